What follows belongs to an exercise in optimizing a design on an open flow for small area; a production flow would make more cautious choices. At most, simulation tests tie the RTL to the original design; equivalence was not proved. Order is by start time. A run may have started before the one above it ended, and the first run may already hold edits. Not every run is shown, and edits may drop behaviour that the tests do not exercise. The RTL of runs 1, 3 and 4 was laid out without a check of its function. The clock port is modelled as an ideal driver; clocking choices that lean on that would not hold on a real chip.

`flow/design.v`:
```
module hazard_tracker (
    input  wire       clk,
    input  wire       clear,     
    input  wire       record,    
    input  wire [5:0] dest,
    input  wire [5:0] src1,
    input  wire [5:0] src2,
    input  wire [1:0] kind,
    output wire       hazard
);
    localparam K_UNINIT = 2'b00;
    localparam K_MEMRD  = 2'b01;
    reg [5:0] cur_dest, cur_src1, cur_src2;
    reg [1:0] cur_kind;
    reg [5:0] prev_dest, prev_src1, prev_src2;
    reg [1:0] prev_kind;
    always @(posedge clk) begin
        if (clear) begin
            cur_dest  <= 6'd0; cur_src1  <= 6'd0; cur_src2  <= 6'd0; cur_kind  <= K_UNINIT;
            prev_dest <= 6'd0; prev_src1 <= 6'd0; prev_src2 <= 6'd0; prev_kind <= K_UNINIT;
        end else if (record) begin
            if (cur_kind != K_UNINIT) begin
                prev_dest <= cur_dest;
                prev_src1 <= cur_src1;
                prev_src2 <= cur_src2;
                prev_kind <= cur_kind;
            end
            cur_dest <= dest;
            cur_src1 <= src1;
            cur_src2 <= src2;
            cur_kind <= kind;
        end
    end
    assign hazard = (prev_kind == K_MEMRD) &&
                    ((prev_dest == cur_src1) || (prev_dest == cur_src2));
endmodule
module dcache_model (
    input  wire        clk,
    input  wire        clear,       
    input  wire        rd,          
    input  wire        wr,          
    input  wire [31:0] addr,
    output wire [2:0]  miss_inc,
    output wire        unaligned
);
    localparam ROWS     = 64;
    localparam ROW_BITS = 6;
    localparam OFF_BITS = 4;
    localparam TAG_BITS = 32 - ROW_BITS - OFF_BITS;
    reg [TAG_BITS-1:0] tag   [0:ROWS-1];
    reg [ROWS-1:0]     valid;
    reg [ROWS-1:0]     dirty;
    wire [ROW_BITS-1:0] r0 = addr[OFF_BITS +: ROW_BITS];
    wire [TAG_BITS-1:0] t0 = addr[31 -: TAG_BITS];
    assign unaligned = (addr[1:0] != 2'b00);
    wire                spill    = unaligned && (addr[OFF_BITS-1:2] == {(OFF_BITS-2){1'b1}});
    wire [31:0]         spill_a  = {addr[31:2], 2'b00} + 32'd4;
    wire [ROW_BITS-1:0] r1 = spill_a[OFF_BITS +: ROW_BITS];
    wire [TAG_BITS-1:0] t1 = spill_a[31 -: TAG_BITS];
    function [1:0] line_cost(input is_read, input v, input d, input match);
        begin
            if (is_read)
                line_cost = !v ? 2'd1 : (!match ? (d ? 2'd2 : 2'd1) : 2'd0);
            else
                line_cost = (v && !match) ? 2'd1 : 2'd0;
        end
    endfunction
    wire [1:0] cost0 = line_cost(rd, valid[r0], dirty[r0], tag[r0] == t0);
    wire [1:0] cost1 = line_cost(rd, valid[r1], dirty[r1], tag[r1] == t1);
    assign miss_inc = {1'b0, cost0} + (spill ? {1'b0, cost1} : 3'd0);
    integer i;
    always @(posedge clk) begin
        if (clear) begin
            for (i = 0; i < ROWS; i = i + 1)
                tag[i] <= {TAG_BITS{1'b1}};
            valid <= {ROWS{1'b0}};
            dirty <= {ROWS{1'b0}};
        end else if (rd || wr) begin
            tag[r0]   <= t0;
            dirty[r0] <= wr;
            if (rd)
                valid[r0] <= 1'b1;
            if (spill) begin
                tag[r1]   <= t1;
                dirty[r1] <= wr;
                if (rd)
                    valid[r1] <= 1'b1;
            end
        end
    end
endmodule
module icache_model (
    input  wire        clk,
    input  wire        clear,    
    input  wire        fetch,    
    input  wire [31:0] addr,
    output wire        miss
);
    localparam ROWS     = 32;
    localparam ROW_BITS = 5;
    localparam OFF_BITS = 4;
    localparam TAG_BITS = 32 - ROW_BITS - OFF_BITS;
    reg [TAG_BITS-1:0] tag [0:ROWS-1];
    reg [ROWS-1:0]     valid;
    wire [ROW_BITS-1:0] r = addr[OFF_BITS +: ROW_BITS];
    wire [TAG_BITS-1:0] t = addr[31 -: TAG_BITS];
    assign miss = !valid[r] || (tag[r] != t);
    integer i;
    always @(posedge clk) begin
        if (clear) begin
            for (i = 0; i < ROWS; i = i + 1)
                tag[i] <= {TAG_BITS{1'b1}};
            valid <= {ROWS{1'b0}};
        end else if (fetch) begin
            tag[r]   <= t;
            valid[r] <= 1'b1;
        end
    end
endmodule
module branch_bank (
    input  wire        clk,
    input  wire        clear,     
    input  wire        taken,     
    input  wire        ntaken,    
    input  wire [31:0] pc,
    input  wire [31:0] tgt,
    output reg         b1_hit,
    output reg         b2_hit
);
    localparam K       = 4;
    localparam ENTRIES = 1 << K;
    localparam SNT = 2'b00, WNT = 2'b01, WT = 2'b10, ST = 2'b11;
    reg        b1_state  [0:ENTRIES-1];    
    reg [31:0] b1_target [0:ENTRIES-1];
    reg [1:0]  b2_state  [0:ENTRIES-1];
    reg [31:0] b2_target [0:ENTRIES-1];
    wire [K-1:0] idx = pc[2 +: K];
    wire [31:0]  nt  = pc + 32'd4;
    wire [31:0]  actual = taken ? tgt : nt;
    wire        s1 = b1_state[idx];
    wire [31:0] g1 = b1_target[idx];
    wire [1:0]  s2 = b2_state[idx];
    wire [31:0] g2 = b2_target[idx];
    reg        s1_next;
    reg        w1;           
    reg [1:0]  s2_next;
    reg        w2;           
    always @* begin
        if (taken) begin
            s1_next = 1'b1;
            b1_hit  = s1 && (g1 == actual);
            w1      = !b1_hit;
        end else begin
            s1_next = 1'b0;
            b1_hit  = !s1;
            w1      = s1;
        end
        if (taken) begin
            if (s2 == SNT || s2 == WNT) begin
                b2_hit = 1'b0; s2_next = WT; w2 = 1'b1;
            end else if (g2 != actual) begin
                b2_hit = 1'b0; s2_next = (s2 == ST) ? WT : WNT; w2 = 1'b1;
            end else begin
                b2_hit = 1'b1; s2_next = ST; w2 = 1'b0;
            end
        end else begin
            if (s2 == WT || s2 == ST) begin
                b2_hit = 1'b0; s2_next = WNT; w2 = 1'b1;
            end else if (g2 != actual) begin
                b2_hit = 1'b0; s2_next = (s2 == SNT) ? WNT : WT; w2 = 1'b1;
            end else begin
                b2_hit = 1'b1; s2_next = SNT; w2 = 1'b0;
            end
        end
    end
    integer i;
    always @(posedge clk) begin
        if (clear) begin
            for (i = 0; i < ENTRIES; i = i + 1) begin
                b1_state[i]  <= 1'b1;
                b1_target[i] <= 32'd0;
                b2_state[i]  <= ST;
                b2_target[i] <= 32'd0;
            end
        end else if (taken || ntaken) begin
            b1_state[idx] <= s1_next;
            if (w1)
                b1_target[idx] <= actual;
            b2_state[idx] <= s2_next;
            if (w2)
                b2_target[idx] <= actual;
        end
    end
endmodule
module mc723_core (
    input  wire        clk,
    input  wire        rst,         
    input  wire        cmd_valid,
    input  wire [67:0] cmd,
    output reg  [5:0]  status,      
    output reg         rsp_valid,
    output reg  [63:0] rsp_data
);
    localparam OP_RESET   = 4'h1;
    localparam OP_RECORD  = 4'h2;
    localparam OP_CHECK   = 4'h3;
    localparam OP_DREAD   = 4'h4;
    localparam OP_DWRITE  = 4'h5;
    localparam OP_IFETCH  = 4'h6;
    localparam OP_BTAKEN  = 4'h7;
    localparam OP_BNTAKEN = 4'h8;
    localparam OP_RDCTR   = 4'h9;
    localparam OP_RDSTAT  = 4'hA;
    localparam F_ILLEGAL_OPCODE  = 4'd1;
    localparam F_ILLEGAL_OPERAND = 4'd2;
    localparam F_NOT_READY       = 4'd3;
    localparam F_CHECK_NO_RECORD = 4'd4;
    localparam F_RECORD_NO_CHECK = 4'd5;
    localparam C_HAZ = 0, C_DMISS = 1, C_IMISS = 2, C_UNAL = 3, C_DACC = 4,
               C_IACC = 5, C_AT_HIT = 6, C_AT_MISS = 7, C_NT_HIT = 8,
               C_NT_MISS = 9, C_B1_HIT = 10, C_B1_MISS = 11, C_B2_HIT = 12,
               C_B2_MISS = 13;
    wire [3:0]  op = cmd[67:64];
    wire [31:0] A  = cmd[63:32];
    wire [31:0] B  = cmd[31:0];
    wire       armed = status[5];
    wire       ready = status[4];
    wire [3:0] fault = status[3:0];
    wire [1:0] rec_kind = A[19:18];
    wire [5:0] rec_dest = A[17:12];
    wire [5:0] rec_src1 = A[11:6];
    wire [5:0] rec_src2 = A[5:0];
    wire [3:0] sel      = A[3:0];
    function slot_ok(input [5:0] s);
        slot_ok = s[5] | (s[4:0] == 5'd0);
    endfunction
    reg op_legal;
    reg operand_ok;
    always @* begin
        op_legal   = (op >= OP_RESET) && (op <= OP_RDSTAT);
        operand_ok = 1'b0;
        case (op)
            OP_RESET, OP_CHECK, OP_RDSTAT:
                operand_ok = (A == 32'd0) && (B == 32'd0);
            OP_RECORD:
                operand_ok = (A[31:20] == 12'd0) && (B == 32'd0) &&
                             (rec_kind == 2'b01 || rec_kind == 2'b10) &&
                             slot_ok(rec_dest) && slot_ok(rec_src1) && slot_ok(rec_src2);
            OP_DREAD, OP_DWRITE, OP_IFETCH:
                operand_ok = (B == 32'd0);
            OP_BTAKEN, OP_BNTAKEN:
                operand_ok = 1'b1;
            OP_RDCTR:
                operand_ok = (A[31:4] == 28'd0) && (B == 32'd0) && (sel <= 4'd13);
            default:
                operand_ok = 1'b0;
        endcase
    end
    wire well_formed = cmd_valid && op_legal && operand_ok;
    wire is_reset    = well_formed && (op == OP_RESET);
    wire is_rdstat   = well_formed && (op == OP_RDSTAT);
    wire is_rdctr    = well_formed && (op == OP_RDCTR);
    wire other_cmd   = well_formed && !(op == OP_RESET) && !(op == OP_RDSTAT);
    wire act         = other_cmd && ready && (fault == 4'd0);
    wire do_record  = act && (op == OP_RECORD);
    wire do_check   = act && (op == OP_CHECK);
    wire do_dread   = act && (op == OP_DREAD);
    wire do_dwrite  = act && (op == OP_DWRITE);
    wire do_ifetch  = act && (op == OP_IFETCH);
    wire do_btaken  = act && (op == OP_BTAKEN);
    wire do_bntaken = act && (op == OP_BNTAKEN);
    reg [3:0] new_fault;
    always @* begin
        new_fault = 4'd0;
        if (cmd_valid && !op_legal)
            new_fault = F_ILLEGAL_OPCODE;
        else if (cmd_valid && !operand_ok)
            new_fault = F_ILLEGAL_OPERAND;
        else if (other_cmd && !ready)
            new_fault = F_NOT_READY;
        else if (do_check && !armed)
            new_fault = F_CHECK_NO_RECORD;
        else if (do_record && armed)
            new_fault = F_RECORD_NO_CHECK;
    end
    wire hz_hazard;
    hazard_tracker u_hz (
        .clk      (clk),
        .clear    (is_reset),
        .record   (do_record && !armed),
        .dest     (rec_dest),
        .src1     (rec_src1),
        .src2     (rec_src2),
        .kind     (rec_kind),
        .hazard   (hz_hazard)
    );
    wire [2:0] dmiss_inc;
    wire       unal;
    dcache_model u_dc (
        .clk       (clk),
        .clear     (is_reset),
        .rd        (do_dread),
        .wr        (do_dwrite),
        .addr      (A),
        .miss_inc  (dmiss_inc),
        .unaligned (unal)
    );
    wire imiss;
    icache_model u_ic (
        .clk   (clk),
        .clear (is_reset),
        .fetch (do_ifetch),
        .addr  (A),
        .miss  (imiss)
    );
    wire b1_hit, b2_hit;
    branch_bank u_bp (
        .clk     (clk),
        .clear   (is_reset),
        .taken   (do_btaken),
        .ntaken  (do_bntaken),
        .pc      (A),
        .tgt     (B),
        .b1_hit  (b1_hit),
        .b2_hit  (b2_hit)
    );
    reg  [63:0] ctr [0:13];
    reg  [2:0]  inc [0:13];
    wire do_branch = do_btaken || do_bntaken;
    always @* begin
        inc[C_HAZ]     = {2'b00, do_check && armed && hz_hazard};
        inc[C_DMISS]   = (do_dread || do_dwrite) ? dmiss_inc : 3'd0;
        inc[C_IMISS]   = {2'b00, do_ifetch && imiss};
        inc[C_UNAL]    = {2'b00, (do_dread || do_dwrite) && unal};
        inc[C_DACC]    = {2'b00, do_dread || do_dwrite};
        inc[C_IACC]    = {2'b00, do_ifetch};
        inc[C_AT_HIT]  = {2'b00, do_btaken};
        inc[C_AT_MISS] = {2'b00, do_bntaken};
        inc[C_NT_HIT]  = {2'b00, do_bntaken};
        inc[C_NT_MISS] = {2'b00, do_btaken};
        inc[C_B1_HIT]  = {2'b00, do_branch && b1_hit};
        inc[C_B1_MISS] = {2'b00, do_branch && !b1_hit};
        inc[C_B2_HIT]  = {2'b00, do_branch && b2_hit};
        inc[C_B2_MISS] = {2'b00, do_branch && !b2_hit};
    end
    integer k;
    always @(posedge clk) begin
        for (k = 0; k < 14; k = k + 1) begin
            if (is_reset)
                ctr[k] <= 64'd0;
            else
                ctr[k] <= ctr[k] + {61'd0, inc[k]};
        end
    end
    always @(posedge clk) begin
        if (rst) begin
            status    <= 6'd0;
            rsp_valid <= 1'b0;
        end else begin
            rsp_valid <= is_rdctr || is_rdstat;
            if (is_reset) begin
                status <= 6'b01_0000;
            end else if (new_fault != 4'd0) begin
                if (fault == 4'd0)
                    status[3:0] <= new_fault;
            end else if (do_record) begin
                status[5] <= 1'b1;
            end else if (do_check) begin
                status[5] <= 1'b0;
            end
        end
    end
    always @(posedge clk) begin
        if (is_rdstat)
            rsp_data <= {58'd0, status};
        else if (is_rdctr)
            rsp_data <= ctr[sel];
    end
endmodule
```
`flow/run.sh`:
```
#!/bin/bash
# synth_recipe.tcl (not shown) runs the flow's synth.tcl, then flattens the netlist and writes it again
# the make line also repeats each setting of config.mk as NAME=value (left out here)
make -C /OpenROAD-flow-scripts/flow DESIGN_CONFIG=/design/flow/config.mk WORK_HOME=/design/flow/orfs CLKGATE_MAP_FILE= SYNTH_SCRIPT=/design/flow/synth_recipe.tcl finish
```
`flow/config.mk`:
```
export PLATFORM = sky130hd
export DESIGN_NAME = mc723_core
export DESIGN_NICKNAME = mc723_core
export VERILOG_FILES = /design/flow/design.v
export SDC_FILE = /design/flow/constraint.sdc
export NUM_CORES = 8
export LEC_CHECK = 0
export CAP_MARGIN = 20
export CORE_MARGIN = 2
export CORE_UTILIZATION = 30
export SLEW_MARGIN = 20
```
`flow/constraint.sdc`:
```
create_clock -name core_clock -period 12.0 [get_ports {clk}]
set_input_delay 2.4000 -clock core_clock [delete_from_list [all_inputs] [get_ports {clk}]]
set_output_delay 2.4000 -clock core_clock [all_outputs]
set_load 0.01 [all_outputs]
```
==> flow_metrics.env, run 1 <==
export IMPL_period_share=0.959
export IMPL_grt_use_total=0.286
export IMPL_multi_input_area_sq_mm=0.0916
export IMPL_postRouteAntennaNets=0
export IMPL_synth_edf_count=3206
export IMPL_dp_slack_ps=-245
export IMPL_numCtsBuffers=471
export IMPL_grt_max_degree=182
export IMPL_nFillCells=72578
export IMPL_ioPinCount=142
export IMPL_dr_pass1_iters=10
export IMPL_viasPerCell=6.27
export IMPL_fin_area_sq_mm=0.248
export IMPL_setup_viol_count_final=0
export IMPL_syn_cell_area_sq_mm=0.219
export IMPL_clkTransAtPathRegs_ps=60
export IMPL_yosysWarnings=7
export IMPL_dpl_cell_area_sq_mm=0.232
export IMPL_ys_types=122
export IMPL_holdPathEnd="u_hz.prev_kind[0]$_SDFFE_PP0P_"
export IMPL_avgSynthCellArea_sq_um=10.5
export IMPL_post_cts_resized=0
export IMPL_async_reset_ff_frac=0
export IMPL_r2r_end="ctr[10][56]$_SDFF_PP0_"
export IMPL_worst_r2r_path_depth=24
export IMPL_row_count=313
export IMPL_synth_main_ff_cell="edfxtp_1"
export IMPL_clk_path_buf_depth=4
export IMPL_cts_tree="built"
export IMPL_vias=190724
export IMPL_regArea_sq_mm=0.120
export IMPL_drc=0
export IMPL_crit_path_end_kind="register"
export IMPL_initial_core_util=0.301
export IMPL_hp_class="register to register"
export IMPL_wl_per_cell_um=36.5
export IMPL_arrival_ps=12550
export IMPL_htreeDepth=5
export IMPL_dp_hpwl_um=721000
export IMPL_required_ps=13040
export IMPL_slew_headroom=0.0491
export IMPL_grt_first_pass_wirelength_um=1490000
export IMPL_tightest_slew_ps=1430
export IMPL_hold_start="u_hz.prev_kind[0]$_SDFFE_PP0P_"
export IMPL_drive_above_1_share=0.139
export IMPL_syn_nets=20970
export IMPL_fmax_mhz=86.9
export IMPL_nets=20433
export IMPL_antenna_found_initial=134
export IMPL_crit_path_max_fanout=17
export IMPL_die_w_um=858
export IMPL_wl_met3_um=148000
export IMPL_fin_setup_tns_ps=0
export IMPL_gp_congestion=1.04
export IMPL_crit_type="primary input to register"
export IMPL_ys_ff_latch=4370
export IMPL_highest_layer="met5"
export IMPL_hold_viol_final=0
export IMPL_dr_wl_met2_um=457000
export IMPL_min_period_ps=11510
export IMPL_area_growth_pct=13.2
export IMPL_wl_met1_um=406000
export IMPL_cts_hold_buf=0
export IMPL_die_area_sq_mm=0.737
export IMPL_finClkSkew_ps=197
export IMPL_setup_ws_ps=487
export IMPL_rrSetupSlack_ps=1920
export IMPL_clock_sinks=4370
export IMPL_die_y_um=858
export IMPL_synthCells=20852
export IMPL_rsz0062_at_grt="false"
export IMPL_drt_iter0_markers=33894
export IMPL_start_kind="primary input"
export IMPL_grt_pass1_vias=174563
export IMPL_grt_overflow=0
export IMPL_whs_ps=453
export IMPL_insertion_delay_ps=1210
export IMPL_timing_rr_start="status[2]$_SDFFE_PP0P_"
export IMPL_cts_setup_buffers=0
export IMPL_maxCapViolCount=0
export IMPL_port_buffers=140
export IMPL_drt_total_wl_um=1110000
export IMPL_root_buffer="clkbuf_16"
export IMPL_status="complete, no violations"
export IMPL_synth_seq_area_share=0.546
export IMPL_whs_path_depth=2
export IMPL_finalMaxSlewViolations=0
export IMPL_core_area_sq_mm=0.727
==> kinds of logic (layout without fill, tap and decap cells) <==
group                    count (synthesis)  after routing  share of synthesized area
AO/OA/AOI/OAI                         4369           4369                      0.134
XOR/XNOR                               969            969                     0.0388
adder cells (fa/ha/maj)                 47             47                    0.00275
buffers and inverters                 2100           1964                     0.0417
flip-flops                            4370           4370                      0.546
multiplexers                           906            906                     0.0658
other                                    1             89                  0.0000171
AND/OR/NAND/NOR                       8090           8090                      0.171
==> registers in the layout, indices dropped and copies added, names as in the netlist, 16 cells and up <==
signal	flops
u_dc.valid	64
u_bp.b2_state	32
u_bp.b1_target	512
u_bp.b2_target	512
u_ic.valid	32
ctr	896
u_dc.dirty	64
u_ic.tag	736
u_dc.tag	1408
rsp_data	64
u_bp.b1_state	16
==> how the worst max path moves through the flow <==
stage                         start                     end  slack (ps)
after global placement      cmd[66]  ctr[10][56]$_SDFF_PP0_        -470
after detailed placement    cmd[66]  ctr[10][56]$_SDFF_PP0_        -240
after floorplan             cmd[37]   ctr[0][63]$_SDFF_PP0_        3460
final                     cmd_valid  ctr[10][56]$_SDFF_PP0_         490
after CTS                   cmd[66]  ctr[10][56]$_SDFF_PP0_         930
after global routing      cmd_valid  ctr[10][56]$_SDFF_PP0_         440
==> Yosys cell counts, types with 131 or more instances <==
master       n  area (sq um)
buf_2      295          1480
o21ai_0    762          3810
nand2b_1   476          2980
and3_1     306          1910
nand3_1    860          4300
edfxtp_1  3206         96300
buf_1      192           721
or2_2      405          2530
xnor2_1    362          3170
or3_1      160          1000
nand4_1    316          1980
xor2_1     605          5300
a21oi_1   1127          5640
a221oi_1   282          2470
o22ai_1    347          2170
nor2_1    3256         12200
mux4_2     351          7910
clkbuf_1  1343          5040
a222oi_1   143          1430
mux2i_1    319          3190
a31oi_1    131           820
a22oi_1    567          4260
nor3_1     219          1100
mux2_2     189          2130
dfxtp_1   1164         23300
nand2_1   1660          6230
a22o_1     165          1450
o221ai_1   173          1520
==> cell usage in the layout (no fill, tap or decap), drive strengths merged, types with 95 or more instances in the layout <==
master | netlist | final
nor3 | 223 | 223
o21ai | 771 | 771
o22ai | 347 | 347
a31oi | 132 | 132
o221ai | 173 | 173
nand4 | 317 | 317
mux2 | 189 | 189
a21oi | 1127 | 1127
edfxtp | 3206 | 3206
dfxtp | 1164 | 1164
or3 | 160 | 160
a22oi | 567 | 567
clkbuf | 1361 | 605
nor2 | 3258 | 3258
or2 | 406 | 406
a22o | 165 | 165
clkinv | 10 | 200
buf | 630 | 869
nand3 | 863 | 863
clkdlybuf4s50 | 0 | 112
inv | 98 | 117
mux2i | 323 | 323
nand2b | 476 | 476
nand2 | 1676 | 1676
xor2 | 606 | 606
nor4 | 95 | 95
a222oi | 143 | 143
a221oi | 282 | 282
and3 | 307 | 307
mux4 | 394 | 394
and2 | 120 | 120
xnor2 | 363 | 363
==> layout make-up <==
| cell class | count | area share |
|---|---|---|
| clock buffer | 604 | 0.0519 |
| sequential | 4370 | 0.482 |
| timing repair buffer | 982 | 0.0347 |
| antenna | 88 | 0.000888 |
| clock inverter | 270 | 0.0110 |
| multi-input combinational | 14382 | 0.369 |
| inverter | 108 | 0.00181 |
| tap | 9607 | 0.0485 |
==> metal layers <==
layer	up-vias	GRT usage
li1	75882	-
met1	95403	0.364
met2	15657	0.412
met3	3730	0.0908
met4	52	0.201
met5	-	0.00258
==> stage by stage <==
step	utilization	instances
after detailed placement	0.319	29440
after floorplan	-	20852
after global placement	0.319	29436
after global routing	0.341	30338
final	0.341	30411
after CTS	0.341	30314
==> worst max-delay path, stage by stage <==
cell	delay [ps]
clkdlybuf4s50_1	700
nor4b_1	590
nand3_4	630
inv_2	850
buf_4	320
mux2i_1	220
buf_4	270
inv_1	140
xnor2_1	180
nand4_1	140
nor4_1	330
and4_1	400
nand3_2	150
a21oi_2	720
buf_4	280
ha_1	250
ha_1	260
nand4_1	170
or3_1	700
nor4_1	1040
nand2_1	400
nor2_1	290
nand4_1	380
or3_1	460
a21oi_1	200
Power of run 1 is not shown: the default activity estimate is doubtful for this run.
==> inputs of run 2 (changes only) <==
==> flow/design.v (replaced) <==
module hazard_tracker (
    input  wire       clk,
    input  wire       clear,     
    input  wire       record,    
    input  wire [5:0] dest,
    input  wire [5:0] src1,
    input  wire [5:0] src2,
    input  wire [1:0] kind,
    output reg        hazard
);
    reg [5:0] cur_d;
    always @(posedge clk) begin
        if (clear) begin
            cur_d[5:4] <= 2'b01;
            hazard     <= 1'b0;
        end else if (record) begin
            hazard     <= (cur_d == src1) || (cur_d == src2);
            cur_d[5:4] <= (kind == 2'b01) ? dest[5:4] : 2'b01;
        end
        if (record)
            cur_d[3:0] <= dest[3:0];
    end
endmodule
module dcache_model (
    input  wire        clk,
    input  wire        clear,       
    input  wire        rd,          
    input  wire        wr,          
    input  wire [31:0] addr,
    output wire [2:0]  miss_inc,
    output wire        unaligned
);
    reg [21:0] tag_e [0:31];
    reg [21:0] tag_o [0:31];
    reg [31:0] val_e, val_o, dty_e, dty_o;
    wire [4:0]  h  = addr[9:5];
    wire        b  = addr[4];            
    wire [21:0] t0 = addr[31:10];
    assign unaligned = (addr[1:0] != 2'b00);
    wire spill = unaligned && (addr[3:2] == 2'b11);
    wire        act_e = !b || spill;
    wire [4:0]  ie    = h + {4'd0, b};
    wire        wrap  = b && (h == 5'd31);
    wire [21:0] te    = wrap ? t0 + 22'd1 : t0;
    wire        act_o = b || spill;
    wire [4:0]  io    = h;
    function [1:0] line_cost(input is_read, input v, input d, input match);
        begin
            if (is_read)
                line_cost = !v ? 2'd1 : (!match ? (d ? 2'd2 : 2'd1) : 2'd0);
            else
                line_cost = (v && !match) ? 2'd1 : 2'd0;
        end
    endfunction
    wire [1:0] cost_e = act_e ? line_cost(rd, val_e[ie], dty_e[ie], tag_e[ie] == te) : 2'd0;
    wire [1:0] cost_o = act_o ? line_cost(rd, val_o[io], dty_o[io], tag_o[io] == t0) : 2'd0;
    assign miss_inc = {1'b0, cost_e} + {1'b0, cost_o};
    wire we_e = (rd || wr) && act_e;
    wire we_o = (rd || wr) && act_o;
    always @(posedge clk) begin
        if (clear) begin
            val_e <= 32'd0;
            val_o <= 32'd0;
        end else begin
            if (we_e && rd) val_e[ie] <= 1'b1;
            if (we_o && rd) val_o[io] <= 1'b1;
        end
        if (we_e) begin
            tag_e[ie] <= te;
            dty_e[ie] <= wr;
        end
        if (we_o) begin
            tag_o[io] <= t0;
            dty_o[io] <= wr;
        end
    end
endmodule
module icache_model (
    input  wire        clk,
    input  wire        clear,    
    input  wire        fetch,    
    input  wire [31:0] addr,
    output wire        miss
);
    reg [22:0] tag [0:31];
    reg [31:0] valid;
    wire [4:0]  r = addr[8:4];
    wire [22:0] t = addr[31:9];
    assign miss = !valid[r] || (tag[r] != t);
    always @(posedge clk) begin
        if (clear)
            valid <= 32'd0;
        else if (fetch)
            valid[r] <= 1'b1;
        if (fetch)
            tag[r] <= t;
    end
endmodule
module branch_bank (
    input  wire        clk,
    input  wire        clear,     
    input  wire        taken,     
    input  wire        ntaken,    
    input  wire [31:0] pc,
    input  wire [31:0] tgt,
    output reg         b1_hit,
    output reg         b2_hit
);
    localparam SNT = 2'b00, WNT = 2'b01, WT = 2'b10, ST = 2'b11;
    reg [31:0] target [0:15];
    reg [15:0] s1;                    
    reg [1:0]  s2 [0:15];
    wire [3:0]  idx    = pc[5:2];
    wire [31:0] actual = taken ? tgt : {pc[31:2] + 30'd1, pc[1:0]};
    wire        t1 = s1[idx];
    wire [1:0]  t2 = s2[idx];
    wire        eq = (target[idx] == actual);
    reg [1:0] s2_next;
    always @* begin
        b1_hit = taken ? (t1 && eq) : !t1;
        if (taken) begin
            if (!t2[1]) begin
                b2_hit = 1'b0; s2_next = WT;
            end else if (!eq) begin
                b2_hit = 1'b0; s2_next = (t2 == ST) ? WT : WNT;
            end else begin
                b2_hit = 1'b1; s2_next = ST;
            end
        end else begin
            if (t2[1]) begin
                b2_hit = 1'b0; s2_next = WNT;
            end else if (!eq) begin
                b2_hit = 1'b0; s2_next = (t2 == SNT) ? WNT : WT;
            end else begin
                b2_hit = 1'b1; s2_next = SNT;
            end
        end
    end
    wire        br    = taken || ntaken;
    wire [31:0] wdata = clear ? 32'd0 : actual;
    integer i;
    always @(posedge clk) begin
        for (i = 0; i < 16; i = i + 1) begin
            if (clear || (br && idx == i))
                target[i] <= wdata;
        end
        if (clear) begin
            s1 <= 16'hFFFF;
            for (i = 0; i < 16; i = i + 1)
                s2[i] <= ST;
        end else if (br) begin
            s1[idx] <= taken;
            s2[idx] <= s2_next;
        end
    end
endmodule
module mc723_core (
    input  wire        clk,
    input  wire        rst,         
    input  wire        cmd_valid,
    input  wire [67:0] cmd,
    output wire [5:0]  status,      
    output reg         rsp_valid,
    output wire [63:0] rsp_data
);
    localparam OP_RESET   = 4'h1;
    localparam OP_RECORD  = 4'h2;
    localparam OP_CHECK   = 4'h3;
    localparam OP_DREAD   = 4'h4;
    localparam OP_DWRITE  = 4'h5;
    localparam OP_IFETCH  = 4'h6;
    localparam OP_BTAKEN  = 4'h7;
    localparam OP_BNTAKEN = 4'h8;
    localparam OP_RDCTR   = 4'h9;
    localparam OP_RDSTAT  = 4'hA;
    localparam F_ILLEGAL_OPCODE  = 3'd1;
    localparam F_ILLEGAL_OPERAND = 3'd2;
    localparam F_NOT_READY       = 3'd3;
    localparam F_CHECK_NO_RECORD = 3'd4;
    localparam F_RECORD_NO_CHECK = 3'd5;
    wire [3:0]  op = cmd[67:64];
    wire [31:0] A  = cmd[63:32];
    wire [31:0] B  = cmd[31:0];
    reg       armed;
    reg       ready;
    reg [2:0] fault;
    assign status = {armed, ready, 1'b0, fault};
    wire [1:0] rec_kind = A[19:18];
    wire [5:0] rec_dest = A[17:12];
    wire [5:0] rec_src1 = A[11:6];
    wire [5:0] rec_src2 = A[5:0];
    wire [3:0] sel      = A[3:0];
    function slot_ok(input [5:0] s);
        slot_ok = s[5] | (s[4:0] == 5'd0);
    endfunction
    reg op_legal;
    reg operand_ok;
    always @* begin
        op_legal   = (op >= OP_RESET) && (op <= OP_RDSTAT);
        operand_ok = 1'b0;
        case (op)
            OP_RESET, OP_CHECK, OP_RDSTAT:
                operand_ok = (A == 32'd0) && (B == 32'd0);
            OP_RECORD:
                operand_ok = (A[31:20] == 12'd0) && (B == 32'd0) &&
                             (rec_kind == 2'b01 || rec_kind == 2'b10) &&
                             slot_ok(rec_dest) && slot_ok(rec_src1) && slot_ok(rec_src2);
            OP_DREAD, OP_DWRITE, OP_IFETCH:
                operand_ok = (B == 32'd0);
            OP_BTAKEN, OP_BNTAKEN:
                operand_ok = 1'b1;
            OP_RDCTR:
                operand_ok = (A[31:4] == 28'd0) && (B == 32'd0) && (sel <= 4'd13);
            default:
                operand_ok = 1'b0;
        endcase
    end
    wire well_formed = cmd_valid && op_legal && operand_ok;
    wire is_reset    = well_formed && (op == OP_RESET);
    wire is_rdstat   = well_formed && (op == OP_RDSTAT);
    wire is_rdctr    = well_formed && (op == OP_RDCTR);
    wire other_cmd   = well_formed && !(op == OP_RESET) && !(op == OP_RDSTAT);
    wire act         = other_cmd && ready && (fault == 3'd0);
    wire do_record  = act && (op == OP_RECORD);
    wire do_check   = act && (op == OP_CHECK);
    wire do_dread   = act && (op == OP_DREAD);
    wire do_dwrite  = act && (op == OP_DWRITE);
    wire do_ifetch  = act && (op == OP_IFETCH);
    wire do_btaken  = act && (op == OP_BTAKEN);
    wire do_bntaken = act && (op == OP_BNTAKEN);
    reg [2:0] new_fault;
    always @* begin
        new_fault = 3'd0;
        if (cmd_valid && !op_legal)
            new_fault = F_ILLEGAL_OPCODE;
        else if (cmd_valid && !operand_ok)
            new_fault = F_ILLEGAL_OPERAND;
        else if (other_cmd && !ready)
            new_fault = F_NOT_READY;
        else if (do_check && !armed)
            new_fault = F_CHECK_NO_RECORD;
        else if (do_record && armed)
            new_fault = F_RECORD_NO_CHECK;
    end
    wire hz_hazard;
    hazard_tracker u_hz (
        .clk      (clk),
        .clear    (is_reset),
        .record   (do_record && !armed),
        .dest     (rec_dest),
        .src1     (rec_src1),
        .src2     (rec_src2),
        .kind     (rec_kind),
        .hazard   (hz_hazard)
    );
    wire [2:0] dmiss_inc;
    wire       unal;
    dcache_model u_dc (
        .clk       (clk),
        .clear     (is_reset),
        .rd        (do_dread),
        .wr        (do_dwrite),
        .addr      (A),
        .miss_inc  (dmiss_inc),
        .unaligned (unal)
    );
    wire imiss;
    icache_model u_ic (
        .clk   (clk),
        .clear (is_reset),
        .fetch (do_ifetch),
        .addr  (A),
        .miss  (imiss)
    );
    wire b1_hit, b2_hit;
    branch_bank u_bp (
        .clk     (clk),
        .clear   (is_reset),
        .taken   (do_btaken),
        .ntaken  (do_bntaken),
        .pc      (A),
        .tgt     (B),
        .b1_hit  (b1_hit),
        .b2_hit  (b2_hit)
    );
    wire do_data   = do_dread || do_dwrite;
    wire do_branch = do_btaken || do_bntaken;
    reg [63:0] c_haz, c_dmiss, c_imiss, c_unal, c_dacc, c_iacc;
    reg [63:0] c_tk, c_br, c_b1h, c_b2h;
    always @(posedge clk) begin
        if (is_reset) begin
            c_haz <= 64'd0; c_dmiss <= 64'd0; c_imiss <= 64'd0; c_unal <= 64'd0;
            c_dacc <= 64'd0; c_iacc <= 64'd0; c_tk <= 64'd0; c_br <= 64'd0;
            c_b1h <= 64'd0; c_b2h <= 64'd0;
        end else begin
            c_haz   <= c_haz   + {63'd0, do_check && armed && hz_hazard};
            c_dmiss <= c_dmiss + {61'd0, do_data ? dmiss_inc : 3'd0};
            c_imiss <= c_imiss + {63'd0, do_ifetch && imiss};
            c_unal  <= c_unal  + {63'd0, do_data && unal};
            c_dacc  <= c_dacc  + {63'd0, do_data};
            c_iacc  <= c_iacc  + {63'd0, do_ifetch};
            c_tk    <= c_tk    + {63'd0, do_btaken};
            c_br    <= c_br    + {63'd0, do_branch};
            c_b1h   <= c_b1h   + {63'd0, do_branch && b1_hit};
            c_b2h   <= c_b2h   + {63'd0, do_branch && b2_hit};
        end
    end
    always @(posedge clk) begin
        if (rst) begin
            armed     <= 1'b0;
            ready     <= 1'b0;
            fault     <= 3'd0;
            rsp_valid <= 1'b0;
        end else begin
            rsp_valid <= is_rdctr || is_rdstat;
            if (is_reset) begin
                armed <= 1'b0;
                ready <= 1'b1;
                fault <= 3'd0;
            end else if (new_fault != 3'd0) begin
                if (fault == 3'd0)
                    fault <= new_fault;
            end else if (do_record) begin
                armed <= 1'b1;
            end else if (do_check) begin
                armed <= 1'b0;
            end
        end
    end
    reg [3:0] rsel;
    always @(posedge clk)
        rsel <= (op == OP_RDSTAT) ? 4'hF : sel;
    reg [63:0] direct;
    reg [63:0] subtr;
    reg        use_sub;
    always @* begin
        direct  = 64'd0;
        subtr   = c_tk;
        use_sub = 1'b0;
        case (rsel)
            4'd0:  direct = c_haz;
            4'd1:  direct = c_dmiss;
            4'd2:  direct = c_imiss;
            4'd3:  direct = c_unal;
            4'd4:  direct = c_dacc;
            4'd5:  direct = c_iacc;
            4'd6:  direct = c_tk;
            4'd7:  begin subtr = c_tk;  use_sub = 1'b1; end
            4'd8:  begin subtr = c_tk;  use_sub = 1'b1; end
            4'd9:  direct = c_tk;
            4'd10: direct = c_b1h;
            4'd11: begin subtr = c_b1h; use_sub = 1'b1; end
            4'd12: direct = c_b2h;
            4'd13: begin subtr = c_b2h; use_sub = 1'b1; end
            default: direct = {58'd0, status};
        endcase
    end
    assign rsp_data = use_sub ? c_br - subtr : direct;
endmodule
==> run 2 against run 1 <==
Compared with the run above:
- fmax up 10%
- routed wire length shrank 59%
- clock skew decreased by 95 ps
- cell count is 42% lower
- critical endpoint is now rsp_data[55]
- still clean
- area after synthesis shrank 32%
- final area shrank 30%
- first-iteration DRC count shrank 65%
==> flow_metrics.env, run 2 <==
export IMPL_grt_overflow=0
export IMPL_grt_first_pass_wirelength_um=650000
export IMPL_vias=94725
export IMPL_cts_setup_buffers=0
export IMPL_drt_iter0_markers=11788
export IMPL_post_cts_resized=0
export IMPL_instances_no_fill=17696
export IMPL_status="complete, no violations"
export IMPL_syn_nets=10634
export IMPL_numCtsBuffers=364
export IMPL_drc=0
export IMPL_syn_cell_area_sq_mm=0.150
export IMPL_fin_setup_tns_ps=0
export IMPL_htreeDepth=5
export IMPL_yosysMostFrequentCell="edfxtp_1"
export IMPL_clk_path_buf_depth=4
export IMPL_crit_path_max_fanout=63
export IMPL_arrival_ps=8040
export IMPL_whs_ps=449
export IMPL_async_reset_ff_frac=0
export IMPL_die_w_um=710
export IMPL_yosysWarnings=6
export IMPL_wl_per_cell_um=25.5
export IMPL_synthCells=10447
export IMPL_synth_xor_xnor_area_share=0.0457
export IMPL_area_growth_pct=15.6
export IMPL_final_common_cell="edfxtp_1"
export IMPL_nets=10921
export IMPL_gp_congestion=0.858
export IMPL_finalMaxSlewViolations=0
export IMPL_initial_core_util=0.301
export IMPL_core_area_sq_mm=0.497
export IMPL_hold_viol_final=0
export IMPL_ys_types=105
export IMPL_reg_largest_list="u_ic.tag: 736 flops, u_dc.tag_e: 704 flops, u_dc.tag_o: 704 flops"
export IMPL_drive_above_1_share=0.162
export IMPL_grt_pass1_vias=91607
export IMPL_synth_adder_area_share=0.00986
export IMPL_synth_top_area_share=0.553
export IMPL_grt_max_degree=155
export IMPL_ioPinCount=142
export IMPL_grt_use_total=0.173
export IMPL_viasPerCell=5.35
export IMPL_die_y_um=710
export IMPL_maxCapViolCount=0
export IMPL_min_period_ps=10440
export IMPL_clock_sinks=3521
export IMPL_clkTransAtPathRegs_ps=60
export IMPL_synth_seq_area_share=0.656
export IMPL_synth_compound_area_frac=0.0828
export IMPL_cp_slowest_stage_delay_ps=760
export IMPL_setup_viol_count_final=0
export IMPL_start_kind="register"
export IMPL_crit_path_end_kind="output pin"
export IMPL_drt_total_wl_um=451000
export IMPL_insertion_delay_ps=990
export IMPL_cts_tree="built"
export IMPL_tightest_slew_ps=1170
export IMPL_synthTopCellsByCount="edfxtp_1 (2,756), nor2_1 (998), dfxtp_1 (765), nand2_1 (597), mux4_2 (575)"
export IMPL_crit_chain="nand2b_1 > nor2_4 > buf_4 > a22o_1 > a21oi_1 > ha_1 > nor2b_1 > o311a_1 > o2111ai_1 > a211oi_1 > o211a_1 > a21oi_1 > nor3_1 > nor3_1 > xor2_1 > o21ai_1 > clkdlybuf4s50_1"
export IMPL_required_ps=9600
export IMPL_slew_headroom=0.211
export IMPL_antenna_found_initial=16
export IMPL_ys_ff_latch=3521
export IMPL_avgSynthCellArea_sq_um=14.3
export IMPL_place_inst=17023
export IMPL_crit_type="register to output pin"
export IMPL_postRouteAntennaNets=0
export IMPL_die_area_sq_mm=0.504
export IMPL_port_buffers=140
export IMPL_top_register="u_ic.tag"
export IMPL_dp_hpwl_um=286000
export IMPL_netlist_top_cells_area="edfxtp_1 (55%), dfxtp_1 (10%), mux4_2 (8.7%)"
export IMPL_cts_hold_buf=0
export IMPL_nFillCells=47605
export IMPL_synth_main_ff_cell="edfxtp_1"
export IMPL_yosys_area_share_simple=0.0890
export IMPL_root_buffer="clkbuf_16"
export IMPL_crit_path_top_delay_cell="a21oi_1"
export IMPL_row_count=259
export IMPL_finClkSkew_ps=102
export IMPL_largest_reg_flops=736
export IMPL_synth_edf_count=2756
export IMPL_rsz0062_at_grt="false"
export IMPL_dr_pass1_iters=26
export IMPL_synth_area_mux_share=0.0975
export IMPL_final_cell_mix="edfxtp_1 (2,756), nor2_1 (900), dfxtp_1 (765)"
export IMPL_fmax_mhz=95.7
export IMPL_synth_comb_area_leader="multiplexers"
export IMPL_hp_class="register to register"
export IMPL_period_share=0.870
export IMPL_yosysTopAreaCell="edfxtp_1"
-- run 2: changes by cell type after synthesis, moves of 224 or more --
| cell | delta |
|---|---|
| dfxtp_1 | -399 |
| o21ai_0 | -386 |
| a22oi_1 | -303 |
| edfxtp_1 | -450 |
| o22ai_1 | -234 |
| nand3_1 | -519 |
| nand2b_1 | -453 |
| clkbuf_1 | -965 |
| nor2_1 | -2258 |
| or2_2 | -388 |
| a21oi_1 | -791 |
| mux4_2 | +224 |
| nand2_1 | -1063 |
-- run 2: logic make-up (layout without fill, tap and decap cells) --
logic type,after synthesis,after routing
DFF,3521,3521
buffers and inverters,705,1293
other,1,7
and+or+nand+nor,2794,2794
adders and majority gates,116,116
AOI/OAI and AO/OA,1794,1794
xor gates and xnor gates,780,780
muxes,736,736
-- run 2: area by class of cell --
type / instances / area (sq um) / share of cell area
sequential: 3521 / 98100 / 0.568
multi-input combinational: 6221 / 49500 / 0.287
clock buffer: 462 / 9930 / 0.0575
tap: 6655 / 8330 / 0.0482
timing repair buffer: 521 / 4430 / 0.0256
clock inverter: 205 / 2110 / 0.0122
inverter: 105 / 398 / 0.00230
antenna: 6 / 15.0 / 0.0000869
-- run 2: final timing paths --
kind              slack, ps  depth (start not counted)                     endpoint                   startpoint
setup / recovery       1560                         17                 rsp_data[55]           rsel[0]$_SDFF_PP1_
hold / removal          450                          2  u_dc.val_e[25]$_SDFFE_PP0P_  u_dc.val_e[25]$_SDFFE_PP0P_
setup reg to reg       3720                         21         c_b2h[63]$_SDFF_PP0_           ready$_SDFFE_PP0P_
hold reg to reg         450                          2  u_dc.val_e[25]$_SDFFE_PP0P_  u_dc.val_e[25]$_SDFFE_PP0P_
-- run 2: per-layer routing --
| metal | up-vias | GRT usage | share of wire |
|---|---|---|---|
| met5 | - | 0 | 0.000095 |
| met1 | 48574 | 0.240 | 0.42 |
| met4 | 6 | 0.0625 | 0.038 |
| li1 | 41204 | - | - |
| met2 | 4165 | 0.274 | 0.46 |
| met3 | 776 | 0.0279 | 0.083 |
-- run 2: worst max-delay path, delay by kind of cell (launching register included) --
family	cells	cell delay [ps]
compound gates	8	2880
xor+xnor	1	190
fa+ha+maj	1	300
buf+inv	2	1270
flops	1	640
simple gates	5	1820
-- run 2: metrics by stage --
stage	utilization	worst slack (ps)	cell area (sq um)
2_1_floorplan	-	1840	150000
3_3_place_gp	0.323	665	161000
3_5_place_dp	0.323	743	161000
4_1_cts	0.348	1360	173000
5_1_grt	0.348	1170	173000
6_report	0.348	1560	173000
Power of run 2 is not shown: the default activity estimate is doubtful for this run.
==> inputs of run 3 (changes only) <==
--- a/flow/design.v
+++ b/flow/design.v
@@ -40,8 +40,24 @@
     wire spill = unaligned && (addr[3:2] == 2'b11);
+    wire [31:0] oh_o  = 32'd1 << h;
+    wire        act_o = b || spill;
+    wire [31:0] oh_e  = b ? {oh_o[30:0], oh_o[31]} : oh_o;
     wire        act_e = !b || spill;
-    wire [4:0]  ie    = h + {4'd0, b};
     wire        wrap  = b && (h == 5'd31);
     wire [21:0] te    = wrap ? t0 + 22'd1 : t0;
-    wire        act_o = b || spill;
-    wire [4:0]  io    = h;
+    reg [21:0] rt_e, rt_o;
+    reg        rv_e, rv_o, rd_e, rd_o;
+    integer i;
+    always @* begin
+        rt_e = 22'd0; rt_o = 22'd0;
+        rv_e = 1'b0;  rv_o = 1'b0;
+        rd_e = 1'b0;  rd_o = 1'b0;
+        for (i = 0; i < 32; i = i + 1) begin
+            rt_e = rt_e | (tag_e[i] & {22{oh_e[i]}});
+            rt_o = rt_o | (tag_o[i] & {22{oh_o[i]}});
+            rv_e = rv_e | (val_e[i] & oh_e[i]);
+            rv_o = rv_o | (val_o[i] & oh_o[i]);
+            rd_e = rd_e | (dty_e[i] & oh_e[i]);
+            rd_o = rd_o | (dty_o[i] & oh_o[i]);
+        end
+    end
     function [1:0] line_cost(input is_read, input v, input d, input match);
@@ -54,7 +70,7 @@
     endfunction
-    wire [1:0] cost_e = act_e ? line_cost(rd, val_e[ie], dty_e[ie], tag_e[ie] == te) : 2'd0;
-    wire [1:0] cost_o = act_o ? line_cost(rd, val_o[io], dty_o[io], tag_o[io] == t0) : 2'd0;
+    wire [1:0] cost_e = act_e ? line_cost(rd, rv_e, rd_e, rt_e == te) : 2'd0;
+    wire [1:0] cost_o = act_o ? line_cost(rd, rv_o, rd_o, rt_o == t0) : 2'd0;
     assign miss_inc = {1'b0, cost_e} + {1'b0, cost_o};
-    wire we_e = (rd || wr) && act_e;
-    wire we_o = (rd || wr) && act_o;
+    wire [31:0] we_e = ((rd || wr) && act_e) ? oh_e : 32'd0;
+    wire [31:0] we_o = ((rd || wr) && act_o) ? oh_o : 32'd0;
     always @(posedge clk) begin
@@ -63,13 +79,15 @@
             val_o <= 32'd0;
-        end else begin
-            if (we_e && rd) val_e[ie] <= 1'b1;
-            if (we_o && rd) val_o[io] <= 1'b1;
+        end else if (rd) begin
+            val_e <= val_e | we_e;
+            val_o <= val_o | we_o;
         end
-        if (we_e) begin
-            tag_e[ie] <= te;
-            dty_e[ie] <= wr;
-        end
-        if (we_o) begin
-            tag_o[io] <= t0;
-            dty_o[io] <= wr;
+        for (i = 0; i < 32; i = i + 1) begin
+            if (we_e[i]) begin
+                tag_e[i] <= te;
+                dty_e[i] <= wr;
+            end
+            if (we_o[i]) begin
+                tag_o[i] <= t0;
+                dty_o[i] <= wr;
+            end
         end
@@ -86,5 +104,17 @@
     reg [31:0] valid;
-    wire [4:0]  r = addr[8:4];
-    wire [22:0] t = addr[31:9];
-    assign miss = !valid[r] || (tag[r] != t);
+    wire [4:0]  r  = addr[8:4];
+    wire [22:0] t  = addr[31:9];
+    wire [31:0] oh = 32'd1 << r;
+    reg [22:0] rt;
+    reg        rv;
+    integer i;
+    always @* begin
+        rt = 23'd0;
+        rv = 1'b0;
+        for (i = 0; i < 32; i = i + 1) begin
+            rt = rt | (tag[i] & {23{oh[i]}});
+            rv = rv | (valid[i] & oh[i]);
+        end
+    end
+    assign miss = !rv || (rt != t);
     always @(posedge clk) begin
@@ -93,5 +123,6 @@
         else if (fetch)
-            valid[r] <= 1'b1;
-        if (fetch)
-            tag[r] <= t;
+            valid <= valid | oh;
+        for (i = 0; i < 32; i = i + 1)
+            if (fetch && oh[i])
+                tag[i] <= t;
     end
@@ -114,5 +145,18 @@
     wire [31:0] actual = taken ? tgt : {pc[31:2] + 30'd1, pc[1:0]};
-    wire        t1 = s1[idx];
-    wire [1:0]  t2 = s2[idx];
-    wire        eq = (target[idx] == actual);
+    wire [15:0] oh = 16'd1 << idx;
+    reg [31:0] g;
+    reg        t1;
+    reg [1:0]  t2;
+    integer i;
+    always @* begin
+        g  = 32'd0;
+        t1 = 1'b0;
+        t2 = 2'd0;
+        for (i = 0; i < 16; i = i + 1) begin
+            g  = g  | (target[i] & {32{oh[i]}});
+            t1 = t1 | (s1[i] & oh[i]);
+            t2 = t2 | (s2[i] & {2{oh[i]}});
+        end
+    end
+    wire eq = (g == actual);
     reg [1:0] s2_next;
@@ -140,15 +184,13 @@
     wire [31:0] wdata = clear ? 32'd0 : actual;
-    integer i;
     always @(posedge clk) begin
         for (i = 0; i < 16; i = i + 1) begin
-            if (clear || (br && idx == i))
+            if (clear || (br && oh[i]))
                 target[i] <= wdata;
-        end
-        if (clear) begin
-            s1 <= 16'hFFFF;
-            for (i = 0; i < 16; i = i + 1)
+            if (clear) begin
+                s1[i] <= 1'b1;
                 s2[i] <= ST;
-        end else if (br) begin
-            s1[idx] <= taken;
-            s2[idx] <= s2_next;
+            end else if (br && oh[i]) begin
+                s1[i] <= taken;
+                s2[i] <= s2_next;
+            end
         end
@@ -287,22 +329,14 @@
     wire do_branch = do_btaken || do_bntaken;
-    reg [63:0] c_haz, c_dmiss, c_imiss, c_unal, c_dacc, c_iacc;
-    reg [63:0] c_tk, c_br, c_b1h, c_b2h;
-    always @(posedge clk) begin
-        if (is_reset) begin
-            c_haz <= 64'd0; c_dmiss <= 64'd0; c_imiss <= 64'd0; c_unal <= 64'd0;
-            c_dacc <= 64'd0; c_iacc <= 64'd0; c_tk <= 64'd0; c_br <= 64'd0;
-            c_b1h <= 64'd0; c_b2h <= 64'd0;
-        end else begin
-            c_haz   <= c_haz   + {63'd0, do_check && armed && hz_hazard};
-            c_dmiss <= c_dmiss + {61'd0, do_data ? dmiss_inc : 3'd0};
-            c_imiss <= c_imiss + {63'd0, do_ifetch && imiss};
-            c_unal  <= c_unal  + {63'd0, do_data && unal};
-            c_dacc  <= c_dacc  + {63'd0, do_data};
-            c_iacc  <= c_iacc  + {63'd0, do_ifetch};
-            c_tk    <= c_tk    + {63'd0, do_btaken};
-            c_br    <= c_br    + {63'd0, do_branch};
-            c_b1h   <= c_b1h   + {63'd0, do_branch && b1_hit};
-            c_b2h   <= c_b2h   + {63'd0, do_branch && b2_hit};
-        end
-    end
+    wire [63:0] c_haz, c_dmiss, c_imiss, c_unal, c_dacc, c_iacc;
+    wire [63:0] c_tk, c_br, c_b1h, c_b2h;
+    ctr64 #(.W(1)) u_haz   (.clk(clk), .clear(is_reset), .inc(do_check && armed && hz_hazard), .q(c_haz));
+    ctr64 #(.W(3)) u_dmiss (.clk(clk), .clear(is_reset), .inc(do_data ? dmiss_inc : 3'd0),     .q(c_dmiss));
+    ctr64 #(.W(1)) u_imiss (.clk(clk), .clear(is_reset), .inc(do_ifetch && imiss),            .q(c_imiss));
+    ctr64 #(.W(1)) u_unal  (.clk(clk), .clear(is_reset), .inc(do_data && unal),               .q(c_unal));
+    ctr64 #(.W(1)) u_dacc  (.clk(clk), .clear(is_reset), .inc(do_data),                       .q(c_dacc));
+    ctr64 #(.W(1)) u_iacc  (.clk(clk), .clear(is_reset), .inc(do_ifetch),                     .q(c_iacc));
+    ctr64 #(.W(1)) u_tk    (.clk(clk), .clear(is_reset), .inc(do_btaken),                     .q(c_tk));
+    ctr64 #(.W(1)) u_br    (.clk(clk), .clear(is_reset), .inc(do_branch),                     .q(c_br));
+    ctr64 #(.W(1)) u_b1h   (.clk(clk), .clear(is_reset), .inc(do_branch && b1_hit),           .q(c_b1h));
+    ctr64 #(.W(1)) u_b2h   (.clk(clk), .clear(is_reset), .inc(do_branch && b2_hit),           .q(c_b2h));
     always @(posedge clk) begin
@@ -359 +393,33 @@
 endmodule
+module ctr64 #(
+    parameter W = 1
+) (
+    input  wire         clk,
+    input  wire         clear,
+    input  wire [W-1:0] inc,
+    output reg  [63:0]  q
+);
+    wire [W:0]  lo = {1'b0, q[W-1:0]} + {1'b0, inc};
+    wire [64:0] c;         
+    wire [7:0]  cb;        
+    assign cb[0] = lo[W];
+    genvar i;
+    generate
+        for (i = 0; i < 8; i = i + 1) begin : blk
+            if (i > 0)
+                assign cb[i] = cb[i-1] & (&q[8*i-1 : 8*(i-1) + ((i == 1) ? W : 0)]);
+        end
+        for (i = W; i < 64; i = i + 1) begin : bt
+            if (i == W || i % 8 == 0)
+                assign c[i] = cb[i / 8];
+            else
+                assign c[i] = c[i-1] & q[i-1];
+        end
+    endgenerate
+    always @(posedge clk) begin
+        if (clear)
+            q <= 64'd0;
+        else
+            q <= {q[63:W] ^ c[63:W], lo[W-1:0]};
+    end
+endmodule
--- a/flow/config.mk
+++ b/flow/config.mk
@@ -10,2 +10,3 @@
 export CORE_UTILIZATION = 30
+export CTS_BUF_LIST = sky130_fd_sc_hd__clkbuf_4
 export SLEW_MARGIN = 20
==> run 3 against run 2 <==
Compared with the run above:
- still clean on timing, DRC and antenna
- global-route usage grew 2.5 points
- fmax shrank 6.0%
- highest routed layer unchanged
- largest cell class unchanged
- synthesized cell count shrank 3.1%
- critical path depth grew 3
- first-iteration DRC count grew 30%
- final area shrank 3.8%
- critical path type unchanged
- sequential cell count is the same
- die area shrank 3.9%
- area after synthesis shrank 4.0%
- via count grew 5.4%
==> flow_metrics.env, run 3 <==
export IMPL_fin_area_sq_mm=0.166
export IMPL_cts_tree="built"
export IMPL_grt_first_pass_wirelength_um=701000
export IMPL_crit_path_end_kind="output pin"
export IMPL_synth_seq_area_share=0.681
export IMPL_required_ps=9600
export IMPL_ys_types=104
export IMPL_largest_reg_flops=736
export IMPL_yosysWarnings=12
export IMPL_gr_usage_met1=0.270
export IMPL_min_period_ps=11110
export IMPL_drive_above_1_share=0.189
export IMPL_nets=11681
export IMPL_synth_main_ff_cell="edfxtp_1"
export IMPL_root_buffer="clkbuf_4"
export IMPL_crit_chain="nand2b_1 > nor2_4 > buf_4 > a22oi_1 > nand2_1 > ha_1 > inv_1 > fa_1 > a211oi_1 > o21bai_1 > o21ai_0 > a21oi_1 > o211ai_1 > a21oi_1 > o21ai_0 > o211ai_1 > a311oi_1 > o21ai_0 > o21ai_0 > clkdlybuf4s50_1"
export IMPL_core_area_sq_mm=0.478
export IMPL_wl_per_cell_um=27.7
export IMPL_clock_sinks=3521
export IMPL_grt_overflow=0
export IMPL_crit_type="register to output pin"
export IMPL_synth_adder_area_share=0.0557
export IMPL_drc=0
export IMPL_synthCells=10121
export IMPL_initial_core_util=0.301
export IMPL_synth_xor_xnor_area_share=0.0176
export IMPL_period_share=0.926
export IMPL_ioPinCount=142
export IMPL_setup_viol_count_final=0
export IMPL_gp_congestion=0.904
export IMPL_arrival_ps=8710
export IMPL_vias=99837
export IMPL_syn_cell_area_sq_mm=0.144
export IMPL_grtUsageMet2=0.299
export IMPL_cp_buffers_inverters=3
export IMPL_synth_edf_count=2724
export IMPL_start_kind="register"
export IMPL_yosysTopAreaCell="edfxtp_1"
export IMPL_async_reset_ff_frac=0
export IMPL_synth_comb_area_leader="compound AO/OA/AOI/OAI gates"
export IMPL_clkTransAtPathRegs_ps=60
export IMPL_nFillCells=46254
export IMPL_synthTopCellsByCount="edfxtp_1 (2,724), a22oi_1 (832), dfxtp_1 (797), ha_1 (635), and2_1 (601)"
export IMPL_die_y_um=696
export IMPL_clk_path_buf_depth=4
export IMPL_ys_ff_latch=3521
export IMPL_finalMaxSlewViolations=0
export IMPL_status="complete, no violations"
export IMPL_cp_slowest_stage_delay_ps=740
export IMPL_insertion_delay_ps=1780
export IMPL_rsz0062_at_grt="false"
export IMPL_die_area_sq_mm=0.484
export IMPL_crit_family="compound AO/OA/AOI/OAI gates"
export IMPL_yosys_area_share_simple=0.0960
export IMPL_grt_max_degree=188
export IMPL_slew_headroom=0.155
export IMPL_dr_pass1_iters=8
export IMPL_die_w_um=696
export IMPL_crit_path_max_fanout=64
export IMPL_grt_pass1_vias=95365
export IMPL_dpl_cell_area_sq_mm=0.155
export IMPL_cts_setup_buffers=0
export IMPL_top_usage_layer="met2"
export IMPL_avgSynthCellArea_sq_um=14.2
export IMPL_crit_path_top_delay_cell="clkdlybuf4s50_1"
export IMPL_reg_largest_list="u_ic.tag: 736 flops, u_dc.tag_e: 704 flops, u_dc.tag_o: 704 flops"
export IMPL_cts_hold_buf=0
export IMPL_fmax_mhz=90.0
export IMPL_finClkSkew_ps=302
export IMPL_drt_iter0_markers=15310
export IMPL_post_cts_resized=0
export IMPL_antenna_found_initial=34
export IMPL_syn_nets=10830
export IMPL_final_cell_mix="edfxtp_1 (2,724), clkbuf_4 (1,289), a22oi_1 (832)"
export IMPL_grt_use_total=0.198
export IMPL_final_common_cell="edfxtp_1"
export IMPL_tightest_slew_ps=1270
export IMPL_synth_compound_area_frac=0.118
export IMPL_area_growth_pct=15.8
export IMPL_viasPerCell=5.53
export IMPL_htreeDepth=6
export IMPL_grtUsageMet3=0.0564
export IMPL_numCtsBuffers=861
export IMPL_hold_viol_final=0
export IMPL_cp_common_cell="o21ai_0"
export IMPL_yosysMostFrequentCell="edfxtp_1"
export IMPL_maxCapViolCount=0
export IMPL_top_register="u_ic.tag"
export IMPL_netlist_top_cells_area="edfxtp_1 (57%), dfxtp_1 (11%), ha_1 (5.5%)"
export IMPL_dp_hpwl_um=309000
export IMPL_synth_area_mux_share=0.0114
export IMPL_drt_total_wl_um=500000
export IMPL_synth_top_area_share=0.570
export IMPL_row_count=254
export IMPL_port_buffers=140
export IMPL_hp_class="register to register"
export IMPL_postRouteAntennaNets=0
## run 3: final cells by class
type	count	area (sq um)	area share
inverters	76	285	0.00172
well taps	6400	8010	0.0482
multi-input cells	5908	44000	0.265
clock buffers	1289	9680	0.0582
flip-flops and latches	3521	97800	0.588
clock inverters	209	1400	0.00844
repair buffers	604	4990	0.0300
diodes	31	77.6	0.000467
## run 3: routing by layer
layer  part of all wire  wire length, um  up-vias
li1                   -                -    42171
met1               0.40           198000    49691
met2               0.44           219000     6851
met3               0.13            64300     1102
met4              0.037            18300       22
met5            0.00029              146        -
## run 3: cell families (layout without fill, tap and decap cells)
logic type,count (synthesis),in the layout
flops,3521,3521
simple gates,2532,2532
compound gates,2296,2296
buf+inv,692,2178
fa+ha+maj,638,638
xor+xnor,289,289
mux,152,152
other cells,1,32
## run 3: worst register-to-register path, delay by kind of cell, from the launching register on
family	cells	cell delay, ps
adders and majority gates	8	1420
and+or+nand+nor	15	5140
AOI/OAI and AO/OA	2	870
DFF	1	300
buffers and inverters	4	960
xor gates and xnor gates	1	530
## run 3: worst paths after layout
kind / to / cells after the start / start / slack, ps
min: u_hz.hazard$_SDFFE_PP0P_ / 2 / u_hz.hazard$_SDFFE_PP0P_ / 460
min reg2reg: u_hz.hazard$_SDFFE_PP0P_ / 2 / u_hz.hazard$_SDFFE_PP0P_ / 460
max: rsp_data[62] / 20 / rsel[0]$_SDFF_PP1_ / 890
max reg2reg: u_b1h.q[62]$_SDFF_PP0_ / 30 / fault[0]$_SDFFE_PP0P_ / 2530
## run 3: stage by stage
step	worst slack, ps	TNS, ps	hold slack (ps)	util	std cells
global route	399	0	479	0.348	18016
finish	892	0	461	0.348	18038
CTS	680	0	460	0.348	18007
global placement	-88.1	-165	447	0.324	16505
floorplan	2460	0	432	-	10121
detailed placement	18.5	0	452	0.325	16509
Power of run 3 is not shown: the default activity estimate is doubtful for this run.
==> inputs of run 4 (changes only) <==
--- a/flow/config.mk
+++ b/flow/config.mk
@@ -9,4 +9,5 @@
 export CORE_MARGIN = 2
-export CORE_UTILIZATION = 30
+export CORE_UTILIZATION = 55
 export CTS_BUF_LIST = sky130_fd_sc_hd__clkbuf_4
+export CTS_CLUSTER_SIZE = 30
 export SLEW_MARGIN = 20
==> run 4 against run 3 <==
Compared with the run above:
- still clean
- die area decreased by 45%
- area after synthesis unchanged
- synthesized cell count did not move
- fmax fell by 4.2%
- routed wire length is 0.33% higher
- via count up 0.66%
- register-to-register slack improved by 450 ps
- global-route usage grew 17 points
- final area fell by 2.1%
- first-iteration DRC count is 5.7% lower
- worst setup slack lost 490 ps
- critical path type unchanged
- critical endpoint is now rsp_data[57]
- largest cell class unchanged
==> flow_metrics.env, run 4 <==
export IMPL_grt_overflow=0
export IMPL_antenna_found_initial=24
export IMPL_htreeDepth=6
export IMPL_largest_reg_flops=736
export IMPL_synth_seq_area_share=0.681
export IMPL_ys_types=104
export IMPL_initial_core_util=0.553
export IMPL_synthTopCellsByCount="edfxtp_1 (2,724), a22oi_1 (832), dfxtp_1 (797), ha_1 (635), and2_1 (601)"
export IMPL_clkTransAtPathRegs_ps=70
export IMPL_rrSetupSlack_ps=2980
export IMPL_wl_per_cell_um=33.3
export IMPL_cts_hold_buf=0
export IMPL_row_count=187
export IMPL_setup_viol_count_final=0
export IMPL_finClkSkew_ps=134
export IMPL_period_share=0.966
export IMPL_ioPinCount=142
export IMPL_ys_ff_latch=3521
export IMPL_core_area_sq_mm=0.260
export IMPL_clock_sinks=3521
export IMPL_start_kind="register"
export IMPL_hp_class="register to register"
export IMPL_syn_cell_area_sq_mm=0.144
export IMPL_required_ps=9600
export IMPL_grt_pass1_vias=97525
export IMPL_final_cell_mix="edfxtp_1 (2,724), clkbuf_4 (1,334), a22oi_1 (832)"
export IMPL_port_buffers=140
export IMPL_finalMaxSlewViolations=0
export IMPL_min_period_ps=11600
export IMPL_synth_edf_count=2724
export IMPL_yosysTopAreaCell="edfxtp_1"
export IMPL_insertion_delay_ps=1630
export IMPL_status="complete, no violations"
export IMPL_avgSynthCellArea_sq_um=14.2
export IMPL_die_area_sq_mm=0.265
export IMPL_drc=0
export IMPL_fin_setup_tns_ps=0
export IMPL_syn_nets=10830
export IMPL_grt_max_degree=240
export IMPL_viasPerCell=6.67
export IMPL_tightest_slew_ps=1330
export IMPL_synth_main_ff_cell="edfxtp_1"
export IMPL_vias=100493
export IMPL_cts_setup_buffers=0
export IMPL_yosysMostFrequentCell="edfxtp_1"
export IMPL_grt_use_total=0.371
export IMPL_final_util=0.627
export IMPL_fmax_mhz=86.2
export IMPL_whs_path_depth=1
export IMPL_synthCells=10121
export IMPL_nFillCells=20144
export IMPL_drive_above_1_share=0.191
export IMPL_grt_first_pass_wirelength_um=704000
export IMPL_die_w_um=515
export IMPL_yosysWarnings=12
export IMPL_rsz0062_at_grt="false"
export IMPL_arrival_ps=9200
export IMPL_root_buffer="clkbuf_4"
export IMPL_r2r_end="u_b2h.q[63]$_SDFF_PP0_"
export IMPL_holdPathEnd="u_ic.valid[2]$_SDFFE_PP0P_"
export IMPL_maxCapViolCount=0
export IMPL_slew_headroom=0.107
export IMPL_reg_largest_list="u_ic.tag: 736 flops, u_dc.tag_e: 704 flops, u_dc.tag_o: 704 flops"
export IMPL_top_register="u_ic.tag"
export IMPL_die_y_um=515
export IMPL_final_common_cell="edfxtp_1"
export IMPL_drt_total_wl_um=501000
export IMPL_worst_r2r_path_depth=31
export IMPL_crit_path_max_fanout=64
export IMPL_clk_path_buf_depth=4
export IMPL_drt_iter0_markers=14438
export IMPL_netlist_top_cells_area="edfxtp_1 (57%), dfxtp_1 (11%), ha_1 (5.5%)"
export IMPL_hold_viol_final=0
export IMPL_postRouteAntennaNets=0
export IMPL_nets=11697
export IMPL_hold_start="u_ic.valid[2]$_SDFFE_PP0P_"
export IMPL_timing_rr_start="ready$_SDFFE_PP0P_"
export IMPL_cts_tree="built"
export IMPL_dr_pass1_iters=7
export IMPL_synth_top_area_share=0.570
export IMPL_dp_hpwl_um=308000
export IMPL_crit_path_end_kind="output pin"
export IMPL_post_cts_resized=0
export IMPL_area_growth_pct=13.3
export IMPL_async_reset_ff_frac=0
export IMPL_crit_type="register to output pin"
export IMPL_gp_congestion=0.911
export IMPL_numCtsBuffers=872
run 4: area by class of cell:
class,instances,area [sq um],share of cell area
inverter,76,285,0.00175
timing repair buffer,609,5170,0.0318
multi-input combinational,5908,44000,0.270
tap,3402,4260,0.0262
clock buffer,1334,10000,0.0615
antenna,19,47.5,0.000292
sequential,3521,97800,0.601
clock inverter,204,1200,0.00737
run 4: layer usage:
layer | global-route usage | vias up | routed length [um] | share of wire
li1 | - | 42208 | - | -
met1 | 0.487 | 50084 | 185000 | 0.37
met2 | 0.592 | 6875 | 232000 | 0.46
met3 | 0.0761 | 1310 | 57600 | 0.11
met4 | 0.177 | 16 | 26200 | 0.052
met5 | 0.00237 | - | 179 | 0.00036
run 4: per-stage QoR:
step | hold WS (ps) | setup WS (ps) | cell area (sq um) | std cells
4_1_cts | 468 | 635 | 163000 | 15053
3_5_place_dp | 453 | 601 | 151000 | 13515
6_report | 467 | 402 | 163000 | 15073
5_1_grt | 481 | 206 | 163000 | 15062
2_1_floorplan | 432 | 2460 | 144000 | 10121
3_3_place_gp | 446 | 592 | 151000 | 13512
run 4: kinds of logic after synthesis:
group           Yosys count  synth area share
mux                     152            0.0114
other cells               1         0.0000261
simple gates           2532            0.0960
xor+xnor                289            0.0176
fa+ha+maj               638            0.0557
buf+inv                 692            0.0205
compound gates         2296             0.118
flops                  3521             0.681
run 4: worst max path at each step:
stage / end / cells after the start / slack [ps] / start
after floorplan: u_dmiss.q[62]$_SDFF_PP0_ / 37 / 2460 / cmd[37]
after global placement: u_dmiss.q[63]$_SDFF_PP0_ / 40 / 590 / cmd[41]
after detailed placement: u_dmiss.q[63]$_SDFF_PP0_ / 40 / 600 / cmd[41]
after CTS: rsp_data[57] / 18 / 630 / rsel[0]$_SDFF_PP1_
after global routing: rsp_data[61] / 18 / 210 / rsel[0]$_SDFF_PP1_
final: rsp_data[57] / 18 / 400 / rsel[0]$_SDFF_PP1_
run 4: worst max-delay path: stages, from the launching register on:
cell and delay, ps:
dfxtp_1 600, nand2b_1 320, nor2_4 220, buf_4 620, a22o_1 280, a21oi_1 50, ha_1 370, o21ai_0 110
a21oi_1 530, o31ai_1 320, a2111o_1 600, a211o_1 340, nand3_1 320, o22ai_1 240, o21ai_0 630, a41oi_1 240
xor2_1 180, o21ai_0 840, clkdlybuf4s50_1 710
Power of run 4 is not shown: the default activity estimate is doubtful for this run.
==> inputs of run 5 (changes only) <==
--- a/flow/design.v
+++ b/flow/design.v
@@ -329,10 +329,13 @@
     wire do_branch = do_btaken || do_bntaken;
-    wire [63:0] c_haz, c_dmiss, c_imiss, c_unal, c_dacc, c_iacc;
+    wire [7:0]  lo   [0:5];
+    wire [5:0]  ovf;
+    reg  [55:0] hi   [0:5];
+    reg  [5:0]  pend;
+    ctr_lo #(.W(1)) u_haz   (.clk(clk), .clear(is_reset), .inc(do_check && armed && hz_hazard), .q(lo[0]), .ovf(ovf[0]));
+    ctr_lo #(.W(3)) u_dmiss (.clk(clk), .clear(is_reset), .inc(do_data ? dmiss_inc : 3'd0),     .q(lo[1]), .ovf(ovf[1]));
+    ctr_lo #(.W(1)) u_imiss (.clk(clk), .clear(is_reset), .inc(do_ifetch && imiss),            .q(lo[2]), .ovf(ovf[2]));
+    ctr_lo #(.W(1)) u_unal  (.clk(clk), .clear(is_reset), .inc(do_data && unal),               .q(lo[3]), .ovf(ovf[3]));
+    ctr_lo #(.W(1)) u_dacc  (.clk(clk), .clear(is_reset), .inc(do_data),                       .q(lo[4]), .ovf(ovf[4]));
+    ctr_lo #(.W(1)) u_iacc  (.clk(clk), .clear(is_reset), .inc(do_ifetch),                     .q(lo[5]), .ovf(ovf[5]));
     wire [63:0] c_tk, c_br, c_b1h, c_b2h;
-    ctr64 #(.W(1)) u_haz   (.clk(clk), .clear(is_reset), .inc(do_check && armed && hz_hazard), .q(c_haz));
-    ctr64 #(.W(3)) u_dmiss (.clk(clk), .clear(is_reset), .inc(do_data ? dmiss_inc : 3'd0),     .q(c_dmiss));
-    ctr64 #(.W(1)) u_imiss (.clk(clk), .clear(is_reset), .inc(do_ifetch && imiss),            .q(c_imiss));
-    ctr64 #(.W(1)) u_unal  (.clk(clk), .clear(is_reset), .inc(do_data && unal),               .q(c_unal));
-    ctr64 #(.W(1)) u_dacc  (.clk(clk), .clear(is_reset), .inc(do_data),                       .q(c_dacc));
-    ctr64 #(.W(1)) u_iacc  (.clk(clk), .clear(is_reset), .inc(do_ifetch),                     .q(c_iacc));
     ctr64 #(.W(1)) u_tk    (.clk(clk), .clear(is_reset), .inc(do_btaken),                     .q(c_tk));
@@ -366,28 +369,54 @@
         rsel <= (op == OP_RDSTAT) ? 4'hF : sel;
-    reg [63:0] direct;
-    reg [63:0] subtr;
+    wire       free = !rsp_valid;
+    reg  [2:0] svc;            
+    always @* begin
+        svc = 3'd0;
+        if      (pend[0]) svc = 3'd0;
+        else if (pend[1]) svc = 3'd1;
+        else if (pend[2]) svc = 3'd2;
+        else if (pend[3]) svc = 3'd3;
+        else if (pend[4]) svc = 3'd4;
+        else if (pend[5]) svc = 3'd5;
+    end
+    wire [3:0] msel = free ? {1'b0, svc} : rsel;
+    reg [63:0] x;
     reg        use_sub;
+    reg        add256;
     always @* begin
-        direct  = 64'd0;
-        subtr   = c_tk;
+        x       = 64'd0;
         use_sub = 1'b0;
-        case (rsel)
-            4'd0:  direct = c_haz;
-            4'd1:  direct = c_dmiss;
-            4'd2:  direct = c_imiss;
-            4'd3:  direct = c_unal;
-            4'd4:  direct = c_dacc;
-            4'd5:  direct = c_iacc;
-            4'd6:  direct = c_tk;
-            4'd7:  begin subtr = c_tk;  use_sub = 1'b1; end
-            4'd8:  begin subtr = c_tk;  use_sub = 1'b1; end
-            4'd9:  direct = c_tk;
-            4'd10: direct = c_b1h;
-            4'd11: begin subtr = c_b1h; use_sub = 1'b1; end
-            4'd12: direct = c_b2h;
-            4'd13: begin subtr = c_b2h; use_sub = 1'b1; end
-            default: direct = {58'd0, status};
+        add256  = 1'b0;
+        case (msel)
+            4'd0:  begin x = {hi[0], lo[0]}; add256 = free || pend[0]; end
+            4'd1:  begin x = {hi[1], lo[1]}; add256 = free || pend[1]; end
+            4'd2:  begin x = {hi[2], lo[2]}; add256 = free || pend[2]; end
+            4'd3:  begin x = {hi[3], lo[3]}; add256 = free || pend[3]; end
+            4'd4:  begin x = {hi[4], lo[4]}; add256 = free || pend[4]; end
+            4'd5:  begin x = {hi[5], lo[5]}; add256 = free || pend[5]; end
+            4'd6:  x = c_tk;
+            4'd7:  begin x = c_tk;  use_sub = 1'b1; end
+            4'd8:  begin x = c_tk;  use_sub = 1'b1; end
+            4'd9:  x = c_tk;
+            4'd10: x = c_b1h;
+            4'd11: begin x = c_b1h; use_sub = 1'b1; end
+            4'd12: x = c_b2h;
+            4'd13: begin x = c_b2h; use_sub = 1'b1; end
+            default: x = {58'd0, status};
         endcase
     end
-    assign rsp_data = use_sub ? c_br - subtr : direct;
+    wire [63:0] a   = use_sub ? c_br : {55'd0, add256, 8'd0};
+    wire [63:0] sum = a + (x ^ {64{use_sub}}) + {63'd0, use_sub};
+    assign rsp_data = sum;
+    wire [55:0] hbus = is_reset ? 56'd0 : sum[63:8];
+    integer k;
+    always @(posedge clk) begin
+        for (k = 0; k < 6; k = k + 1) begin
+            if (is_reset || (free && pend[k] && svc == k))
+                hi[k] <= hbus;
+            if (is_reset)
+                pend[k] <= 1'b0;
+            else
+                pend[k] <= (pend[k] && !(free && svc == k)) || ovf[k];
+        end
+    end
 endmodule
@@ -424,2 +453,20 @@
     end
+endmodule
+module ctr_lo #(
+    parameter W = 1
+) (
+    input  wire         clk,
+    input  wire         clear,
+    input  wire [W-1:0] inc,
+    output reg  [7:0]   q,
+    output wire         ovf
+);
+    wire [8:0] s = {1'b0, q} + {{(9-W){1'b0}}, inc};
+    assign ovf = s[8];
+    always @(posedge clk) begin
+        if (clear)
+            q <= 8'd0;
+        else
+            q <= s[7:0];
+    end
 endmodule
--- a/flow/config.mk
+++ b/flow/config.mk
@@ -9,5 +9,6 @@
 export CORE_MARGIN = 2
-export CORE_UTILIZATION = 55
-export CTS_BUF_LIST = sky130_fd_sc_hd__clkbuf_4
-export CTS_CLUSTER_SIZE = 30
+export CORE_UTILIZATION = 30
+export CTS_BUF_LIST = sky130_fd_sc_hd__clkbuf_16
+export CTS_CLUSTER_DIAMETER = 100
+export CTS_CLUSTER_SIZE = 25
 export SLEW_MARGIN = 20
==> run 5 against run 4 <==
Compared with the run above:
- highest routed layer unchanged
- register-to-register slack worse by 580 ps
- critical path type unchanged
- critical endpoint is now rsp_data[62]
- area after synthesis is 2.5% lower
- synthesized cell count is 7.3% lower
==> flow_metrics.env, run 5 <==
export IMPL_syn_nets=9765
export IMPL_async_reset_ff_frac=0
export IMPL_drt_iter0_markers=14166
export IMPL_crit_type="register to output pin"
export IMPL_final_util=0.337
export IMPL_gp_congestion=0.904
export IMPL_finalMaxSlewViolations=0
export IMPL_clkTransAtPathRegs_ps=100
export IMPL_grt_use_total=0.189
export IMPL_wl_per_cell_um=29.4
export IMPL_drive_above_1_share=0.105
export IMPL_reg_largest_list="u_ic.tag: 736 flops, u_dc.tag_e: 704 flops, u_dc.tag_o: 704 flops"
export IMPL_synthTopCellsByCount="edfxtp_1 (3,060), a22oi_1 (828), nand2_1 (497), clkbuf_1 (480), dfxtp_1 (467)"
export IMPL_arrival_ps=8990
export IMPL_yosysMostFrequentCell="edfxtp_1"
export IMPL_final_cell_mix="edfxtp_1 (3,060), a22oi_1 (828), nand2_1 (473)"
export IMPL_die_w_um=687
export IMPL_finClkSkew_ps=98.3
export IMPL_crit_path_top_delay_cell="clkdlybuf4s50_1"
export IMPL_synthCells=9380
export IMPL_yosysWarnings=15
export IMPL_post_cts_resized=0
export IMPL_whs_ps=473
export IMPL_cts_hold_buf=0
export IMPL_hp_class="register to register"
export IMPL_drc=0
export IMPL_postRouteAntennaNets=0
export IMPL_slew_headroom=0.139
export IMPL_die_y_um=687
export IMPL_crit_path_end_kind="output pin"
export IMPL_row_count=250
export IMPL_yosysTopAreaCell="edfxtp_1"
export IMPL_netlist_top_cells_area="edfxtp_1 (66%), dfxtp_1 (6.7%), a22oi_1 (4.4%)"
export IMPL_crit_family="compound AO/OA/AOI/OAI gates"
export IMPL_hold_viol_final=0
export IMPL_maxCapViolCount=0
export IMPL_synth_edf_count=3060
export IMPL_largest_reg_flops=736
export IMPL_final_common_cell="edfxtp_1"
export IMPL_avgSynthCellArea_sq_um=14.9
export IMPL_antenna_found_initial=32
export IMPL_vias=89619
export IMPL_min_period_ps=11390
export IMPL_rsz0062_at_grt="false"
export IMPL_nFillCells=44702
export IMPL_cts_tree="built"
export IMPL_fmax_mhz=87.8
export IMPL_core_area_sq_mm=0.464
export IMPL_grt_first_pass_wirelength_um=647000
export IMPL_synth_main_ff_cell="edfxtp_1"
export IMPL_cts_setup_buffers=0
export IMPL_numCtsBuffers=168
export IMPL_drt_total_wl_um=465000
export IMPL_cp_slowest_stage_delay_ps=670
export IMPL_insertion_delay_ps=940
export IMPL_synth_seq_area_share=0.723
export IMPL_area_growth_pct=11.6
export IMPL_root_buffer="clkbuf_16"
export IMPL_crit_chain="or3_1 > o21a_4 > o22ai_1 > a32oi_1 > mux2i_4 > buf_4 > and2_4 > xnor2_1 > fa_1 > a21o_1 > a221o_1 > a221oi_1 > o211ai_1 > o311ai_0 > nand2_1 > a2111o_1 > nand2_1 > a31oi_1 > a311oi_1 > xnor2_1 > clkdlybuf4s50_1"
export IMPL_ys_ff_latch=3527
export IMPL_grt_overflow=0
export IMPL_grt_max_degree=160
export IMPL_period_share=0.949
export IMPL_synth_top_area_share=0.656
export IMPL_setup_viol_count_final=0
export IMPL_tightest_slew_ps=1290
export IMPL_dr_pass1_iters=10
export IMPL_ioPinCount=142
export IMPL_ys_types=91
export IMPL_status="complete, no violations"
export IMPL_nets=9920
export IMPL_viasPerCell=5.66
export IMPL_fin_setup_tns_ps=0
export IMPL_crit_path_max_fanout=62
export IMPL_syn_cell_area_sq_mm=0.140
export IMPL_grt_pass1_vias=83956
export IMPL_cp_buffers_inverters=2
export IMPL_dp_hpwl_um=269000
export IMPL_clock_sinks=3527
export IMPL_required_ps=9600
export IMPL_clk_path_buf_depth=4
export IMPL_die_area_sq_mm=0.472
export IMPL_initial_core_util=0.302
export IMPL_port_buffers=140
export IMPL_top_register="u_ic.tag"
export IMPL_htreeDepth=4
export IMPL_start_kind="register"
run 5: changes by cell type in the layout (fill, tap and decap cells not counted), sizes merged, moves of 60 or more:
cell / change
a22o: -77
and2: -292
buf: -60
clkbuf: -1165
clkinv: -153
dfxtp: -330
edfxtp: +336
ha: -324
nand2: +197
nand3: -97
nand4: -78
xor2: +81
run 5: area by class of cell:
type / instances / area (sq um) / share of cell area
antenna: 12 / 30.0 / 0.000192
clock inverter: 104 / 683 / 0.00437
sequential: 3527 / 101000 / 0.647
clock buffer: 169 / 4230 / 0.0270
tap: 6174 / 7720 / 0.0494
multi-input combinational: 5226 / 37800 / 0.242
inverter: 60 / 225 / 0.00144
timing repair buffer: 552 / 4450 / 0.0285
run 5: logic make-up (layout without fill, tap and decap cells):
logic type,Yosys count,in the layout,share of synthesized area
DFF,3527,3527,0.723
and+or+nand+nor,2214,2214,0.0807
AOI/OAI and AO/OA,2159,2159,0.115
buffers and inverters,627,885,0.0174
xor gates and xnor gates,351,351,0.0219
adders and majority gates,314,314,0.0282
muxes,187,187,0.0145
other,1,13,0.0000268
run 5: per-layer routing:
| metal | vias up | global-route usage | wire, um |
|---|---|---|---|
| met5 | - | 0 | 170 |
| met4 | 28 | 0.0572 | 16600 |
| met3 | 870 | 0.0445 | 55600 |
| met2 | 5644 | 0.293 | 207000 |
| met1 | 45798 | 0.262 | 186000 |
| li1 | 37279 | - | - |
run 5: final timing paths:
path | startpoint | endpoint | slack, ps | depth (start not counted)
hold reg to reg | u_ic.valid[23]$_SDFFE_PP0P_ | u_ic.valid[23]$_SDFFE_PP0P_ | 470 | 1
hold / removal | u_ic.valid[23]$_SDFFE_PP0P_ | u_ic.valid[23]$_SDFFE_PP0P_ | 470 | 1
setup reg to reg | fault[1]$_SDFFE_PP0P_ | u_b1h.q[63]$_SDFF_PP0_ | 2400 | 29
setup / recovery | pend[0]$_SDFF_PP0_ | rsp_data[62] | 610 | 21
run 5: per-stage QoR:
step,cell area (sq um),std cells,setup slack (ps)
2_1_floorplan,140000,9380,3150
3_3_place_gp,151000,15537,-371
3_5_place_dp,151000,15539,-110
4_1_cts,156000,15812,452
5_1_grt,156000,15816,86.0
6_report,156000,15824,611
Power of run 5 is not shown: the default activity estimate is doubtful for this run.
==> inputs of run 6 (changes only) <==
--- a/flow/config.mk
+++ b/flow/config.mk
@@ -9,3 +9,3 @@
 export CORE_MARGIN = 2
-export CORE_UTILIZATION = 30
+export CORE_UTILIZATION = 45
 export CTS_BUF_LIST = sky130_fd_sc_hd__clkbuf_16
==> run 6 against run 5 <==
Compared with the run above:
- global-route usage grew 10 points
- cell count fell by 13%
- worst setup slack improved by 89 ps
- clock skew decreased by 19 ps
- routed wire length grew 2.3%
- critical path type unchanged
==> flow_metrics.env, run 6 <==
export IMPL_core_area_sq_mm=0.309
export IMPL_synth_seq_area_share=0.723
export IMPL_grt_first_pass_wirelength_um=660000
export IMPL_grt_max_degree=167
export IMPL_ys_types=91
export IMPL_vias=90773
export IMPL_maxCapViolCount=0
export IMPL_slew_headroom=0.175
export IMPL_row_count=204
export IMPL_die_y_um=562
export IMPL_fin_setup_tns_ps=0
export IMPL_final_util=0.497
export IMPL_yosysTopAreaCell="edfxtp_1"
export IMPL_multi_input_area_sq_mm=0.0376
export IMPL_final_common_cell="edfxtp_1"
export IMPL_numCtsBuffers=170
export IMPL_crit_chain="or3_1 > o21a_4 > o22ai_1 > a32oi_1 > mux2i_4 > buf_4 > and2_4 > buf_4 > xor2_1 > ha_1 > nand4_1 > nor3_1 > and4_1 > and4_1 > o211ai_1 > a211oi_1 > nor2_1 > o21ai_0 > a211oi_1 > o21ai_0 > xor2_1 > clkdlybuf4s50_1"
export IMPL_netlist_top_cells_area="edfxtp_1 (66%), dfxtp_1 (6.7%), a22oi_1 (4.4%)"
export IMPL_synth_main_ff_cell="edfxtp_1"
export IMPL_grtUsageMet3=0.0597
export IMPL_yosysWarnings=15
export IMPL_crit_path_end_kind="output pin"
export IMPL_die_area_sq_mm=0.316
export IMPL_viasPerCell=6.60
export IMPL_crit_type="register to output pin"
export IMPL_wl_per_cell_um=34.6
export IMPL_async_reset_ff_frac=0
export IMPL_grtUsageMet2=0.443
export IMPL_insertion_delay_ps=920
export IMPL_synth_edf_count=3060
export IMPL_crit_path_start="pend[0]$_SDFF_PP0_"
export IMPL_required_ps=9600
export IMPL_top_usage_layer="met2"
export IMPL_r2r_end="u_b2h.q[63]$_SDFF_PP0_"
export IMPL_top_register="u_ic.tag"
export IMPL_post_cts_resized=0
export IMPL_regArea_sq_mm=0.101
export IMPL_rrSetupSlack_ps=2970
export IMPL_cts_hold_buf=0
export IMPL_gp_congestion=0.921
export IMPL_finClkSkew_ps=79.5
export IMPL_syn_cell_area_sq_mm=0.140
export IMPL_synthTopCellsByCount="edfxtp_1 (3,060), a22oi_1 (828), nand2_1 (497), clkbuf_1 (480), dfxtp_1 (467)"
export IMPL_final_cell_mix="edfxtp_1 (3,060), a22oi_1 (828), nand2_1 (473)"
export IMPL_synthCells=9380
export IMPL_port_buffers=140
export IMPL_finalMaxSlewViolations=0
export IMPL_ioPinCount=142
export IMPL_worst_r2r_path_depth=29
export IMPL_grt_use_total=0.293
export IMPL_yosysMostFrequentCell="edfxtp_1"
export IMPL_area_growth_pct=9.70
export IMPL_syn_nets=9765
export IMPL_setup_viol_count_final=0
export IMPL_tightest_slew_ps=1240
export IMPL_hp_class="register to register"
export IMPL_largest_reg_flops=736
export IMPL_clock_sinks=3527
export IMPL_clk_path_buf_depth=4
export IMPL_hold_viol_final=0
export IMPL_gr_usage_met1=0.419
export IMPL_root_buffer="clkbuf_16"
export IMPL_drt_total_wl_um=475000
export IMPL_start_kind="register"
export IMPL_fmax_mhz=88.5
export IMPL_clkTransAtPathRegs_ps=100
export IMPL_cp_endpoint="rsp_data[59]"
export IMPL_nets=9940
export IMPL_period_share=0.942
export IMPL_grt_pass1_vias=85391
export IMPL_nFillCells=25985
export IMPL_ys_ff_latch=3527
export IMPL_postRouteAntennaNets=0
export IMPL_cts_tree="built"
export IMPL_timing_rr_start="ready$_SDFFE_PP0P_"
export IMPL_status="complete, no violations"
export IMPL_min_period_ps=11300
export IMPL_avgSynthCellArea_sq_um=14.9
export IMPL_drive_above_1_share=0.105
export IMPL_cts_setup_buffers=0
export IMPL_rsz0062_at_grt="false"
export IMPL_cp_slowest_stage_delay_ps=630
export IMPL_dp_hpwl_um=283000
export IMPL_drc=0
export IMPL_arrival_ps=8900
export IMPL_die_w_um=562
export IMPL_drt_iter0_markers=14929
export IMPL_crit_path_max_fanout=62
export IMPL_synth_top_area_share=0.656
export IMPL_reg_largest_list="u_ic.tag: 736 flops, u_dc.tag_e: 704 flops, u_dc.tag_o: 704 flops"
export IMPL_initial_core_util=0.453
export IMPL_crit_path_top_delay_cell="buf_4"
export IMPL_antenna_found_initial=25
export IMPL_grt_overflow=0
export IMPL_dr_pass1_iters=8
export IMPL_htreeDepth=4
## run 6: cell counts after synthesis
No cell type changed its count.
## run 6: through the flow
step                instances  cell area (sq um)  hold WS [ps]  setup slack (ps)
CTS                     13747             154000           475               624
detailed placement      13502             149000           453               268
global placement        13501             149000           447               212
floorplan                9380             140000           436              3150
finish                  13760             154000           475               700
global route            13752             154000           486               104
## run 6: worst min-delay path by stage
stage,startpoint,end,slack [ps],depth (start not counted)
floorplan,u_dc.val_e[17]$_SDFFE_PP0P_,u_dc.val_e[17]$_SDFFE_PP0P_,440,2
global placement,u_ic.valid[0]$_SDFFE_PP0P_,u_ic.valid[0]$_SDFFE_PP0P_,450,1
detailed placement,u_ic.valid[5]$_SDFFE_PP0P_,u_ic.valid[5]$_SDFFE_PP0P_,450,1
CTS,u_ic.valid[5]$_SDFFE_PP0P_,u_ic.valid[5]$_SDFFE_PP0P_,480,1
global route,u_ic.valid[5]$_SDFFE_PP0P_,u_ic.valid[5]$_SDFFE_PP0P_,490,1
finish,u_ic.valid[5]$_SDFFE_PP0P_,u_ic.valid[5]$_SDFFE_PP0P_,470,1
## run 6: critical path, delay by kind of cell (launching register included)
family,cells,cell delay (ps)
DFF,1,420
muxes,1,250
adders and majority gates,1,420
and+or+nand+nor,7,2070
AOI/OAI and AO/OA,8,2680
buffers and inverters,3,1690
xor gates and xnor gates,2,500
## run 6: final cells by class
type | instances | share of cell area
antenna | 12 | 0.000195
clock buffer | 172 | 0.0280
timing repair buffer | 570 | 0.0302
tap | 4120 | 0.0335
sequential | 3527 | 0.659
clock inverter | 73 | 0.00312
inverter | 60 | 0.00147
multi-input combinational | 5226 | 0.245
## run 6: kinds of logic (layout without fill, tap and decap cells)
kind of cell | count (synthesis) | in the layout | share of synthesized area
buf+inv | 627 | 875 | 0.0174
flops | 3527 | 3527 | 0.723
fa+ha+maj | 314 | 314 | 0.0282
simple gates | 2214 | 2214 | 0.0807
compound gates | 2159 | 2159 | 0.115
other cells | 1 | 13 | 0.0000268
mux | 187 | 187 | 0.0145
xor+xnor | 351 | 351 | 0.0219
## run 6: per-layer routing
layer | up-vias | part of all wire | wire length, um
li1 | 37289 | - | -
met1 | 46242 | 0.40 | 188000
met2 | 6227 | 0.44 | 209000
met3 | 999 | 0.12 | 58100
met4 | 16 | 0.042 | 20100
met5 | - | 0.00022 | 104
Power of run 6 is not shown: the default activity estimate is doubtful for this run.
==> inputs of run 7 (changes only) <==
==> flow/flow/run.sh (new file) <==
#!/bin/bash
# Own layout flow: the standard flow (standard.sh) with two changes.
#  1. After the standard synthesis, the logic between the registers is mapped
#     again by ABC for area (remap.tcl). The registers stay the standard
#     synthesis's instances: the same names and the same cells.
#  2. The clock tree is built without dummy loads, from clkbuf_16 buffers
#     driving clusters of up to 25 sinks.
# Each tool's output goes to a log_*.txt file in the work folder.
set -euo pipefail
W=$(pwd)
F=$W/flow
R=$W/orfs/results/$FLOW_PLATFORM/mc723_core/base
PLAT=$FLOW_HOME/platforms/$FLOW_PLATFORM
YOSYS=$FLOW_HOME/../tools/install/yosys/bin/yosys
[[ -x $YOSYS ]] || YOSYS=yosys

# 1. standard synthesis
bash standard.sh synth > $W/log_synth.txt 2>&1
cp $R/1_2_yosys.v $W/std_1_2_yosys.v

# 2. area re-mapping of the logic
export REMAP_SEQ=$F/seqcells.txt
export REMAP_IN=$W/std_1_2_yosys.v
export REMAP_OUT=$W/remap_1_2_yosys.v
export REMAP_LIB=$PLAT/lib/sky130_fd_sc_hd__tt_025C_1v80.lib
export REMAP_TOP=$FLOW_TOP
export REMAP_ABC=$F/area.abc
export REMAP_DONTUSE="$(sed -n '/DONT_USE_CELLS += /,/^$/p' $PLAT/config.mk | grep -o 'sky130_fd_sc_hd__[a-z0-9_]*' | tr '\n' ' ')"
$YOSYS -c $F/remap.tcl > $W/log_remap.txt 2>&1
cp $REMAP_OUT $R/1_2_yosys.v
touch $R/1_2_yosys.v

# 3. the rest of the standard flow
export CTS_ARGS="-sink_clustering_enable -repair_clock_nets -dont_use_dummy_load -buf_list sky130_fd_sc_hd__clkbuf_16 -sink_clustering_size 25 -sink_clustering_max_diameter 100"
bash standard.sh finish > $W/log_finish.txt 2>&1
==> flow/flow/area.abc (new file) <==
&get -n
&st
&dc2
&dch -f
&nf -a -k -p -R 1000 -C 32 -F 8 -A 4
&put
topo
==> flow/flow/remap.tcl (new file) <==
# Re-maps the combinational logic of the standard synthesis netlist for area.
# The registers stay the very instances the standard synthesis made (same
# names, same cells); only the logic between them is mapped again.
# usage: yosys -c remap.tcl  (env: REMAP_IN, REMAP_OUT, REMAP_LIB, REMAP_TOP, REMAP_ABC, REMAP_DONTUSE)
yosys -import
set lib $::env(REMAP_LIB)
read_liberty -ignore_miss_func $lib
read_verilog $::env(REMAP_IN)
# every cell with state stays a black box (the list is the library's cells
# with an ff or latch group)
set fh [open $::env(REMAP_SEQ) r]
set seq [read $fh]
close $fh
foreach c $seq { blackbox =$c }
hierarchy -top $::env(REMAP_TOP)
flatten -wb
opt_clean -purge
tee -o log_remap_before.stat stat
set du {}
foreach c $::env(REMAP_DONTUSE) { lappend du -dont_use $c }
abc -liberty $lib {*}$du -script $::env(REMAP_ABC)
opt_clean -purge
hilomap -singleton -hicell sky130_fd_sc_hd__conb_1 HI -locell sky130_fd_sc_hd__conb_1 LO
splitnets
opt_clean -purge
insbuf -buf sky130_fd_sc_hd__buf_4 A X
write_verilog -noattr -nohex -nodec $::env(REMAP_OUT)
# check the result against the library's cells as black boxes
design -reset
read_liberty -lib $lib
read_verilog $::env(REMAP_OUT)
hierarchy -check -top $::env(REMAP_TOP)
check -assert -mapped
tee -o log_remap_after.stat stat -liberty $lib
==> flow/flow/seqcells.txt (new file) <==
sky130_fd_sc_hd__dfbbn_1 sky130_fd_sc_hd__dfbbn_2 sky130_fd_sc_hd__dfbbp_1 sky130_fd_sc_hd__dfrbp_1 sky130_fd_sc_hd__dfrbp_2 sky130_fd_sc_hd__dfrtn_1 sky130_fd_sc_hd__dfrtp_1 sky130_fd_sc_hd__dfrtp_2 sky130_fd_sc_hd__dfrtp_4 sky130_fd_sc_hd__dfsbp_1 sky130_fd_sc_hd__dfsbp_2 sky130_fd_sc_hd__dfstp_1 sky130_fd_sc_hd__dfstp_2 sky130_fd_sc_hd__dfstp_4 sky130_fd_sc_hd__dfxbp_1 sky130_fd_sc_hd__dfxbp_2 sky130_fd_sc_hd__dfxtp_1 sky130_fd_sc_hd__dfxtp_2 sky130_fd_sc_hd__dfxtp_4 sky130_fd_sc_hd__dlclkp_1 sky130_fd_sc_hd__dlclkp_2 sky130_fd_sc_hd__dlclkp_4 sky130_fd_sc_hd__dlrbn_1 sky130_fd_sc_hd__dlrbn_2 sky130_fd_sc_hd__dlrbp_1 sky130_fd_sc_hd__dlrbp_2 sky130_fd_sc_hd__dlrtn_1 sky130_fd_sc_hd__dlrtn_2 sky130_fd_sc_hd__dlrtn_4 sky130_fd_sc_hd__dlrtp_1 sky130_fd_sc_hd__dlrtp_2 sky130_fd_sc_hd__dlrtp_4 sky130_fd_sc_hd__dlxbn_1 sky130_fd_sc_hd__dlxbn_2 sky130_fd_sc_hd__dlxbp_1 sky130_fd_sc_hd__dlxtn_1 sky130_fd_sc_hd__dlxtn_2 sky130_fd_sc_hd__dlxtn_4 sky130_fd_sc_hd__dlxtp_1 sky130_fd_sc_hd__edfxbp_1 sky130_fd_sc_hd__edfxtp_1 sky130_fd_sc_hd__lpflow_inputisolatch_1 sky130_fd_sc_hd__sdfbbn_1 sky130_fd_sc_hd__sdfbbn_2 sky130_fd_sc_hd__sdfbbp_1 sky130_fd_sc_hd__sdfrbp_1 sky130_fd_sc_hd__sdfrbp_2 sky130_fd_sc_hd__sdfrtn_1 sky130_fd_sc_hd__sdfrtp_1 sky130_fd_sc_hd__sdfrtp_2 sky130_fd_sc_hd__sdfrtp_4 sky130_fd_sc_hd__sdfsbp_1 sky130_fd_sc_hd__sdfsbp_2 sky130_fd_sc_hd__sdfstp_1 sky130_fd_sc_hd__sdfstp_2 sky130_fd_sc_hd__sdfstp_4 sky130_fd_sc_hd__sdfxbp_1 sky130_fd_sc_hd__sdfxbp_2 sky130_fd_sc_hd__sdfxtp_1 sky130_fd_sc_hd__sdfxtp_2 sky130_fd_sc_hd__sdfxtp_4 sky130_fd_sc_hd__sdlclkp_1 sky130_fd_sc_hd__sdlclkp_2 sky130_fd_sc_hd__sdlclkp_4 sky130_fd_sc_hd__sedfxbp_1 sky130_fd_sc_hd__sedfxbp_2 sky130_fd_sc_hd__sedfxtp_1 sky130_fd_sc_hd__sedfxtp_2 sky130_fd_sc_hd__sedfxtp_4
==> flow/standard.sh (new file) <==
#!/bin/bash
# synth_recipe.tcl (not shown) runs the flow's synth.tcl, then flattens the netlist and writes it again
# the make line also repeats each setting of config.mk as NAME=value (left out here)
make -C /OpenROAD-flow-scripts/flow DESIGN_CONFIG=/design/flow/config.mk WORK_HOME=/design/flow/orfs CLKGATE_MAP_FILE= SYNTH_SCRIPT=/design/flow/synth_recipe.tcl "${@:-finish}"
--- a/flow/config.mk
+++ b/flow/config.mk
@@ -9,6 +9,3 @@
 export CORE_MARGIN = 2
-export CORE_UTILIZATION = 45
-export CTS_BUF_LIST = sky130_fd_sc_hd__clkbuf_16
-export CTS_CLUSTER_DIAMETER = 100
-export CTS_CLUSTER_SIZE = 25
+export CORE_UTILIZATION = 30
 export SLEW_MARGIN = 20
removed: flow/run.sh
==> run 7 against run 6 <==
Compared with the run above:
- largest cell class unchanged
- critical path type unchanged
- highest routed layer unchanged
- synthesized cell count fell by 8.8%
- die area rose by 41%
- sequential share of layout area rose by 0.80 points
- still clean
- final area fell by 1.2%
- area after synthesis fell by 5.5%
==> flow_metrics.env, run 7 <==
export IMPL_port_buffers=140
export IMPL_drive_above_1_share=0.118
export IMPL_fin_area_sq_mm=0.152
export IMPL_status="complete, no violations"
export IMPL_die_w_um=668
export IMPL_dp_hpwl_um=277000
export IMPL_drt_iter0_markers=16122
export IMPL_r2r_end="u_b2h.q[63]$_SDFF_PP0_"
export IMPL_grt_first_pass_wirelength_um=655000
export IMPL_holdPathEnd="u_dc.val_o[12]$_SDFFE_PP0P_"
export IMPL_worst_r2r_path_depth=45
export IMPL_nets=9551
export IMPL_cp_slowest_stage_delay_ps=600
export IMPL_whs_path_depth=2
export IMPL_clk_path_buf_depth=4
export IMPL_top_register="u_ic.tag"
export IMPL_clock_sinks=3527
export IMPL_final_cell_mix="edfxtp_1 (3,060), buf_4 (599), a222oi_1 (584)"
export IMPL_period_share=0.954
export IMPL_fmax_mhz=87.4
export IMPL_cp_common_cell="nand2_1"
export IMPL_htreeDepth=4
export IMPL_finClkSkew_ps=116
export IMPL_setup_ws_ps=555
export IMPL_reg_largest_list="u_ic.tag: 736 flops, u_dc.tag_e: 704 flops, u_dc.tag_o: 704 flops"
export IMPL_avgSynthCellArea_sq_um=15.5
export IMPL_crit_path_top_delay_cell="clkdlybuf4s50_1"
export IMPL_wl_met3_um=53400
export IMPL_syn_nets=8628
export IMPL_rrSetupSlack_ps=2090
export IMPL_wl_met1_um=176000
export IMPL_nFillCells=41962
export IMPL_drc=0
export IMPL_grt_overflow=0
export IMPL_drt_total_wl_um=472000
export IMPL_grt_use_total=0.204
export IMPL_cts_tree="built"
export IMPL_crit_type="register to output pin"
export IMPL_synthCells=8557
export IMPL_hold_start="u_dc.val_o[12]$_SDFFE_PP0P_"
export IMPL_dr_pass1_iters=10
export IMPL_postRouteAntennaNets=0
export IMPL_crit_path_end_kind="output pin"
export IMPL_finalMaxSlewViolations=0
export IMPL_vias=90081
export IMPL_min_period_ps=11450
export IMPL_row_count=244
export IMPL_die_area_sq_mm=0.447
export IMPL_hp_class="register to register"
export IMPL_dr_wl_met2_um=216000
export IMPL_hold_viol_final=0
export IMPL_arrival_ps=9050
export IMPL_die_y_um=668
export IMPL_viasPerCell=5.85
export IMPL_grt_max_degree=140
export IMPL_numCtsBuffers=165
export IMPL_syn_cell_area_sq_mm=0.132
export IMPL_tightest_slew_ps=1220
export IMPL_initial_core_util=0.301
export IMPL_clkTransAtPathRegs_ps=100
export IMPL_setup_viol_count_final=0
export IMPL_insertion_delay_ps=1000
export IMPL_root_buffer="clkbuf_16"
export IMPL_required_ps=9600
export IMPL_gp_congestion=0.946
export IMPL_dp_slack_ps=-900
export IMPL_slew_headroom=0.180
export IMPL_antenna_found_initial=19
export IMPL_largest_reg_flops=736
export IMPL_final_common_cell="edfxtp_1"
export IMPL_crit_path_max_fanout=9
export IMPL_wl_per_cell_um=30.7
export IMPL_core_area_sq_mm=0.441
export IMPL_highest_layer="met5"
export IMPL_dpl_cell_area_sq_mm=0.147
export IMPL_start_kind="register"
export IMPL_area_growth_pct=14.6
export IMPL_ioPinCount=142
export IMPL_yosysWarnings=15
export IMPL_maxCapViolCount=0
export IMPL_grt_pass1_vias=84154
export IMPL_timing_rr_start="fault[2]$_SDFFE_PP0P_"
## run 7: per-layer routing
layer,vias up,GRT usage
met5,-,0
met4,6,0.0956
met3,1079,0.0377
met2,5972,0.327
met1,45684,0.267
li1,37340,-
## run 7: layout make-up
type / count / area [sq um] / area share
Antenna cell: 12 / 30.0 / 0.000198
Clock buffer: 165 / 4130 / 0.0272
Inverter: 85 / 333 / 0.00219
Multi-Input combinational cell: 4940 / 32500 / 0.214
Sequential cell: 3527 / 101000 / 0.667
Tap cell: 5904 / 7390 / 0.0487
Timing Repair Buffer: 761 / 6180 / 0.0407
## run 7: worst max-delay path: cells and delay by family, from the launching register on
| family | cells | cell delay [ps] |
|---|---|---|
| flip-flops | 1 | 470 |
| buffers and inverters | 5 | 1250 |
| XOR/XNOR | 1 | 210 |
| AO/OA/AOI/OAI | 15 | 2900 |
| AND/OR/NAND/NOR | 24 | 3320 |
## run 7: worst max path at each step
stage | start | to | slack [ps] | depth (start not counted)
after floorplan | cmd[41] | hi[4][0]$_DFFE_PP_ | -3030 | 8
after global placement | cmd[35] | u_b2h.q[63]$_SDFF_PP0_ | -710 | 44
after detailed placement | cmd[35] | u_b2h.q[63]$_SDFF_PP0_ | -900 | 44
after CTS | pend[4]$_SDFF_PP0_ | rsp_data[62] | 10 | 43
after global routing | rsp_valid$_SDFF_PP0_ | rsp_data[56] | -40 | 45
final | rsp_valid$_SDFF_PP0_ | rsp_data[56] | 550 | 45
## run 7: what timing repair did
action	4_1_cts	5_1_grt
setup buffers	0	3
hold buffers	0	0
gates resized for setup	2	41
pin swaps	0	3
setup endpoints to repair	3	31
## run 7: stage by stage
stage / TNS [ps] / utilization / std cells / hold WS (ps)
after CTS: 0 / 0.344 / 15378 / 445
final: 0 / 0.345 / 15394 / 446
after detailed placement: -10300 / 0.335 / 15213 / 430
after floorplan: -1407180 / - / 8557 / 420
after global routing: -44.1 / 0.345 / 15392 / 458
after global placement: -5510 / 0.335 / 15211 / 427
Power of run 7 is not shown: the default activity estimate is doubtful for this run.
==> inputs of run 8 (changes only) <==
--- a/flow/design.v
+++ b/flow/design.v
@@ -366,6 +366,6 @@
     end
-    reg [3:0] rsel;
-    always @(posedge clk)
-        rsel <= (op == OP_RDSTAT) ? 4'hF : sel;
     wire       free = !rsp_valid;
+    reg  [3:0] msel;
+    wire [5:0] served;         
+    wire [5:0] left = pend & ~served;
     reg  [2:0] svc;            
@@ -373,10 +373,11 @@
         svc = 3'd0;
-        if      (pend[0]) svc = 3'd0;
-        else if (pend[1]) svc = 3'd1;
-        else if (pend[2]) svc = 3'd2;
-        else if (pend[3]) svc = 3'd3;
-        else if (pend[4]) svc = 3'd4;
-        else if (pend[5]) svc = 3'd5;
+        if      (left[0]) svc = 3'd0;
+        else if (left[1]) svc = 3'd1;
+        else if (left[2]) svc = 3'd2;
+        else if (left[3]) svc = 3'd3;
+        else if (left[4]) svc = 3'd4;
+        else if (left[5]) svc = 3'd5;
     end
-    wire [3:0] msel = free ? {1'b0, svc} : rsel;
+    always @(posedge clk)
+        msel <= (is_rdctr || is_rdstat) ? ((op == OP_RDSTAT) ? 4'hF : sel) : {1'b0, svc};
     reg [63:0] x;
@@ -409,2 +410,8 @@
     assign rsp_data = sum;
+    genvar g;
+    generate
+        for (g = 0; g < 6; g = g + 1) begin : srv
+            assign served[g] = free && pend[g] && (msel == g);
+        end
+    endgenerate
     wire [55:0] hbus = is_reset ? 56'd0 : sum[63:8];
@@ -413,3 +420,3 @@
         for (k = 0; k < 6; k = k + 1) begin
-            if (is_reset || (free && pend[k] && svc == k))
+            if (is_reset || served[k])
                 hi[k] <= hbus;
@@ -418,3 +425,3 @@
             else
-                pend[k] <= (pend[k] && !(free && svc == k)) || ovf[k];
+                pend[k] <= left[k] || ovf[k];
         end
--- a/flow/flow/run.sh
+++ b/flow/flow/run.sh
@@ -6,5 +6,6 @@
 #  2. The clock tree is built without dummy loads, from clkbuf_16 buffers
-#     driving clusters of up to 25 sinks.
+#     driving clusters of up to CTS_SIZE sinks.
 # Each tool's output goes to a log_*.txt file in the work folder.
 set -euo pipefail
+CTS_SIZE=25
 W=$(pwd)
@@ -33,3 +34,3 @@
 # 3. the rest of the standard flow
-export CTS_ARGS="-sink_clustering_enable -repair_clock_nets -dont_use_dummy_load -buf_list sky130_fd_sc_hd__clkbuf_16 -sink_clustering_size 25 -sink_clustering_max_diameter 100"
+export CTS_ARGS="-sink_clustering_enable -repair_clock_nets -dont_use_dummy_load -buf_list sky130_fd_sc_hd__clkbuf_16 -sink_clustering_size $CTS_SIZE -sink_clustering_max_diameter 100"
 bash standard.sh finish > $W/log_finish.txt 2>&1
==> flow/flow/area.abc (replaced) <==
&get -n
&st
&dc2
&dch -f
&nf -a -k -p -R 30 -C 32 -F 8 -A 4
&put
topo
==> run 8 against run 7 <==
Compared with the run above:
- clock skew up 20 ps
- register-to-register slack better by 410 ps
- sequential share of layout area up 0.64 points
- highest routed layer unchanged
- area after synthesis about the same
- cell count down 2.3%
- critical path type unchanged
==> flow_metrics.env, run 8 <==
export IMPL_status="complete, no violations"
export IMPL_rsz0062_at_grt="false"
export IMPL_grt_first_pass_wirelength_um=668000
export IMPL_hp_class="register to register"
export IMPL_die_y_um=668
export IMPL_setup_viol_count_final=0
export IMPL_root_buffer="clkbuf_16"
export IMPL_dr_pass1_iters=13
export IMPL_port_buffers=140
export IMPL_drc=0
export IMPL_numCtsBuffers=168
export IMPL_die_w_um=668
export IMPL_top_register="u_ic.tag"
export IMPL_required_ps=9600
export IMPL_largest_reg_flops=736
export IMPL_arrival_ps=9240
export IMPL_min_period_ps=11640
export IMPL_syn_nets=8432
export IMPL_drt_iter0_markers=16601
export IMPL_avgSynthCellArea_sq_um=15.8
export IMPL_grt_max_degree=144
export IMPL_ioPinCount=142
export IMPL_clk_path_buf_depth=4
export IMPL_antenna_found_initial=17
export IMPL_grt_use_total=0.208
export IMPL_fin_area_sq_mm=0.150
export IMPL_grt_overflow=0
export IMPL_maxCapViolCount=0
export IMPL_drive_above_1_share=0.107
export IMPL_crit_path_max_fanout=41
export IMPL_reg_largest_list="u_ic.tag: 736 flops, u_dc.tag_e: 704 flops, u_dc.tag_o: 704 flops"
export IMPL_area_growth_pct=13.7
export IMPL_cts_setup_buffers=0
export IMPL_fin_setup_tns_ps=0
export IMPL_postRouteAntennaNets=0
export IMPL_finalMaxSlewViolations=0
export IMPL_hold_viol_final=0
export IMPL_nets=9225
export IMPL_dpl_cell_area_sq_mm=0.146
export IMPL_final_cell_mix="edfxtp_1 (3,060), a222oi_1 (612), a22oi_1 (504)"
export IMPL_synthCells=8361
export IMPL_fmax_mhz=85.9
export IMPL_row_count=243
export IMPL_insertion_delay_ps=930
export IMPL_vias=90674
export IMPL_final_common_cell="edfxtp_1"
export IMPL_slew_headroom=0.185
export IMPL_cts_tree="built"
export IMPL_crit_path_end_kind="output pin"
export IMPL_initial_core_util=0.302
export IMPL_wl_per_cell_um=32.1
export IMPL_gp_congestion=0.915
export IMPL_clock_sinks=3527
export IMPL_viasPerCell=6.03
export IMPL_clkTransAtPathRegs_ps=100
export IMPL_yosysWarnings=15
export IMPL_start_kind="register"
export IMPL_core_area_sq_mm=0.439
export IMPL_finClkSkew_ps=137
export IMPL_crit_type="register to output pin"
export IMPL_tightest_slew_ps=1220
export IMPL_grt_pass1_vias=85668
export IMPL_dp_hpwl_um=282000
export IMPL_period_share=0.970
export IMPL_die_area_sq_mm=0.446
export IMPL_drt_total_wl_um=483000
export IMPL_htreeDepth=4
export IMPL_syn_cell_area_sq_mm=0.132
run 8: final cells by class:
cell class	instances	area, sq um
repair buffers	628	5040
fillers	41581	288000
clock buffers	168	4200
multi-input cells	4774	32300
inverters	55	206
flip-flops and latches	3527	101000
diodes	10	25.0
well taps	5880	7360
run 8: path summary, 6_finish.rpt:
kind	start	end	slack, ps	depth (start not counted)
max	msel[2]$_DFF_P_	rsp_data[53]	360	26
min	u_ic.valid[6]$_SDFFE_PP0P_	u_ic.valid[6]$_SDFFE_PP0P_	480	1
max reg2reg	ready$_SDFFE_PP0P_	u_b2h.q[63]$_SDFF_PP0_	2500	31
min reg2reg	u_ic.valid[6]$_SDFFE_PP0P_	u_ic.valid[6]$_SDFFE_PP0P_	480	1
run 8: layer usage:
layer	global-route usage	share of wire
met1	0.271	0.36
met2	0.329	0.45
met3	0.0470	0.13
met4	0.0990	0.057
met5	0	0.00018
run 8: stage by stage:
step	util	hold slack (ps)	worst slack [ps]	instances
finish	0.343	476	362	15042
global route	0.343	490	5.55	15038
CTS	0.343	477	45.9	15032
detailed placement	0.333	456	297	14864
global placement	0.333	445	293	14863
floorplan	-	430	131	8361
run 8: critical path, cell delays in order (launching register included):
cell             delay (ps)
dfxtp_2                 630
buf_4                   270
nor4bb_4                 80
buf_6                   250
a222oi_1                400
clkinv_1                120
o22ai_1                 230
xnor2_1                 150
and2_0                  210
o41ai_2                 510
a211oi_1                160
o31ai_1                 490
nor2_1                  140
nor3_1                  200
nor2_1                   90
a21o_1                  220
a311o_1                 450
a221o_1                 400
a41oi_1                 310
nand2b_1                240
o41ai_1                 150
a221oi_1                530
o22ai_1                 260
a22oi_1                 420
o41ai_1                 150
xor2_1                  460
clkdlybuf4s50_1         780
run 8: repair_timing:
item / 4_1_cts / 5_1_grt
gates resized for setup: 6 / 11
hold buffers: 0 / 0
endpoints found under the setup margin: 6 / 7
Power of run 8 is not shown: the default activity estimate is doubtful for this run.
==> inputs of run 9 (changes only) <==
--- a/flow/flow/run.sh
+++ b/flow/flow/run.sh
@@ -5,7 +5,9 @@
 #     synthesis's instances: the same names and the same cells.
-#  2. The clock tree is built without dummy loads, from clkbuf_16 buffers
-#     driving clusters of up to CTS_SIZE sinks.
+#  2. The clock tree is built without dummy loads, from clkbuf_8 buffers
+#     driving clusters of up to CTS_SIZE sinks; a leaf buffer whose sinks'
+#     estimated clock slew is high is then upsized (fixleaf.tcl).
+#  3. The ports are buffered, as the standard flow does, with buf_2 cells.
 # Each tool's output goes to a log_*.txt file in the work folder.
 set -euo pipefail
-CTS_SIZE=25
+CTS_SIZE=16
 W=$(pwd)
@@ -34,3 +36,9 @@
 # 3. the rest of the standard flow
-export CTS_ARGS="-sink_clustering_enable -repair_clock_nets -dont_use_dummy_load -buf_list sky130_fd_sc_hd__clkbuf_16 -sink_clustering_size $CTS_SIZE -sink_clustering_max_diameter 100"
+export CTS_ARGS="-sink_clustering_enable -repair_clock_nets -dont_use_dummy_load -buf_list sky130_fd_sc_hd__clkbuf_8 -sink_clustering_size $CTS_SIZE -sink_clustering_max_diameter 100"
+export BUFFER_PORTS_ARGS="-buffer_cell sky130_fd_sc_hd__buf_2"
+bash standard.sh cts > $W/log_cts.txt 2>&1
+OPENROAD=$FLOW_HOME/../tools/install/OpenROAD/bin/openroad
+[[ -x $OPENROAD ]] || OPENROAD=openroad
+FIXLEAF_DB=$R/4_cts.odb FIXLEAF_SDC=$R/4_cts.sdc FIXLEAF_SLEW=0.105 FIXLEAF_CELL=sky130_fd_sc_hd__clkbuf_16 \
+  $OPENROAD -no_init -exit $F/fixleaf.tcl > $W/log_fixleaf.txt 2>&1
 bash standard.sh finish > $W/log_finish.txt 2>&1
==> flow/flow/fixleaf.tcl (new file) <==
# After clock tree synthesis: a leaf clock buffer whose sinks' clock slew
# (estimated from the placement) exceeds FIXLEAF_SLEW ns is upsized to
# FIXLEAF_CELL, and the placement is legalized again.
set plat $::env(FLOW_HOME)/platforms/$::env(FLOW_PLATFORM)
read_lef $plat/lef/sky130_fd_sc_hd.tlef
read_lef $plat/lef/sky130_fd_sc_hd_merged.lef
read_liberty $plat/lib/sky130_fd_sc_hd__tt_025C_1v80.lib
read_db $::env(FIXLEAF_DB)
read_sdc $::env(FIXLEAF_SDC)
source $plat/setRC.tcl
estimate_parasitics -placement
set thr $::env(FIXLEAF_SLEW)
set fixed 0
foreach net [get_nets clknet_leaf_*] {
  set worst 0
  foreach pin [get_pins -of_objects $net -filter "direction == input"] {
    foreach e {rise fall} { foreach an {min max} {
      set x [get_property $pin slew_${an}_$e]
      if {$x > $worst} { set worst $x }
    }}
  }
  if {$worst > $thr} {
    foreach drv [get_pins -of_objects $net -filter "direction == output"] {
      set inst [get_cells -of_objects $drv]
      set cell [get_property [get_lib_cells -of_objects $inst] name]
      if {$cell ne $::env(FIXLEAF_CELL)} {
        puts "upsize [get_full_name $inst] ($cell, slew $worst)"
        replace_cell $inst $::env(FIXLEAF_CELL)
        incr fixed
      }
    }
  }
}
puts "upsized $fixed leaf buffers"
if {$fixed > 0} {
  detailed_placement
  check_placement -verbose
}
write_db $::env(FIXLEAF_DB)
--- a/flow/config.mk
+++ b/flow/config.mk
@@ -10,2 +10,3 @@
 export CORE_UTILIZATION = 30
+export PLACE_DENSITY = 0.8
 export SLEW_MARGIN = 20
==> run 9 against run 8 <==
Compared with the run above:
- worst hold slack worse by 2.7 ps
- core utilization down 0.39 points
- sequential cell count unchanged
- first-iteration DRC count up 25%
- global-route usage down 1.8 points
==> flow_metrics.env, run 9 <==
export IMPL_initial_core_util=0.302
export IMPL_avgSynthCellArea_sq_um=15.8
export IMPL_largest_reg_flops=736
export IMPL_required_ps=9600
export IMPL_start_kind="register"
export IMPL_synthCells=8361
export IMPL_arrival_ps=9200
export IMPL_setup_viol_count_final=0
export IMPL_drt_iter0_markers=20690
export IMPL_vias=92807
export IMPL_nets=9245
export IMPL_post_cts_resized=2
export IMPL_reg_largest_list="u_ic.tag: 736 flops, u_dc.tag_e: 704 flops, u_dc.tag_o: 704 flops"
export IMPL_finClkSkew_ps=319
export IMPL_maxCapViolCount=0
export IMPL_core_area_sq_mm=0.439
export IMPL_area_growth_pct=12.4
export IMPL_htreeDepth=4
export IMPL_grt_overflow=0
export IMPL_clk_path_buf_depth=4
export IMPL_antenna_found_initial=29
export IMPL_syn_nets=8432
export IMPL_root_buffer="clkbuf_8"
export IMPL_numCtsBuffers=244
export IMPL_top_register="u_ic.tag"
export IMPL_clkTransAtPathRegs_ps=100
export IMPL_row_count=243
export IMPL_status="complete, no violations"
export IMPL_period_share=0.966
export IMPL_insertion_delay_ps=1230
export IMPL_hold_viol_final=0
export IMPL_wl_per_cell_um=29.5
export IMPL_drc=0
export IMPL_port_buffers=140
export IMPL_crit_path_max_fanout=17
export IMPL_rrSetupSlack_ps=1480
export IMPL_min_period_ps=11600
export IMPL_instances_no_fill=15080
export IMPL_cts_setup_buffers=0
export IMPL_postRouteAntennaNets=0
export IMPL_syn_cell_area_sq_mm=0.132
export IMPL_fmax_mhz=86.2
export IMPL_clock_sinks=3527
export IMPL_drive_above_1_share=0.121
export IMPL_grt_first_pass_wirelength_um=623000
export IMPL_die_area_sq_mm=0.446
export IMPL_crit_type="register to output pin"
export IMPL_final_cell_mix="edfxtp_1 (3,060), a222oi_1 (612), a22oi_1 (504)"
export IMPL_grt_use_total=0.190
export IMPL_crit_path_end_kind="output pin"
export IMPL_dr_pass1_iters=13
export IMPL_cts_hold_buf=0
export IMPL_place_inst=14807
export IMPL_yosysWarnings=15
export IMPL_grt_max_degree=203
export IMPL_multi_input_area_sq_mm=0.0323
export IMPL_finalMaxSlewViolations=0
export IMPL_whs_ps=473
export IMPL_rsz0062_at_grt="false"
export IMPL_nFillCells=40940
export IMPL_die_y_um=668
export IMPL_hp_class="register to register"
export IMPL_die_w_um=668
export IMPL_dp_hpwl_um=255000
export IMPL_regArea_sq_mm=0.101
export IMPL_slew_headroom=0.171
export IMPL_fin_setup_tns_ps=0
export IMPL_ioPinCount=142
export IMPL_grt_pass1_vias=88532
export IMPL_gp_congestion=0.952
export IMPL_cts_tree="built"
export IMPL_drt_total_wl_um=444000
export IMPL_final_common_cell="edfxtp_1"
export IMPL_viasPerCell=6.15
export IMPL_tightest_slew_ps=1230
-- run 9: through the flow --
step | instance area (sq um) | util | worst slack (ps)
floorplan | 132000 | - | 131
global placement | 145000 | 0.330 | -159
detailed placement | 145000 | 0.331 | 226
CTS | 148000 | 0.338 | 68.8
global route | 149000 | 0.339 | 11.6
finish | 149000 | 0.339 | 404
-- run 9: final cells by class --
class	instances	share of cell area
Sequential cell	3527	0.681
Tap cell	5880	0.0495
Inverter	55	0.00139
Antenna cell	28	0.000471
Multi-Input combinational cell	4774	0.217
Timing Repair Buffer	572	0.0272
Clock buffer	244	0.0232
-- run 9: final timing paths --
path / cells past startpoint / endpoint / from
hold reg to reg: 1 / u_ic.valid[4]$_SDFFE_PP0P_ / u_ic.valid[4]$_SDFFE_PP0P_
hold / removal: 1 / u_ic.valid[4]$_SDFFE_PP0P_ / u_ic.valid[4]$_SDFFE_PP0P_
setup reg to reg: 31 / u_b2h.q[63]$_SDFF_PP0_ / ready$_SDFFE_PP0P_
setup / recovery: 26 / rsp_data[53] / msel[0]$_DFF_P_
-- run 9: worst max-delay path, stage by stage (launching register included) --
cell	delay, ps
dfxtp_2	580
nor4bb_4	500
buf_4	400
a22oi_1	150
and4_1	280
o311a_1	300
nor2_1	180
o21bai_1	160
and3_1	210
o41ai_2	380
a211oi_1	150
o31ai_1	430
nor2_1	150
nor3_1	210
nor2_1	100
a21o_1	220
a311o_1	410
a221o_1	400
a41oi_1	370
nand2b_1	240
o41ai_1	190
a221oi_1	520
o22ai_1	250
a22oi_1	420
o41ai_1	160
xor2_1	510
buf_2	250
-- run 9: metal layers --
| metal | global-route usage | vias up | wire length [um] |
|---|---|---|---|
| met4 | 0.124 | 22 | 36400 |
| met2 | 0.284 | 9265 | 188000 |
| met3 | 0.0697 | 2121 | 80300 |
| met1 | 0.230 | 44593 | 139000 |
| li1 | - | 36806 | - |
| met5 | 0.00130 | - | 298 |
Power of run 9 is not shown: the default activity estimate is doubtful for this run.
==> inputs of run 10 (changes only) <==
--- a/flow/design.v
+++ b/flow/design.v
@@ -32,5 +32,6 @@
 );
-    reg [21:0] tag_e [0:31];
-    reg [21:0] tag_o [0:31];
-    reg [31:0] val_e, val_o, dty_e, dty_o;
+    wire [21:0] tag_e [0:31];
+    wire [21:0] tag_o [0:31];
+    wire [31:0] dty_e, dty_o;
+    reg  [31:0] val_e, val_o;
     wire [4:0]  h  = addr[9:5];
@@ -83,13 +84,10 @@
         end
-        for (i = 0; i < 32; i = i + 1) begin
-            if (we_e[i]) begin
-                tag_e[i] <= te;
-                dty_e[i] <= wr;
-            end
-            if (we_o[i]) begin
-                tag_o[i] <= t0;
-                dty_o[i] <= wr;
-            end
-        end
     end
+    genvar g;
+    generate
+        for (g = 0; g < 32; g = g + 1) begin : row
+            regrow #(.W(23)) u_e (.clk(clk), .d(we_e[g] ? {wr, te} : {dty_e[g], tag_e[g]}), .q({dty_e[g], tag_e[g]}));
+            regrow #(.W(23)) u_o (.clk(clk), .d(we_o[g] ? {wr, t0} : {dty_o[g], tag_o[g]}), .q({dty_o[g], tag_o[g]}));
+        end
+    endgenerate
 endmodule
@@ -102,4 +100,4 @@
 );
-    reg [22:0] tag [0:31];
-    reg [31:0] valid;
+    wire [22:0] tag [0:31];
+    reg  [31:0] valid;
     wire [4:0]  r  = addr[8:4];
@@ -124,6 +122,9 @@
             valid <= valid | oh;
-        for (i = 0; i < 32; i = i + 1)
-            if (fetch && oh[i])
-                tag[i] <= t;
     end
+    genvar g;
+    generate
+        for (g = 0; g < 32; g = g + 1) begin : row
+            regrow #(.W(23)) u_tag (.clk(clk), .d((fetch && oh[g]) ? t : tag[g]), .q(tag[g]));
+        end
+    endgenerate
 endmodule
@@ -140,3 +141,3 @@
     localparam SNT = 2'b00, WNT = 2'b01, WT = 2'b10, ST = 2'b11;
-    reg [31:0] target [0:15];
+    wire [31:0] target [0:15];
     reg [15:0] s1;                    
@@ -184,6 +185,10 @@
     wire [31:0] wdata = clear ? 32'd0 : actual;
+    genvar e;
+    generate
+        for (e = 0; e < 16; e = e + 1) begin : ent
+            regrow #(.W(32)) u_tgt (.clk(clk), .d((clear || (br && oh[e])) ? wdata : target[e]), .q(target[e]));
+        end
+    endgenerate
     always @(posedge clk) begin
         for (i = 0; i < 16; i = i + 1) begin
-            if (clear || (br && oh[i]))
-                target[i] <= wdata;
             if (clear) begin
@@ -331,3 +336,3 @@
     wire [5:0]  ovf;
-    reg  [55:0] hi   [0:5];
+    wire [55:0] hi   [0:5];
     reg  [5:0]  pend;
@@ -417,2 +422,7 @@
     wire [55:0] hbus = is_reset ? 56'd0 : sum[63:8];
+    generate
+        for (g = 0; g < 6; g = g + 1) begin : hip
+            regrow #(.W(56)) u_hi (.clk(clk), .d((is_reset || served[g]) ? hbus : hi[g]), .q(hi[g]));
+        end
+    endgenerate
     integer k;
@@ -420,4 +430,2 @@
         for (k = 0; k < 6; k = k + 1) begin
-            if (is_reset || served[k])
-                hi[k] <= hbus;
             if (is_reset)
@@ -479 +487,11 @@
 endmodule
+module regrow #(
+    parameter W = 1
+) (
+    input  wire         clk,
+    input  wire [W-1:0] d,
+    output reg  [W-1:0] q
+);
+    always @(posedge clk)
+        q <= d;
+endmodule
--- a/flow/flow/run.sh
+++ b/flow/flow/run.sh
@@ -1,6 +1,9 @@
 #!/bin/bash
-# Own layout flow: the standard flow (standard.sh) with two changes.
+# Own layout flow: the standard flow (standard.sh) with these changes.
 #  1. After the standard synthesis, the logic between the registers is mapped
-#     again by ABC for area (remap.tcl). The registers stay the standard
-#     synthesis's instances: the same names and the same cells.
+#     again by ABC for area (remap.tcl), and each 2:1 multiplexer that holds a
+#     plain register's value is written as an a22o (holdmux.py), the select's
+#     complement made by an inverter for every 11 of them. The registers
+#     stay the standard synthesis's instances: the same names and the same
+#     cells.
 #  2. The clock tree is built without dummy loads, from clkbuf_8 buffers
@@ -32,3 +35,5 @@
 $YOSYS -c $F/remap.tcl > $W/log_remap.txt 2>&1
-cp $REMAP_OUT $R/1_2_yosys.v
+# hold multiplexers in front of plain registers as a22o cells
+python3 $F/holdmux.py $REMAP_OUT $W/holdmux_1_2_yosys.v sky130_fd_sc_hd__a22o_1 11 > $W/log_holdmux.txt 2>&1
+cp $W/holdmux_1_2_yosys.v $R/1_2_yosys.v
 touch $R/1_2_yosys.v
==> flow/flow/area.abc (replaced) <==
&get -n
&st
&syn2
&dc2
&syn2
&dc2
&dch -f
&nf -a -k -p -R 0 -C 32 -F 8 -A 4
&put
topo
==> flow/flow/holdmux.py (new file) <==
#!/usr/bin/env python3
"""Rewrite each 2:1 hold multiplexer in front of a plain flip-flop as an a22o.

A sky130_fd_sc_hd__mux2_1 (X = S ? A1 : A0) whose output drives only the D pin
of one sky130_fd_sc_hd__dfxtp_1 and one of whose data inputs is that
flip-flop's Q holds the flip-flop's value while its select says so. It is
replaced by sky130_fd_sc_hd__a22o_1 (X = A1&A2 | B1&B2) with the select and
its complement, the complement made once per select net by an inv_1.
usage: holdmux.py IN.v OUT.v [CELLNAME [CHUNK]]
With CHUNK, each complement drives at most CHUNK a22o cells.
Any mux2 drive strength is taken; CELLNAME (default sky130_fd_sc_hd__a22o_1)
names the cell written in its place.
"""
import re, sys, collections
src = open(sys.argv[1]).read()
CELL = sys.argv[3] if len(sys.argv) > 3 else 'sky130_fd_sc_hd__a22o_1'
cell_re = re.compile(r'(\n\s*)(sky130_fd_sc_hd__\w+)\s+(\S+)\s*\((.*?)\);', re.S)
pin_re = re.compile(r'\.(\w+)\(\s*([^()]*?)\s*\)')
cells = []
for m in cell_re.finditer(src):
    pins = dict((p, n) for p, n in pin_re.findall(m.group(4)))
    cells.append((m.start(), m.end(), m.group(1), m.group(2), m.group(3), pins))
outs = {'X', 'Y', 'Q', 'Q_N', 'SUM', 'COUT', 'HI', 'LO'}
loads = collections.defaultdict(list)
for i, c in enumerate(cells):
    for p, n in c[5].items():
        if p not in outs:
            loads[n].append((i, p))
# nets that are module ports or used in assigns count as extra loads
extra = set(re.findall(r'assign\s+\S+\s*=\s*(\S+?)\s*;', src))
ports = set()
for m in re.finditer(r'\n\s*(?:input|output|inout)\s+(?:wire\s+)?(?:\[[^\]]*\]\s*)?([^;]+);', src):
    for n in m.group(1).split(','):
        ports.add(n.strip())
repl = {}
inv_for = {}
used = collections.Counter()
CHUNK = int(sys.argv[4]) if len(sys.argv) > 4 else 1000000
count = 0
for i, c in enumerate(cells):
    if not re.fullmatch(r'sky130_fd_sc_hd__mux2_\d+', c[3]):
        continue
    pins = c[5]
    x = pins['X']
    ld = loads.get(x, [])
    if len(ld) != 1 or x in extra or x.split('[')[0] in ports:
        continue
    j, p = ld[0]
    ff = cells[j]
    if ff[3] != 'sky130_fd_sc_hd__dfxtp_1' or p != 'D':
        continue
    q = ff[5]['Q']
    if pins['A0'] == q:
        keep_when = 'low'     # S=0 holds
    elif pins['A1'] == q:
        keep_when = 'high'
    else:
        continue
    s = pins['S']
    k = used[s] // CHUNK
    used[s] += 1
    if (s, k) not in inv_for:
        inv_for[(s, k)] = 'holdmux_inv_%d' % len(inv_for)
    sn = inv_for[(s, k)]
    if keep_when == 'low':   # X = S&A1 | ~S&A0
        a = (s, pins['A1'], sn, pins['A0'])
    else:                    # X = ~S&A0 | S&A1, Q on A1
        a = (sn, pins['A0'], s, pins['A1'])
    e = lambda n: n + ' ' if n.startswith('\\') else n
    repl[i] = ('%s' + CELL + ' %s (.A1(%s), .A2(%s), .B1(%s), .B2(%s), .X(%s));') % (
        c[2], c[4], e(a[0]), e(a[1]), e(a[2]), e(a[3]), e(x))
    count += 1
out = []
last = 0
for i, c in enumerate(cells):
    if i in repl:
        out.append(src[last:c[0]])
        out.append(repl[i])
        last = c[1]
out.append(src[last:])
res = ''.join(out)
decl = ''.join('  wire %s;\n' % n for n in inv_for.values())
insts = ''.join('  sky130_fd_sc_hd__inv_1 %s_cell (.A(%s), .Y(%s));\n' % (n, s + ' ' if s.startswith('\\') else s, n) for (s, k), n in inv_for.items())
k = res.rfind('endmodule')
res = res[:k] + insts + res[k:]
mm = re.search(r'\bmodule\b[^;]*;', res)
res = res[:mm.end()] + '\n' + decl + res[mm.end():]
open(sys.argv[2], 'w').write(res)
print('holdmux: %d muxes rewritten, %d inverters' % (count, len(inv_for)))
--- a/flow/config.mk
+++ b/flow/config.mk
@@ -12 +12,3 @@
 export SLEW_MARGIN = 20
+export SYNTH_HIERARCHICAL = 1
+export SYNTH_MINIMUM_KEEP_SIZE = 0
==> run 10 against run 9 <==
Compared with the run above:
- first-iteration DRC count grew 15%
- worst hold slack lost 29 ps
- clock skew shrank 130 ps
- critical path type unchanged
- synthesized cell count grew 68%
- worst setup slack gained 70 ps
- routed wire length grew 26%
- critical path depth grew 8
- cell count grew 38%
- register-to-register slack gained 1000 ps
- highest routed layer unchanged
- fmax grew 0.61%
- sequential share of layout area shrank 20 points
==> flow_metrics.env, run 10 <==
export IMPL_status="complete, no violations"
export IMPL_grt_pass1_vias=119410
export IMPL_finClkSkew_ps=187
export IMPL_nFillCells=43457
export IMPL_avgSynthCellArea_sq_um=9.26
export IMPL_syn_cell_area_sq_mm=0.130
export IMPL_worst_r2r_path_depth=36
export IMPL_area_growth_pct=13.1
export IMPL_whs_path_depth=2
export IMPL_drt_total_wl_um=561000
export IMPL_core_area_sq_mm=0.432
export IMPL_antenna_found_initial=43
export IMPL_cts_hold_buf=0
export IMPL_crit_path_top_delay_cell="dfxtp_2"
export IMPL_maxCapViolCount=0
export IMPL_numCtsBuffers=245
export IMPL_crit_path_end_kind="output pin"
export IMPL_crit_type="register to output pin"
export IMPL_die_y_um=663
export IMPL_syn_nets=14138
export IMPL_start_kind="register"
export IMPL_hold_start="u_b1h.q[62]$_SDFF_PP0_"
export IMPL_crit_path_start="msel[3]$_SDFF_PP0_"
export IMPL_cp_slowest_stage_delay_ps=460
export IMPL_synthCells=14067
export IMPL_nets=15096
export IMPL_tightest_slew_ps=1310
export IMPL_wl_met3_um=89000
export IMPL_required_ps=9600
export IMPL_postRouteAntennaNets=0
export IMPL_final_cell_mix="dfxtp_1 (3,519), o21ai_0 (1,939), nand2_1 (1,831)"
export IMPL_finalMaxSlewViolations=0
export IMPL_crit_path_max_fanout=16
export IMPL_cp_common_cell="o21ai_0"
export IMPL_dp_hpwl_um=351000
export IMPL_grt_max_degree=155
export IMPL_highest_layer="met5"
export IMPL_arrival_ps=9130
export IMPL_dr_pass1_iters=14
export IMPL_hp_class="register to register"
export IMPL_reg_largest_list="u_dc.row.u_e.q: 736 flops, u_dc.row.u_o.q: 736 flops, u_ic.row.u_tag.q: 736 flops"
export IMPL_period_share=0.961
export IMPL_grt_overflow=0
export IMPL_ioPinCount=142
export IMPL_vias=129064
export IMPL_grt_use_total=0.240
export IMPL_grt_first_pass_wirelength_um=805000
export IMPL_gp_congestion=1.04
export IMPL_drt_iter0_markers=23892
export IMPL_hold_viol_final=0
export IMPL_port_buffers=140
export IMPL_cts_tree="built"
export IMPL_die_w_um=663
export IMPL_viasPerCell=6.22
export IMPL_clock_sinks=3527
export IMPL_rsz0062_at_grt="false"
export IMPL_min_period_ps=11530
export IMPL_row_count=241
export IMPL_initial_core_util=0.302
export IMPL_fmax_mhz=86.8
export IMPL_drive_above_1_share=0.0806
export IMPL_insertion_delay_ps=1250
export IMPL_yosysWarnings=19
export IMPL_clkTransAtPathRegs_ps=100
export IMPL_timing_rr_start="fault[2]$_SDFFE_PP0P_"
export IMPL_wl_met1_um=194000
export IMPL_slew_headroom=0.128
export IMPL_root_buffer="clkbuf_8"
export IMPL_final_common_cell="dfxtp_1"
export IMPL_drc=0
export IMPL_htreeDepth=4
export IMPL_setup_viol_count_final=0
export IMPL_wl_per_cell_um=27.0
export IMPL_final_util=0.342
export IMPL_dr_wl_met2_um=226000
export IMPL_clk_path_buf_depth=4
export IMPL_die_area_sq_mm=0.439
[run 10: layer usage]
metal  vias up  GRT usage
li1      55139          -
met1     60124      0.293
met2     10812      0.351
met3      2971     0.0793
met4        18      0.176
met5         -          0
[run 10: worst max-delay path, delay by kind of cell (launching register included)]
| kind | cells | cell delay, ps |
|---|---|---|
| AOI/OAI and AO/OA | 21 | 5120 |
| and+or+nand+nor | 7 | 1290 |
| buffers and inverters | 5 | 840 |
| DFF | 1 | 460 |
| xor gates and xnor gates | 1 | 210 |
[run 10: worst paths after layout]
path | to | slack, ps
setup / recovery | rsp_data[63] | 470
hold / removal | u_b1h.q[63]$_SDFF_PP0_ | 440
setup reg to reg | u_b1h.q[60]$_SDFF_PP0_ | 2530
hold reg to reg | u_b1h.q[63]$_SDFF_PP0_ | 440
[run 10: final cells by class]
| class | count | area [sq um] | share of cell area |
|---|---|---|---|
| tap | 5710 | 7140 | 0.0485 |
| antenna | 24 | 60.1 | 0.000408 |
| inverter | 220 | 826 | 0.00560 |
| clock buffer | 245 | 3450 | 0.0234 |
| multi-input combinational | 10315 | 59900 | 0.406 |
| sequential | 3527 | 70700 | 0.479 |
| timing repair buffer | 716 | 5350 | 0.0363 |
[run 10: per-stage QoR]
| step | TNS, ps | setup WS [ps] | cells | area, sq um | hold WS, ps |
|---|---|---|---|---|---|
| 4_1_cts | 0 | 65.6 | 20726 | 147000 | 459 |
| 2_1_floorplan | 0 | 47.4 | 14067 | 130000 | 416 |
| 5_1_grt | 0 | 5.45 | 20747 | 147000 | 481 |
| 3_3_place_gp | -4220 | -691 | 20479 | 143000 | 428 |
| 6_report | 0 | 474 | 20757 | 147000 | 445 |
| 3_5_place_dp | -4000 | -654 | 20481 | 144000 | 436 |
[run 10: timing repair]
item                       in CTS  in global routing
setup endpoints to repair      10                 19
setup buffers                   0                  3
resized for setup              11                 14
pin swaps                       0                  3
Power of run 10 is not shown: the default activity estimate is doubtful for this run.

## what the ideal ports hide
Ports are ideal in the flow. The routed layouts listed here were re-timed in OpenROAD. Step 1: set_driving_cell puts a clkbuf_16 on clk and a buf_2 on each other input, an assumption about the parent block. Step 2, shift: input delay + t, output delay - t, t = (earliest + latest rising clock arrival at the registers) / 2. This alone moves slack from input paths to output paths. Three values: no drivers, after step 1, after step 2; two values: the first two.
run	shift t [ns]	setup slack, ns	hold WS [ns]	clock arrival spread, ns	pins driven straight from the clock port
run 1	1.232	0.487 / 0.609 / -0.622	0.453 / 0.453 / 0.453	0.252 / 0.251	1
run 2	1.058	1.556 / 1.441 / 0.643	0.449 / 0.449 / 0.449	0.105 / 0.105	1
run 3	1.768	0.892 / 0.768 / -0.224	0.461 / 0.461 / 0.461	0.341 / 0.341	1
run 4	1.660	0.402 / 0.305 / 0.443	0.467 / 0.467 / 0.467	0.135 / 0.136	1
run 5	1.014	0.611 / 0.503 / -0.246	0.473 / 0.473 / 0.473	0.122 / 0.123	1
run 6	0.984	0.700 / 0.594 / 0.187	0.475 / 0.475 / 0.475	0.100 / 0.100	1
run 7	1.022	0.555 / 0.442 / -0.497	0.446 / 0.446 / 0.446	0.183 / 0.183	1
run 8	1.002	0.362 / 0.249 / -0.181	0.476 / 0.476 / 0.476	0.190 / 0.191	1
run 9	1.185	0.404 / 0.291 / -0.359	0.473 / 0.473 / 0.473	0.319 / 0.320	1
run 10	1.246	0.474 / 0.375 / -0.553	0.445 / 0.445 / 0.445	0.214 / 0.214	1
In run 9 the clock reaches the registers at very different times; t lies between them, and the last value is a rough guide only. For run 3, which loses most, drivers alone change the setup slack by -0.124 ns; drivers and shift together by -1.116 ns.
